This design comes from an exercise in tuning for small area on the open sky130 flow, not from production work.
In this exercise RTL edits were held to simulation tests only and were not proved equivalent to the original.
Order is by start time. A run may have started before the one above it ended, and the first run may already hold edits.
The series may have gaps, and a smaller design here may also do less where the tests do not look.
No driver is modelled on the clock port, so clocking that relies on it looks cheaper here than on a real chip.

[design.v]
module bdm_engine (
    input  wire        clk,
    input  wire        rst,         
    input  wire        req_valid,
    input  wire [3:0]  req_op,
    input  wire [31:0] req_a,
    input  wire [31:0] req_d,
    output reg         busy,
    output reg         done,
    output reg  [1:0]  ts,
    output reg  [3:0]  res_kind,
    output reg  [3:0]  res_cause,
    output reg  [31:0] res_data,
    output reg         dsclk,
    output reg         dsi,
    output reg         bkpt_n,
    output reg         tgt_rst_n,
    input  wire        dso
);
    localparam [15:0] OPC_READ_MEM32  = 16'h1980;
    localparam [15:0] OPC_WRITE_MEM32 = 16'h1880;
    localparam [15:0] OPC_READ_REG    = 16'h2180;
    localparam [15:0] OPC_WRITE_REG   = 16'h2080;
    localparam [15:0] OPC_ENTER_DEBUG = 16'h3F00;
    localparam [15:0] OPC_POLL        = 16'h0000;
    localparam [15:0] ENTER_ACK       = 16'hFFFF;
    localparam [1:0]  RETRY_MAX       = 2'd3;
    localparam [7:0]  SYNC_PATTERN    = 8'hA5;
    localparam [7:0]  SYNC_RESPONSE   = 8'h5A;
    localparam [4:0]  SYNC_RESP_W     = 5'd8;
    localparam [4:0]  SYNC_MAX_CYCLES = 5'd16;
    localparam [31:0] REG_COUNT       = 32'd16;
    localparam [4:0]  T_SETUP         = 5'd1;
    localparam [4:0]  T_CLK_HIGH      = 5'd2;
    localparam [4:0]  T_CLK_LOW       = 5'd2;
    localparam [4:0]  T_RESET_HOLD    = 5'd16;
    localparam [4:0]  T_RESET_SETTLE  = 5'd16;
    localparam [4:0]  T_BKPT_HOLD     = 5'd8;
    localparam [2:0] OP_RESET_TARGET = 3'd0;
    localparam [2:0] OP_SYNC         = 3'd1;
    localparam [2:0] OP_ENTER_DEBUG  = 3'd2;
    localparam [2:0] OP_READ_MEM32   = 3'd3;
    localparam [2:0] OP_WRITE_MEM32  = 3'd4;
    localparam [2:0] OP_READ_REG     = 3'd5;
    localparam [2:0] OP_WRITE_REG    = 3'd6;
    localparam [2:0] OP_DISCONNECT   = 3'd7;
    localparam [1:0] TS_UNKNOWN = 2'b00;
    localparam [1:0] TS_RESET   = 2'b01;
    localparam [1:0] TS_SYNCED  = 2'b10;
    localparam [1:0] TS_DEBUG   = 2'b11;
    localparam [3:0] K_OK        = 4'd0;
    localparam [3:0] K_SYNC_ERR  = 4'd1;
    localparam [3:0] K_ENTRY_ERR = 4'd2;
    localparam [3:0] K_STATE_ERR = 4'd4;
    localparam [3:0] K_ALIGN_ERR = 4'd5;
    localparam [3:0] K_INVREG    = 4'd6;
    localparam [3:0] K_MEM_ERR   = 4'd7;
    localparam [3:0] C_NONE      = 4'd0;
    localparam [3:0] C_TIMEOUT   = 4'd3;
    localparam [3:0] C_STATE     = 4'd4;
    localparam [3:0] C_REFUSED   = 4'd8;
    localparam [3:0] S_IDLE       = 4'd0;
    localparam [3:0] S_DECODE     = 4'd1;
    localparam [3:0] S_RST_HOLD   = 4'd2;
    localparam [3:0] S_RST_SETTLE = 4'd3;
    localparam [3:0] S_BKPT_HOLD  = 4'd4;
    localparam [3:0] S_SETUP      = 4'd5;    
    localparam [3:0] S_HIGH       = 4'd6;    
    localparam [3:0] S_LOW        = 4'd7;    
    localparam [2:0] STG_SYNCPAT = 3'd0;     
    localparam [2:0] STG_SYNCWIN = 3'd1;     
    localparam [2:0] STG_CMD     = 3'd2;     
    localparam [2:0] STG_ADDR    = 3'd3;     
    localparam [2:0] STG_DATA    = 3'd4;     
    localparam [2:0] STG_RESP    = 3'd5;     
    localparam [2:0] STG_POLL    = 3'd6;     
    reg [3:0]  state;
    reg [2:0]  stage;
    reg [2:0]  op_r;
    reg [31:0] a_r;
    reg [31:0] d_r;
    reg [31:0] out_sr;       
    reg [32:0] in_sr;        
    reg [5:0]  bit_cnt;      
    reg [4:0]  dly_cnt;      
    reg [1:0]  polls;        
    reg [7:0]  win;          
    reg [4:0]  cyc;          
    wire        resp_w16  = (op_r == OP_ENTER_DEBUG);
    wire        resp_s    = resp_w16 ? in_sr[16] : in_sr[32];
    wire [7:0]  win_next  = {win[6:0], dso};
    always @(posedge clk) begin
        if (rst) begin
            state     <= S_IDLE;
            stage     <= STG_CMD;
            busy      <= 1'b0;
            done      <= 1'b0;
            ts        <= TS_UNKNOWN;
            res_kind  <= K_OK;
            res_cause <= C_NONE;
            res_data  <= 32'd0;
            dsclk     <= 1'b0;
            dsi       <= 1'b0;
            bkpt_n    <= 1'b1;
            tgt_rst_n <= 1'b1;
            dly_cnt   <= 5'd0;
            bit_cnt   <= 6'd0;
            polls     <= 2'd0;
            cyc       <= 5'd0;
        end else begin
            done <= 1'b0;
            case (state)
            S_IDLE: begin
                if (req_valid && !req_op[3]) begin
                    op_r  <= req_op[2:0];
                    a_r   <= req_a;
                    d_r   <= req_d;
                    busy  <= 1'b1;
                    state <= S_DECODE;
                end
            end
            S_DECODE: begin
                case (op_r)
                OP_RESET_TARGET: begin
                    tgt_rst_n <= 1'b0;
                    dly_cnt   <= T_RESET_HOLD - 5'd1;
                    state     <= S_RST_HOLD;
                end
                OP_SYNC: begin
                    if (ts != TS_RESET) begin
                        finish(K_STATE_ERR, C_NONE);
                    end else begin
                        bkpt_n  <= 1'b0;
                        dly_cnt <= T_BKPT_HOLD - 5'd1;
                        state   <= S_BKPT_HOLD;
                    end
                end
                OP_ENTER_DEBUG: begin
                    if (ts != TS_SYNCED) begin
                        finish(K_STATE_ERR, C_NONE);
                    end else begin
                        polls <= 2'd0;
                        start_out({OPC_ENTER_DEBUG, 16'd0}, 6'd16, STG_CMD);
                    end
                end
                OP_READ_MEM32, OP_WRITE_MEM32: begin
                    if (a_r[1:0] != 2'b00) begin
                        finish(K_ALIGN_ERR, C_NONE);
                    end else if (ts != TS_DEBUG) begin
                        finish(K_MEM_ERR, C_STATE);
                    end else begin
                        polls <= 2'd0;
                        if (op_r == OP_READ_MEM32)
                            start_out({OPC_READ_MEM32, 16'd0}, 6'd16, STG_CMD);
                        else
                            start_out({OPC_WRITE_MEM32, 16'd0}, 6'd16, STG_CMD);
                    end
                end
                OP_READ_REG, OP_WRITE_REG: begin
                    if (a_r >= REG_COUNT) begin
                        finish(K_INVREG, C_NONE);
                    end else if (ts != TS_DEBUG) begin
                        finish(K_MEM_ERR, C_STATE);
                    end else begin
                        polls <= 2'd0;
                        if (op_r == OP_READ_REG)
                            start_out({OPC_READ_REG | {12'd0, a_r[3:0]}, 16'd0}, 6'd16, STG_CMD);
                        else
                            start_out({OPC_WRITE_REG | {12'd0, a_r[3:0]}, 16'd0}, 6'd16, STG_CMD);
                    end
                end
                default: begin  
                    ts <= TS_UNKNOWN;
                    finish(K_OK, C_NONE);
                end
                endcase
            end
            S_RST_HOLD: begin
                if (dly_cnt == 5'd0) begin
                    tgt_rst_n <= 1'b1;
                    dly_cnt   <= T_RESET_SETTLE - 5'd1;
                    state     <= S_RST_SETTLE;
                end else begin
                    dly_cnt <= dly_cnt - 5'd1;
                end
            end
            S_RST_SETTLE: begin
                if (dly_cnt == 5'd0) begin
                    ts <= TS_RESET;
                    finish(K_OK, C_NONE);
                end else begin
                    dly_cnt <= dly_cnt - 5'd1;
                end
            end
            S_BKPT_HOLD: begin
                if (dly_cnt == 5'd0) begin
                    bkpt_n <= 1'b1;
                    start_out({SYNC_PATTERN, 24'd0}, 6'd8, STG_SYNCPAT);
                end else begin
                    dly_cnt <= dly_cnt - 5'd1;
                end
            end
            S_SETUP: begin
                if (dly_cnt == 5'd0) begin
                    dsclk   <= 1'b1;
                    dly_cnt <= T_CLK_HIGH - 5'd1;
                    state   <= S_HIGH;
                end else begin
                    dly_cnt <= dly_cnt - 5'd1;
                end
            end
            S_HIGH: begin
                if (dly_cnt == 5'd0) begin
                    dsclk <= 1'b0;
                    if (stage == STG_RESP)
                        in_sr <= {in_sr[31:0], dso};
                    if (stage == STG_SYNCWIN) begin
                        win <= win_next;
                        cyc <= cyc + 5'd1;
                    end
                    dly_cnt <= T_CLK_LOW - 5'd1;
                    state   <= S_LOW;
                end else begin
                    dly_cnt <= dly_cnt - 5'd1;
                end
            end
            S_LOW: begin
                if (dly_cnt != 5'd0) begin
                    dly_cnt <= dly_cnt - 5'd1;
                end else if (stage == STG_SYNCWIN) begin
                    if (cyc >= SYNC_RESP_W && win == SYNC_RESPONSE) begin
                        ts <= TS_SYNCED;
                        finish(K_OK, C_NONE);
                    end else if (cyc == SYNC_MAX_CYCLES) begin
                        finish(K_SYNC_ERR, C_NONE);
                    end else begin
                        next_pulse();
                    end
                end else if (bit_cnt != 6'd0) begin
                    bit_cnt <= bit_cnt - 6'd1;
                    if (stage == STG_RESP) begin
                        next_pulse();
                    end else begin
                        dsi     <= out_sr[31];
                        out_sr  <= {out_sr[30:0], 1'b0};
                        dly_cnt <= T_SETUP - 5'd1;
                        state   <= S_SETUP;
                    end
                end else begin
                    case (stage)
                    STG_SYNCPAT: begin
                        dsi     <= 1'b0;
                        win     <= 8'd0;
                        cyc     <= 5'd0;
                        stage   <= STG_SYNCWIN;
                        dly_cnt <= T_SETUP - 5'd1;
                        state   <= S_SETUP;
                    end
                    STG_CMD: begin
                        case (op_r)
                        OP_READ_MEM32, OP_WRITE_MEM32:
                            start_out(a_r, 6'd32, STG_ADDR);
                        OP_WRITE_REG:
                            start_out(d_r, 6'd32, STG_DATA);
                        default:  
                            start_in();
                        endcase
                    end
                    STG_ADDR: begin
                        if (op_r == OP_WRITE_MEM32)
                            start_out(d_r, 6'd32, STG_DATA);
                        else
                            start_in();
                    end
                    STG_DATA: begin
                        finish(K_OK, C_NONE);
                    end
                    STG_POLL: begin
                        start_in();
                    end
                    default: begin  
                        if (resp_s) begin
                            if (polls == RETRY_MAX) begin
                                if (op_r == OP_ENTER_DEBUG) begin
                                    finish(K_ENTRY_ERR, C_TIMEOUT);
                                end else begin
                                    ts <= TS_UNKNOWN;
                                    finish(K_MEM_ERR, C_TIMEOUT);
                                end
                            end else begin
                                polls <= polls + 2'd1;
                                start_out({OPC_POLL, 16'd0}, 6'd16, STG_POLL);
                            end
                        end else if (op_r == OP_ENTER_DEBUG) begin
                            if (in_sr[15:0] == ENTER_ACK) begin
                                ts <= TS_DEBUG;
                                finish(K_OK, C_NONE);
                            end else begin
                                res_data <= {16'd0, in_sr[15:0]};
                                finish(K_ENTRY_ERR, C_REFUSED);
                            end
                        end else begin
                            res_data <= in_sr[31:0];
                            finish(K_OK, C_NONE);
                        end
                    end
                    endcase
                end
            end
            default: state <= S_IDLE;
            endcase
        end
    end
    task start_out(input [31:0] v, input [5:0] n, input [2:0] stg);
        begin
            dsi     <= v[31];
            out_sr  <= {v[30:0], 1'b0};
            bit_cnt <= n - 6'd1;
            stage   <= stg;
            dly_cnt <= T_SETUP - 5'd1;
            state   <= S_SETUP;
        end
    endtask
    task start_in;
        begin
            dsi     <= 1'b0;
            in_sr   <= 33'd0;
            bit_cnt <= resp_w16 ? 6'd16 : 6'd32;
            stage   <= STG_RESP;
            dly_cnt <= T_SETUP - 5'd1;
            state   <= S_SETUP;
        end
    endtask
    task next_pulse;
        begin
            dsclk   <= 1'b1;
            dly_cnt <= T_CLK_HIGH - 5'd1;
            state   <= S_HIGH;
        end
    endtask
    task finish(input [3:0] kind, input [3:0] cause);
        begin
            res_kind  <= kind;
            res_cause <= cause;
            done      <= 1'b1;
            busy      <= 1'b0;
            state     <= S_IDLE;
        end
    endtask
endmodule
[run.sh]
#!/bin/bash
# synth_recipe.tcl (not shown) runs the flow's synth.tcl, then flattens the netlist and writes it again
# the make line also repeats each setting of config.mk as NAME=value (left out here)
make -C /OpenROAD-flow-scripts/flow DESIGN_CONFIG=/design/flow/config.mk WORK_HOME=/design/flow/orfs CLKGATE_MAP_FILE= SYNTH_SCRIPT=/design/flow/synth_recipe.tcl finish
[config.mk]
export PLATFORM = sky130hd
export DESIGN_NAME = bdm_engine
export DESIGN_NICKNAME = bdm_engine
export VERILOG_FILES = /design/flow/design.v
export SDC_FILE = /design/flow/constraint.sdc
export NUM_CORES = 4
export LEC_CHECK = 0
export CAP_MARGIN = 20
export CORE_MARGIN = 2
export CORE_UTILIZATION = 40
export PLACE_DENSITY = 0.6
export SLEW_MARGIN = 20
[constraint.sdc]
create_clock -name core_clock -period 5.0 [get_ports {clk}]
set_input_delay 1.0000 -clock core_clock [delete_from_list [all_inputs] [get_ports {clk}]]
set_output_delay 1.0000 -clock core_clock [all_outputs]
set_load 0.01 [all_outputs]
==> qor.yml, run 1 <==
hp-start: "res_data[18]"
synth_adder_area_share: 0.00645
setup_violations: 0
r2r_slack_ps: 1670
synth_comb_area_leader: "simple AND/OR/NAND/NOR gates"
drive_gt1_frac: 0.0771
synth_fp_nets: 989
antenna_found_initial: 0
fp.dieH_um: 160
cts_root_buffer: "clkbuf_16"
io_buffers: 119
hold_path_end: "res_data[18]"
drc: 0
cts.hold.buffers_added: 0
globalplace.congestion: 0.964
clk_pin_slew_ps: 60
holdPathStages: 2
placed_area_um2: 11200
grt_max_degree: 68
avgSynthCellArea_um2: 10.6
rows: 56
boundaryPins: 120
finalHoldViolCount: 0
dp_hpwl_um: 17000
antenna_left: 0
tightest_slew_ps: 994
cts_sinks: 211
slew_viol_final: 0
r2r_cells: 7
synth_flop_cell: "edfxtp_1"
start_util: 0.411
tns_ps: 0
netlist_instances: 912
design.die.area_um2: 25500
routedWlPerCell_um: 18.5
critPathSlowestCell: "or3b_1"
cp-start-kind: "flip-flop"
ys_ff_latch: 211
synthSimpleGateAreaFrac: 0.201
finClkSkew_ps: 13.7
synth.distinct_cells: 76
synth_compound_area_frac: 0.159
grt_pass1_wl_um: 39600
antenna_cells: 0
numCtsBuffers: 23
cts_setup_buffers: 0
grt_overflow: 0
post-route-min-period_ps: 3330
path_cells: "or3b_1, a2111oi_4, a21boi_2, and4_1, buf_4, nand3_1, a21oi_1"
die_w_um: 160
worstPathMaxFanout: 32
synthMuxAreaShare: 0.0105
syn_area_um2: 9700
final_area_um2: 11900
rr_endpoint: "res_data[18]"
cts_tree: "done"
dr.pass1.iters: 6
grt_usage: 0.190
worst_ep_arrival_time_ps: 3770
via_count: 7520
hold_class: "flip-flop to flip-flop"
grt_pass1_vias: 7266
cap_violations: 0
cts.repair.resized: 0
synthArstFlopShare: 0
hold_ws_ps: 445
finalCritPeriodShare: 0.666
synth_warnings: 1
cpPeakStageDelay_ps: 830
post_synth_xor_area_fraction: 0.00903
fin_util: 0.503
worstSetupPathType: "flip-flop to flip-flop"
core_area_um2: 23600
yosysSeqAreaShare: 0.579
clk_latency_ps: 510
area.growth.synth_to_final_pct: 22.4
nets: 1085
path_buf_inv: 1
drt_iter0_drc: 643
fmax_mhz: 301
wl_um: 24800
rsz0062_at_grt: "false"
end_kind: "flip-flop"
clk_path_buf_depth: 3
htree_levels: 1
r2r-start: "op_r[1]"
outcome: "complete, no violations"
critPathTopFamily: "simple AND/OR/NAND/NOR gates"
required_ps: 5440
slew_headroom: 0.337
vias_per_cell: 5.60
synth-edff-count: 139
==> cell type report <==
type / count / area, um2
Fill cell: 2175 / 11700
Clock buffer: 33 / 633
Clock inverter: 9 / 53.8
Tap cell: 319 / 399
Inverter: 14 / 52.6
Timing Repair Buffer: 138 / 1330
Sequential cell: 211 / 5620
Multi-Input combinational cell: 620 / 3790
==> cells by family after synthesis <==
| group | count (synthesis) |
|---|---|
| AO/OA/AOI/OAI | 218 |
| flip-flops | 211 |
| multiplexers | 10 |
| XOR/XNOR | 10 |
| buffers and inverters | 81 |
| AND/OR/NAND/NOR | 377 |
| adder cells (fa/ha/maj) | 5 |
==> per-layer routing <==
metal	track usage	share of wire
met1	0.266	0.46
met5	0	0
met4	0.0562	0.026
met2	0.297	0.45
met3	0.0408	0.064
==> cells in the final DEF (no fill, tap or decap), types with 8 or more instances in the layout <==
cell type | synthesis | routed
a211o_1 | 8 | 8
a21oi_1 | 65 | 64
a221oi_1 | 30 | 30
a31oi_1 | 8 | 8
and2_1 | 50 | 50
buf_4 | 2 | 19
clkbuf_1 | 48 | 8
clkbuf_16 | 0 | 23
clkdlybuf4s50_1 | 0 | 118
dfxtp_1 | 72 | 72
edfxtp_1 | 139 | 139
inv_1 | 13 | 13
mux2i_1 | 9 | 9
nand2_1 | 92 | 92
nand2b_1 | 9 | 9
nand3_1 | 30 | 29
nand4_1 | 10 | 10
nor2_1 | 68 | 66
nor2b_1 | 8 | 8
nor3_1 | 47 | 45
nor4_1 | 9 | 9
o21ai_0 | 26 | 26
o31ai_1 | 16 | 16
or3_1 | 9 | 9
==> stage by stage <==
step / std cells / setup WS [ps]
6_report: 1344 / 1670
5_1_grt: 1344 / 1420
4_1_cts: 1344 / 1670
3_5_place_dp: 1302 / 1700
3_3_place_gp: 1302 / 1780
2_1_floorplan: 912 / 598
==> synthesized netlist by cell type (all sizes together), types with 3 or more instances <==
master   number  area, um2
edfxtp      139       4170
nand2        93        352
dfxtp        72       1440
nor2         69        267
a21oi        66        334
and2         50        313
clkbuf       48        180
nor3         47        235
a221oi       30        263
nand3        30        150
o21ai        28        140
buf          19        105
o31ai        16        120
inv          13       48.8
nand4        10       62.6
mux2i         9       90.1
nand2b        9       56.3
nor4          9       56.3
or3           9       56.3
a211o         8       70.1
a31oi         8       50.1
nor2b         8       50.1
nor3b         8       65.1
and3          7       43.8
o211ai        7       52.6
a22oi         6       45.0
xnor2         6       52.6
a2111oi       5       68.8
a211oi        5       37.5
ha            5       62.6
a311o         4       40.0
a311oi        4       35.0
a31o          4       35.0
and4          4       35.0
nand3b        4       30.0
or3b          4       35.0
or4           4       30.0
xor2          4       35.0
a221o         3       30.0
o32ai         3       26.3
or4bb         3       33.8
==> worst min-delay path, cell delays in order (launching register included) <==
cell and delay, ps:
dfxtp_1 300, nand2_1 50, a21oi_1 50
==> flip-flops by register name, summed over array words and instances, names as in the netlist, 2 cells and up <==
name       flops
out_sr        31
polls          2
cyc            5
d_r           32
state          3
res_kind       4
op_r           3
win            8
res_data      32
in_sr         33
a_r           32
dly_cnt        5
ts             2
stage          3
bit_cnt        6
res_cause      4
==> worst max path at each step <==
| stage | slack (ps) | endpoint | depth (start not counted) | start |
|---|---|---|---|---|
| floorplan | 600 | in_sr[0] | 4 | rst |
| global placement | 1780 | res_data[18] | 7 | op_r[1] |
| detailed placement | 1700 | res_data[18] | 7 | op_r[1] |
| CTS | 1670 | res_data[18] | 7 | op_r[1] |
| global route | 1420 | res_data[21] | 7 | op_r[1] |
| finish | 1670 | res_data[18] | 7 | op_r[1] |
Power of run 1 is not shown: the default activity estimate is doubtful for this run.
==> run 2, diff against run 1 <==
==> design.v (replaced) <==
module bdm_engine (
    input  wire        clk,
    input  wire        rst,         
    input  wire        req_valid,
    input  wire [3:0]  req_op,
    input  wire [31:0] req_a,
    input  wire [31:0] req_d,
    output wire        busy,
    output wire        done,
    output reg  [1:0]  ts,
    output reg  [3:0]  res_kind,
    output reg  [3:0]  res_cause,
    output reg  [31:0] res_data,
    output wire        dsclk,
    output reg         dsi,
    output wire        bkpt_n,
    output wire        tgt_rst_n,
    input  wire        dso
);
    localparam [3:0] F_IDLE  = 4'b0000;
    localparam [3:0] F_START = 4'b0001;
    localparam [3:0] F_RSTH  = 4'b0010;
    localparam [3:0] F_RSTS  = 4'b0011;
    localparam [3:0] F_BKPT  = 4'b0100;
    localparam [3:0] F_DONE  = 4'b0101;
    localparam [3:0] F_SYNC  = 4'b1000;    
    localparam [3:0] F_OUT   = 4'b1001;    
    localparam [3:0] F_DATA  = 4'b1010;    
    localparam [3:0] F_RESP  = 4'b1011;    
    localparam [1:0] O_OK    = 2'd0;
    localparam [1:0] O_CHK1  = 2'd1;    
    localparam [1:0] O_CHK2  = 2'd2;    
    localparam [1:0] O_TOUT  = 2'd3;    
    localparam [4:0] C_IDLE = 5'b01010;    
    localparam [4:0] C_TICK = 5'b00111;
    reg [3:0]  F;
    reg [4:0]  c;
    reg [5:0]  k;         
    reg [1:0]  polls;
    reg [2:0]  op_r;
    reg [1:0]  o;
    reg [31:0] X;         
    wire idle = (F == F_IDLE);
    wire tick = (c == C_TICK);
    wire acc  = idle & req_valid & ~req_op[3];
    assign busy      = ~idle & (F != F_DONE);
    assign done      = (F == F_DONE);
    assign bkpt_n    = (F != F_BKPT);
    assign tgt_rst_n = (F != F_RSTH);
    assign dsclk     = F[3] & (c[4:1] == 4'b1111);
    wire is_enter = (op_r == 3'd2);
    wire is_mem   = (op_r == 3'd3) | (op_r == 3'd4);
    wire is_reg   = (op_r == 3'd5) | (op_r == 3'd6);
    wire is_write = (op_r == 3'd4) | (op_r == 3'd6);
    wire align_bad = X[18] | X[17];
    wire reg_bad   = (|X[31:21]) | (|X[16:0]);
    reg [15:0] cmd;
    always @* begin
        case (op_r)
        3'd2:    cmd = 16'h3F00;
        3'd3:    cmd = 16'h1980;
        3'd4:    cmd = 16'h1880;
        3'd5:    cmd = 16'h2180;
        default: cmd = 16'h2080;
        endcase
    end
    wire [3:0] kn = k[3:0] + 4'd1;
    wire out_bit = (k[5] | k[4] | (k[3:0] == 4'd15)) ? X[0] :
                   (k[3:0] >= 4'd11) ? (is_reg & X[0]) : cmd[~kn];
    wire [7:0] pat = 8'b0100_1010;      
    wire pat_bit = pat[~k[2:0]];
    wire k15      = (k[3:0] == 4'd15);
    wire out_end  = k15 & (~is_mem | k[5]);
    wire data_end = k15 & k[4];
    wire resp_end = k[5] & (is_enter | k[4]);
    wire resp_s   = is_enter ? res_data[15] : res_data[31];
    wire ack      = &{res_data[14:0], dso};
    wire sync_hit = ({res_data[6:0], dso} == 8'h5A);
    reg [3:0]  F_n;
    reg [1:0]  ts_n, polls_n, o_n;
    reg [5:0]  k_n;
    reg        dsi_n, shR, rin;
    always @* begin
        F_n = F; ts_n = ts; dsi_n = dsi; k_n = k;
        polls_n = polls; o_n = o; shR = 1'b0; rin = 1'b0;
        case (F)
        F_IDLE: if (acc) F_n = F_START;
        F_DONE: F_n = F_IDLE;
        default: if (tick) begin
            k_n = k + 6'd1;
            case (F)
            F_START: begin
                k_n = 6'd0;
                polls_n = 2'd0;
                case (op_r)
                3'd0: F_n = F_RSTH;
                3'd1: begin
                    if (ts != 2'd1) begin F_n = F_DONE; o_n = O_CHK1; end
                    else F_n = F_BKPT;
                end
                3'd2: begin
                    if (ts != 2'd2) begin F_n = F_DONE; o_n = O_CHK1; end
                    else begin F_n = F_OUT; dsi_n = 1'b0; end
                end
                3'd3, 3'd4: begin
                    if (align_bad)       begin F_n = F_DONE; o_n = O_CHK1; end
                    else if (ts != 2'd3) begin F_n = F_DONE; o_n = O_CHK2; end
                    else begin F_n = F_OUT; dsi_n = 1'b0; end
                end
                3'd5, 3'd6: begin
                    if (reg_bad)         begin F_n = F_DONE; o_n = O_CHK1; end
                    else if (ts != 2'd3) begin F_n = F_DONE; o_n = O_CHK2; end
                    else begin F_n = F_OUT; dsi_n = 1'b0; end
                end
                default: begin ts_n = 2'd0; F_n = F_DONE; o_n = O_OK; end
                endcase
            end
            F_RSTH: F_n = F_RSTS;
            F_RSTS: begin ts_n = 2'd1; F_n = F_DONE; o_n = O_OK; end
            F_BKPT: begin F_n = F_SYNC; dsi_n = 1'b1; k_n = 6'd8; end
            F_SYNC: begin
                shR = 1'b1;
                if (k[4]) begin
                    rin = dso;
                    if (sync_hit)  begin ts_n = 2'd2; F_n = F_DONE; o_n = O_OK; end
                    else if (k15)  begin F_n = F_DONE; o_n = O_CHK2; end
                end else begin
                    rin = 1'b1;
                    dsi_n = pat_bit;
                end
            end
            F_OUT: begin
                shR = ~is_write;
                if (out_end) begin
                    if (is_write) begin
                        F_n = F_DATA; k_n = 6'd0; dsi_n = res_data[31]; shR = 1'b1;
                    end else begin
                        F_n = F_RESP; k_n = 6'd16; dsi_n = 1'b0;
                    end
                end else dsi_n = out_bit;
            end
            F_DATA: begin
                shR = 1'b1;
                if (data_end) begin F_n = F_DONE; o_n = O_OK; end
                else dsi_n = res_data[31];
            end
            default: begin  
                shR = 1'b1;
                rin = (k[5] | k[4]) & dso;
                if (resp_end) begin
                    if (resp_s) begin
                        if (polls == 2'd3) begin
                            F_n = F_DONE; o_n = O_TOUT;
                            if (!is_enter) ts_n = 2'd0;
                        end else begin
                            polls_n = polls + 2'd1;
                            k_n = 6'd0;
                        end
                    end else if (is_enter) begin
                        F_n = F_DONE;
                        if (ack) begin ts_n = 2'd3; o_n = O_OK; end
                        else o_n = O_CHK2;
                    end else begin
                        F_n = F_DONE; o_n = O_OK;
                    end
                end
            end
            endcase
        end
        endcase
    end
    always @(posedge clk) begin
        if (rst) begin
            F   <= F_IDLE;
            ts  <= 2'd0;
            dsi <= 1'b0;
        end else begin
            F   <= F_n;
            ts  <= ts_n;
            dsi <= dsi_n;
        end
    end
    always @(posedge clk) begin
        c     <= idle ? C_IDLE : {c[3:0], c[4] ^ c[2]};
        X     <= idle ? req_a : {X[0], X[31:1]};
        k     <= k_n;
        polls <= polls_n;
        o     <= o_n;
        if (acc) begin
            op_r     <= req_op[2:0];
            res_data <= req_d;
        end else if (shR) begin
            res_data <= {res_data[30:0], rin};
        end
    end
    always @* begin
        res_kind  = 4'd0;
        res_cause = 4'd0;
        case (o)
        O_OK: ;
        O_CHK1: res_kind = (op_r == 3'd1 || op_r == 3'd2) ? 4'd4 : is_mem ? 4'd5 : 4'd6;
        O_CHK2: begin
            if (op_r == 3'd1)      res_kind = 4'd1;
            else if (is_enter)     begin res_kind = 4'd2; res_cause = 4'd8; end
            else                   begin res_kind = 4'd7; res_cause = 4'd4; end
        end
        default: begin
            res_kind  = is_enter ? 4'd2 : 4'd7;
            res_cause = 4'd3;
        end
        endcase
    end
endmodule
--- a/config.mk
+++ b/config.mk
@@ -7,2 +7,3 @@
 export LEC_CHECK = 0
+export ABC_AREA = 1
 export CAP_MARGIN = 20
==> qor.yml, run 2 <==
outcome: "complete, no violations"
finClkSkew_ps: 10.1
largestRegisters: "X x32, res_data x32, k x6"
rsz0062_at_grt: "false"
globalplace.congestion: 0.944
clk_latency_ps: 340
worstPathMaxFanout: 8
avgSynthCellArea_um2: 7.45
clk_pin_slew_ps: 60
antenna_cells: 0
post-route-min-period_ps: 3180
r2r_slack_ps: 1850
finalHoldViolCount: 0
syn_area_um2: 4820
crit_start: "op_r[2]"
io_buffers: 118
vias_per_cell: 4.93
finalCritPeriodShare: 0.635
grt_overflow: 0
nets: 842
synthArstFlopShare: 0
yosysTopAreaCell: "edfxtp_1"
dr.pass1.iters: 4
cts_setup_buffers: 0
end_kind: "output pin"
hold_class: "flip-flop to flip-flop"
design.die.area_um2: 12900
rows: 40
synth_flop_cell: "edfxtp_1"
yosysSeqAreaShare: 0.463
drc: 0
cts_root_buffer: "clkbuf_16"
critPathSlowestCell: "clkdlybuf4s50_1"
cts_sinks: 89
required_ps: 4000
netlist_top_cells_count: "241 x nand2_1, 72 x inv_1, 60 x nor2_1"
routedWlPerCell_um: 14.3
cap_violations: 0
grt_pass1_wl_um: 21200
grt_pass1_vias: 4442
tightest_slew_ps: 657
drive_gt1_frac: 0.0847
mostFrequentLayoutCells: "241 x nand2_1, 118 x clkdlybuf4s50_1, 74 x inv_1, 60 x nor2_1, 45 x edfxtp_1"
layout_commonest_cell: "nand2_1"
grt_util_met3: 0.0324
cts.hold.buffers_added: 0
cpPeakStageDelay_ps: 570
grt_max_degree: 58
rr_endpoint: "res_data[24]"
core_area_um2: 11900
synth_warnings: 1
path_cells: "nor2_1, inv_1, nor2_1, inv_1, nand2_1, o31ai_1, clkdlybuf4s50_1"
die_w_um: 114
start_util: 0.405
yosysMostFrequentCell: "nand2_1"
worst_ep_arrival_time_ps: 2180
grt_usage: 0.208
grt.met1_usage: 0.264
dp_hpwl_um: 10200
clk_path_buf_depth: 2
antenna_left: 0
drt_iter0_drc: 219
grt_util_met2: 0.350
netlist_instances: 647
numCtsBuffers: 9
synth-edff-count: 45
cts_tree: "done"
fp.dieH_um: 114
ys_ff_latch: 89
boundaryPins: 120
synth_fp_nets: 727
synthTopCellsByArea: "edfxtp_1 28%, nand2_1 19%, dfxtp_1 18%"
cp-endpoint: "res_kind[1]"
slew_viol_final: 0
cp-start-kind: "flip-flop"
synth.distinct_cells: 44
r2r_cells: 10
antenna_found_initial: 0
fmax_mhz: 315
netlist.area_leader.share: 0.280
htree_levels: 3
area.growth.synth_to_final_pct: 33.4
slew_headroom: 0.558
via_count: 4509
wl_um: 13100
worstSetupPathType: "flip-flop to output pin"
r2r-start: "F[2]"
cts.repair.resized: 0
busiest_layer: "met2"
setup_violations: 0
tns_ps: 0
-- run 2: critical path: cells and delay by family (launching register included) --
| family | cells | cell delay [ps] |
|---|---|---|
| simple gates | 3 | 280 |
| flops | 1 | 560 |
| compound gates | 1 | 200 |
| buf+inv | 3 | 810 |
-- run 2: logic make-up after synthesis --
group / Yosys count / synth area share
compound gates: 64 / 0.0794
xor+xnor: 2 / 0.00363
fa+ha+maj: 8 / 0.0208
buf+inv: 104 / 0.0851
flops: 89 / 0.463
other cells: 1 / 0.000778
simple gates: 379 / 0.347
-- run 2: stage by stage --
step                      hold WS [ps]  instances  utilization  worst slack [ps]  area, um2
after floorplan                    396        647            -              1030       4820
final                              425        914        0.540              1820       6430
after global placement             413        898        0.515              1730       6140
after CTS                          426        914        0.540              1800       6430
after detailed placement           418        898        0.515              1690       6140
after global routing               453        914        0.540              1500       6430
-- run 2: worst min-delay path by stage --
| stage | startpoint | to | slack, ps | depth (start not counted) |
|---|---|---|---|---|
| 4_1_cts | X[20] | X[19] | 430 | 2 |
| 2_1_floorplan | X[19] | X[18] | 400 | 2 |
| 3_3_place_gp | X[20] | X[19] | 410 | 2 |
| 5_1_grt | X[20] | X[19] | 450 | 2 |
| 3_5_place_dp | X[20] | X[19] | 420 | 2 |
| 6_report | X[20] | X[19] | 430 | 2 |
-- run 2: final cells by class --
| class | instances | area [um2] |
|---|---|---|
| multi-input cells | 454 | 2190 |
| flip-flops and latches | 89 | 2230 |
| well taps | 147 | 184 |
| clock inverters | 5 | 27.5 |
| fillers | 1167 | 5480 |
| clock buffers | 11 | 264 |
| inverters | 86 | 324 |
| repair buffers | 122 | 1210 |
-- run 2: routing by layer --
metal,vias to the layer above,share of wire
li1,2306,-
met2,101,0.50
met3,32,0.031
met4,0,0.033
met1,2070,0.44
met5,-,0
Power of run 2 is not shown: the default activity estimate is doubtful for this run.
==> run 3, diff against run 2 <==
==> design.v (replaced) <==
module bdm_engine (
    input  wire        clk,
    input  wire        rst,         
    input  wire        req_valid,
    input  wire [3:0]  req_op,
    input  wire [31:0] req_a,
    input  wire [31:0] req_d,
    output wire        busy,
    output wire        done,
    output reg  [1:0]  ts,
    output reg  [3:0]  res_kind,
    output reg  [3:0]  res_cause,
    output reg  [31:0] res_data,
    output wire        dsclk,
    output reg         dsi,
    output wire        bkpt_n,
    output wire        tgt_rst_n,
    input  wire        dso
);
    localparam [2:0] F_IDLE  = 3'b000;
    localparam [2:0] F_DONE  = 3'b001;
    localparam [2:0] F_START = 3'b010;
    localparam [2:0] F_RST   = 3'b011;
    localparam [2:0] F_SYNC  = 3'b100;
    localparam [2:0] F_OUT   = 3'b101;
    localparam [2:0] F_DATA  = 3'b110;
    localparam [2:0] F_RESP  = 3'b111;
    localparam [4:0] C_IDLE = 5'b01010;    
    localparam [4:0] C_TICK = 5'b00111;
    reg [2:0]  F;
    reg [4:0]  c;
    reg [5:0]  k;
    reg [1:0]  polls;
    reg [2:0]  op_r;
    reg [1:0]  o;         
    reg [31:0] X;         
    wire idle = (F == F_IDLE);
    wire tick = (c == C_TICK);
    wire acc  = idle & req_valid & ~req_op[3];
    wire s_start = (F == F_START);
    wire s_rst   = (F == F_RST);
    wire s_sync  = (F == F_SYNC);
    wire s_out   = (F == F_OUT);
    wire s_data  = (F == F_DATA);
    wire s_resp  = (F == F_RESP);
    wire bkpt_on = s_sync & ~k[4] & ~k[3];
    assign busy      = F[2] | F[1];
    assign done      = (F == F_DONE);
    assign bkpt_n    = ~bkpt_on;
    assign tgt_rst_n = ~(s_rst & ~k[0]);
    assign dsclk     = F[2] & ~bkpt_on & (c[4:1] == 4'b1111);
    wire op_sync  = (op_r == 3'd1);
    wire is_enter = (op_r == 3'd2);
    wire is_mem   = (op_r == 3'd3) | (op_r == 3'd4);
    wire is_reg   = (op_r == 3'd5) | (op_r == 3'd6);
    wire is_write = (op_r == 3'd4) | (op_r == 3'd6);
    wire is_disc  = (op_r == 3'd7);
    wire align_bad = X[18] | X[17];
    wire reg_bad   = (|X[31:21]) | (|X[16:0]);
    wire ts_bad    = op_sync  ? (ts != 2'd1) :
                     is_enter ? (ts != 2'd2) : (ts != 2'd3);
    wire chk1      = (op_sync | is_enter) ? ts_bad :
                     is_mem ? align_bad : is_reg & reg_bad;
    wire chk2      = (is_mem | is_reg) & ts_bad;
    wire go_out    = ~chk1 & ~chk2 & ~op_r[2] | ~chk1 & ~chk2 & is_mem | ~chk1 & ~chk2 & is_reg;
    reg [15:0] cmd;
    always @* begin
        case (op_r)
        3'd2:    cmd = 16'h3F00;
        3'd3:    cmd = 16'h1980;
        3'd4:    cmd = 16'h1880;
        3'd5:    cmd = 16'h2180;
        default: cmd = 16'h2080;
        endcase
    end
    wire [3:0] kn  = k[3:0] + 4'd1;
    wire k15       = (k[3:0] == 4'd15);
    wire out_bit   = (is_mem & (k[5] | k[4] | k15)) ? X[0] :
                     (k[3:0] >= 4'd11) ? (is_reg & X[0]) : cmd[~kn];
    wire [7:0] pat = 8'b0100_1010;      
    wire pat_bit   = pat[~k[2:0]];
    wire out_end   = k[5] & ~k[4] & k15;              
    wire data_end  = ~k[5] & ~k[4] & k15;             
    wire resp_end  = s_resp & ~k[5] & (k[3:0] == 4'd0) & (k[4] ^ is_enter);
    wire resp_smp  = ~k[5] | k[4];
    wire resp_s    = is_enter ? res_data[15] : res_data[31];
    wire ack       = &{res_data[14:0], dso};
    wire sync_hit  = ({res_data[6:0], dso} == 8'h5A);
    wire sync_fail = &k;
    wire tout      = resp_end & resp_s & (polls == 2'd3);
    wire repoll    = resp_end & resp_s & (polls != 2'd3);
    reg [2:0]  F_n;
    reg [1:0]  ts_n, o_n;
    reg        dsi_n, shR, rin;
    always @* begin
        F_n = F; ts_n = ts; dsi_n = dsi; o_n = o; shR = 1'b0; rin = 1'b0;
        if (idle) begin
            if (acc) F_n = F_START;
        end else if (F == F_DONE) begin
            F_n = F_IDLE;
        end else if (tick) begin
            o_n = 2'd0;
            case (F)
            F_START: begin
                o_n = {chk2 & ~chk1, chk1};
                if (chk1 | chk2)          F_n = F_DONE;
                else if (op_r == 3'd0)    F_n = F_RST;
                else if (op_sync)         F_n = F_SYNC;
                else if (is_disc)         begin F_n = F_DONE; ts_n = 2'd0; end
                else                      begin F_n = F_OUT; dsi_n = 1'b0; end
            end
            F_RST: begin
                if (k[0]) begin F_n = F_DONE; ts_n = 2'd1; end
            end
            F_SYNC: begin
                shR = 1'b1;
                rin = ~k[4] | dso;
                o_n = {1'b1, 1'b0};
                if (k[4]) begin
                    dsi_n = 1'b0;
                    if (sync_hit)       begin F_n = F_DONE; ts_n = 2'd2; o_n = 2'd0; end
                    else if (sync_fail) F_n = F_DONE;
                end else if (k[3]) dsi_n = pat_bit;
                else if (k[2:0] == 3'd7) dsi_n = 1'b1;
            end
            F_OUT: begin
                shR = ~is_write;
                if (out_end) begin
                    if (is_write) begin F_n = F_DATA; dsi_n = res_data[31]; shR = 1'b1; end
                    else          begin F_n = F_RESP; dsi_n = 1'b0; end
                end else dsi_n = out_bit;
            end
            F_DATA: begin
                shR = 1'b1;
                if (data_end) F_n = F_DONE;
                else dsi_n = res_data[31];
            end
            default: begin  
                shR = 1'b1;
                rin = resp_smp & dso;
                o_n = {tout | is_enter & ~resp_s & ~ack, tout};
                if (resp_end & ~repoll) F_n = F_DONE;
                if (tout & ~is_enter) ts_n = 2'd0;
                if (resp_end & ~resp_s & is_enter & ack) ts_n = 2'd3;
            end
            endcase
        end
    end
    always @(posedge clk) begin
        if (rst) begin
            F   <= F_IDLE;
            ts  <= 2'd0;
            dsi <= 1'b0;
        end else begin
            F   <= F_n;
            ts  <= ts_n;
            dsi <= dsi_n;
        end
    end
    always @(posedge clk) begin
        c <= idle ? C_IDLE : {c[3:0], c[4] ^ c[2]};
        X <= idle ? req_a : {X[0], X[31:1]};
        o <= o_n;
        if (tick) begin
            if (s_start)       k <= {~is_mem, 5'd0};
            else if (repoll)   k <= 6'd32;
            else               k <= k + 6'd1;
        end
        if (s_start) polls <= 2'd0;
        else if (tick & repoll) polls <= polls + 2'd1;
        if (acc) begin
            op_r     <= req_op[2:0];
            res_data <= req_d;
        end else if (shR) begin
            res_data <= {res_data[30:0], rin};
        end
    end
    always @* begin
        res_kind  = 4'd0;
        res_cause = 4'd0;
        case (o)
        2'd0: ;
        2'd1: res_kind = (op_sync | is_enter) ? 4'd4 : is_mem ? 4'd5 : 4'd6;
        2'd2: begin
            if (op_sync)       res_kind = 4'd1;
            else if (is_enter) begin res_kind = 4'd2; res_cause = 4'd8; end
            else               begin res_kind = 4'd7; res_cause = 4'd4; end
        end
        default: begin
            res_kind  = is_enter ? 4'd2 : 4'd7;
            res_cause = 4'd3;
        end
        endcase
    end
endmodule
==> qor.yml, run 3 <==
outcome: "complete, no violations"
cts.hold.buffers_added: 0
ys_ff_latch: 88
grt_pass1_vias: 3626
synth_flop_cell: "dfxtp_1"
fin_cells: 822
design.die.area_um2: 11800
seq_area_um2: 2190
tns_ps: 0
globalplace.congestion: 0.888
drc: 0
layout_commonest_cell: "nand2_1"
worstSetupPathType: "flip-flop to output pin"
antenna_left: 0
dr.pass1.iters: 4
synthArstFlopShare: 0
avgSynthCellArea_um2: 7.75
fmax_mhz: 310
post-route-min-period_ps: 3230
yosysTopAreaCell: "edfxtp_1"
finalCritPeriodShare: 0.645
netlist_top_cells_count: "177 x nand2_1, 76 x inv_1, 50 x o21ai_0"
clk_path_buf_depth: 2
hp-start: "X[20]"
busiest_layer: "met2"
htree_levels: 3
path_cells: "inv_2, nand2_1, nor2_1, inv_1, a31o_2, inv_1, clkdlybuf4s50_1"
r2r_slack_ps: 2300
rsz0062_at_grt: "false"
worst_path_most_repeated_cell: "inv_1"
netlist_instances: 563
die_w_um: 108
synth_fp_nets: 641
cts_setup_buffers: 0
cts_tree: "done"
critPathSlowestCell: "clkdlybuf4s50_1"
grt_util_met2: 0.327
slew_headroom: 0.514
cts_root_buffer: "clkbuf_8"
worstPathMaxFanout: 5
io_buffers: 118
via_count: 3968
r2r_cells: 8
netlist.area_leader.share: 0.296
hold_path_end: "X[19]"
synth_warnings: 1
wl_um: 11800
drt_iter0_drc: 198
setup_violations: 0
grt.met1_usage: 0.272
drive_gt1_frac: 0.0543
holdPathStages: 2
numCtsBuffers: 9
rows: 38
finClkSkew_ps: 11.3
synth.distinct_cells: 41
hold_class: "flip-flop to flip-flop"
antenna_cells: 0
largestRegisters: "X x32, res_data x32, k x6"
grt_usage: 0.203
fin_util: 0.544
cp-start-kind: "flip-flop"
required_ps: 4000
synthTopCellsByArea: "edfxtp_1 30%, dfxtp_1 21%, nand2_1 15%"
cts.repair.resized: 0
tightest_slew_ps: 728
dp_hpwl_um: 9190
cap_violations: 0
fill_cells: 1079
routedWlPerCell_um: 14.4
slew_viol_final: 0
clk_pin_slew_ps: 90
grt_max_degree: 66
start_util: 0.406
mostFrequentLayoutCells: "177 x nand2_1, 118 x clkdlybuf4s50_1, 76 x inv_1, 49 x o21ai_0, 46 x nor2_1"
fp.dieH_um: 108
yosysMostFrequentCell: "nand2_1"
nets: 756
r2r-start: "F[2]"
finalHoldViolCount: 0
grt_pass1_wl_um: 18200
rr_endpoint: "res_data[6]"
syn_area_um2: 4360
boundaryPins: 120
grt_overflow: 0
grt_util_met3: 0.0434
fin_ws_ps: 1770
yosysSeqAreaShare: 0.502
antenna_found_initial: 0
cpPeakStageDelay_ps: 520
core_area_um2: 10700
clk_latency_ps: 360
dp_cells: 807
end_kind: "output pin"
cts_sinks: 88
synth-edff-count: 43
place_ws_ps: 1690
vias_per_cell: 4.83
area.growth.synth_to_final_pct: 34.0
worst_ep_arrival_time_ps: 2230
multi_input_area_um2: 1790
[run 3: cell types whose count changed after synthesis, sizes merged, moves of 4 or more]
cell    before  now
nand3       17   25
buf          9    4
nor2        71   49
nand4       15   11
nand2      247  177
nor3        16    6
clkbuf       9   13
nor4         8    4
o21ai       35   57
[run 3: worst max-delay path: cells and delay by family, from the launching register on]
| kind | cells | cell delay (ps) |
|---|---|---|
| DFF | 1 | 510 |
| AOI/OAI and AO/OA | 1 | 250 |
| buffers and inverters | 4 | 800 |
| and+or+nand+nor | 2 | 300 |
[run 3: layout make-up]
cell class              instances  share of cell area
flip-flops and latches         88               0.375
clock inverters                 5             0.00514
multi-input cells             373               0.306
well taps                     140              0.0300
repair buffers                121               0.206
clock buffers                  10              0.0235
inverters                      85              0.0546
[run 3: cell families after synthesis]
kind of cell,Yosys count,synth area share
and+or+nand+nor,277,0.272
other,1,0.000860
DFF,88,0.502
AOI/OAI and AO/OA,84,0.107
adders and majority gates,6,0.0172
buffers and inverters,102,0.0906
xor gates and xnor gates,5,0.0100
[run 3: worst max-delay path by stage]
| stage | end | startpoint | cells past startpoint | slack [ps] |
|---|---|---|---|---|
| 2_1_floorplan | res_data[0] | k[0] | 7 | 1220 |
| 3_3_place_gp | res_data[23] | req_valid | 6 | 1720 |
| 3_5_place_dp | res_data[23] | req_valid | 6 | 1690 |
| 4_1_cts | res_kind[1] | op_r[0] | 7 | 1770 |
| 5_1_grt | res_kind[1] | op_r[0] | 7 | 1670 |
| 6_report | res_kind[1] | op_r[0] | 7 | 1770 |
[run 3: per-stage QoR]
step | hold slack, ps | instance area, um2
final | 418 | 5840
after global routing | 451 | 5840
after CTS | 432 | 5840
after floorplan | 396 | 4360
after global placement | 407 | 5680
after detailed placement | 416 | 5680
[run 3: per-layer routing]
layer  vias up  part of all wire
li1       2047                 -
met1      1809              0.46
met2        95              0.48
met3        17             0.048
met4         0             0.016
met5         -                 0
Power of run 3 is not shown: the default activity estimate is doubtful for this run.
==> run 4, diff against run 3 <==
--- a/design.v
+++ b/design.v
@@ -32,5 +32,4 @@
     reg [5:0]  k;
-    reg [1:0]  polls;
     reg [2:0]  op_r;
-    reg [1:0]  o;         
+    reg [1:0]  q;         
     reg [31:0] X;         
@@ -89,9 +88,9 @@
     wire sync_fail = &k;
-    wire tout      = resp_end & resp_s & (polls == 2'd3);
-    wire repoll    = resp_end & resp_s & (polls != 2'd3);
+    wire tout      = resp_end & resp_s & (q == 2'd3);
+    wire repoll    = resp_end & resp_s & (q != 2'd3);
     reg [2:0]  F_n;
-    reg [1:0]  ts_n, o_n;
+    reg [1:0]  ts_n, q_n;
     reg        dsi_n, shR, rin;
     always @* begin
-        F_n = F; ts_n = ts; dsi_n = dsi; o_n = o; shR = 1'b0; rin = 1'b0;
+        F_n = F; ts_n = ts; dsi_n = dsi; q_n = q; shR = 1'b0; rin = 1'b0;
         if (idle) begin
@@ -101,6 +100,5 @@
         end else if (tick) begin
-            o_n = 2'd0;
             case (F)
             F_START: begin
-                o_n = {chk2 & ~chk1, chk1};
+                q_n = {chk2 & ~chk1, chk1};
                 if (chk1 | chk2)          F_n = F_DONE;
@@ -117,6 +115,6 @@
                 rin = ~k[4] | dso;
-                o_n = {1'b1, 1'b0};
                 if (k[4]) begin
                     dsi_n = 1'b0;
-                    if (sync_hit)       begin F_n = F_DONE; ts_n = 2'd2; o_n = 2'd0; end
+                    q_n = {~sync_hit, 1'b0};
+                    if (sync_hit)       begin F_n = F_DONE; ts_n = 2'd2; end
                     else if (sync_fail) F_n = F_DONE;
@@ -140,3 +138,4 @@
                 rin = resp_smp & dso;
-                o_n = {tout | is_enter & ~resp_s & ~ack, tout};
+                if (repoll) q_n = q + 2'd1;
+                else if (resp_end & ~resp_s) q_n = {is_enter & ~ack, 1'b0};
                 if (resp_end & ~repoll) F_n = F_DONE;
@@ -148,2 +147,4 @@
     end
+    wire r_sh   = ~acc & shR;
+    wire r_hold = ~acc & ~shR;
     always @(posedge clk) begin
@@ -162,3 +163,3 @@
         X <= idle ? req_a : {X[0], X[31:1]};
-        o <= o_n;
+        q <= q_n;
         if (tick) begin
@@ -168,10 +169,4 @@
         end
-        if (s_start) polls <= 2'd0;
-        else if (tick & repoll) polls <= polls + 2'd1;
-        if (acc) begin
-            op_r     <= req_op[2:0];
-            res_data <= req_d;
-        end else if (shR) begin
-            res_data <= {res_data[30:0], rin};
-        end
+        if (acc) op_r <= req_op[2:0];
+        res_data <= ({32{acc}} & req_d) | ({32{r_sh}} & {res_data[30:0], rin}) | ({32{r_hold}} & res_data);
     end
@@ -180,3 +175,3 @@
         res_cause = 4'd0;
-        case (o)
+        case (q)
         2'd0: ;
==> flow/run.sh (new file) <==
#!/bin/bash
# Standard layout, run through standard.sh.
set -e
ls -la > ls_workdir.log
cp standard.sh synth_recipe.tcl config.mk constraint.sdc out/ 2>/dev/null || true
bash standard.sh > standard.log 2>&1
==> standard.sh (new file) <==
#!/bin/bash
# synth_recipe.tcl (not shown) runs the flow's synth.tcl, then flattens the netlist and writes it again
# the make line also repeats each setting of config.mk as NAME=value (left out here)
make -C /OpenROAD-flow-scripts/flow DESIGN_CONFIG=/design/flow/config.mk WORK_HOME=/design/flow/orfs CLKGATE_MAP_FILE= SYNTH_SCRIPT=/design/flow/synth_recipe.tcl "${@:-finish}"
removed: run.sh
==> qor.yml, run 4 <==
outcome: "complete, no violations"
cp-start-kind: "flip-flop"
cts_tree: "done"
tightest_slew_ps: 767
crit_cells: 6
holdPathStages: 2
synth_fp_nets: 697
path_buf_inv: 3
htree_levels: 3
io_buffers: 118
fin_ws_ps: 1770
yosysMostFrequentCell: "nand2_1"
netlist.area_leader.share: 0.341
syn_area_um2: 4410
core_area_um2: 10800
cts.hold.buffers_added: 0
mostFrequentLayoutCells: "218 x nand2_1, 118 x clkdlybuf4s50_1, 75 x dfxtp_1, 69 x nor2_1, 62 x inv_1"
synthSimpleGateAreaFrac: 0.362
via_count: 4209
worstSetupPathType: "flip-flop to output pin"
drive_gt1_frac: 0.0832
synth_flop_cell: "dfxtp_1"
cts_setup_buffers: 0
yosysSeqAreaShare: 0.416
ys_ff_latch: 86
cts_sinks: 86
netlist_instances: 618
drt_iter0_drc: 242
numCtsBuffers: 9
place_ws_ps: 2010
slew_headroom: 0.488
cts.repair.resized: 0
synth.distinct_cells: 42
grt_usage: 0.215
start_util: 0.408
layout_commonest_cell: "nand2_1"
synth_warnings: 1
synth_adder_area_share: 0.0199
boundaryPins: 120
finClkSkew_ps: 10.2
cts_root_buffer: "clkbuf_8"
worst_ep_arrival_time_ps: 2230
finalHoldViolCount: 0
top_layer: "met4"
wl_met2_um: 5340
cpPeakStageDelay_ps: 560
required_ps: 4000
cap_violations: 0
synthMuxAreaShare: 0
worstPathMaxFanout: 7
design.die.area_um2: 11900
avgSynthCellArea_um2: 7.13
drc: 0
hold_class: "flip-flop to flip-flop"
slew_viol_final: 0
grt_pass1_wl_um: 19500
fmax_mhz: 309
clk_pin_slew_ps: 80
met1_length_um: 5560
routedWlPerCell_um: 13.8
clk_path_buf_depth: 2
fp.dieH_um: 109
synthArstFlopShare: 0
post-route-min-period_ps: 3230
grt_max_degree: 47
grt_overflow: 0
critPathTopFamily: "buffers and inverters"
antenna_cells: 0
grt_pass1_vias: 4058
rsz0062_at_grt: "false"
synth_comb_area_leader: "simple AND/OR/NAND/NOR gates"
dr.pass1.iters: 5
clk_latency_ps: 370
area.growth.synth_to_final_pct: 33.0
path_cells: "inv_2, nand3_1, nand2_1, inv_1, o21ai_0, clkdlybuf4s50_1"
post_synth_xor_area_fraction: 0.0116
synth_compound_area_frac: 0.0988
tns_ps: 0
setup_violations: 0
antenna_found_initial: 0
wl_um: 12100
r2r_cells: 8
largestRegisters: "X x32, res_data x32, k x6"
synth-edff-count: 11
synthTopCellsByArea: "dfxtp_1 34%, nand2_1 19%, edfxtp_1 7.5%"
finalCritPeriodShare: 0.647
critPathSlowestCell: "clkdlybuf4s50_1"
vias_per_cell: 4.82
globalplace.congestion: 0.922
netlist_top_cells_count: "218 x nand2_1, 75 x dfxtp_1, 69 x nor2_1"
antenna_left: 0
wl_met3_um: 898
yosysTopAreaCell: "dfxtp_1"
die_w_um: 109
dp_hpwl_um: 9350
nets: 807
end_kind: "output pin"
rows: 38
[run 4: kinds of logic after synthesis]
family | Yosys count
xor gates and xnor gates | 5
DFF | 86
AOI/OAI and AO/OA | 57
other | 1
and+or+nand+nor | 368
buffers and inverters | 94
adders and majority gates | 7
[run 4: layout make-up]
| type | count | area (um2) |
|---|---|---|
| tap | 140 | 175 |
| sequential | 86 | 1830 |
| clock inverter | 2 | 38.8 |
| timing repair buffer | 119 | 1190 |
| multi-input combinational | 438 | 2170 |
| inverter | 74 | 280 |
| fill | 1055 | 4930 |
| clock buffer | 14 | 173 |
[run 4: per-stage QoR]
step / area (um2) / hold slack (ps) / utilization / std cells
2_1_floorplan: 4410 / 396 / - / 618
3_3_place_gp: 5650 / 402 / 0.523 / 857
3_5_place_dp: 5650 / 405 / 0.523 / 857
4_1_cts: 5860 / 425 / 0.543 / 873
5_1_grt: 5860 / 469 / 0.543 / 873
6_report: 5860 / 420 / 0.543 / 873
[run 4: tightest hold or removal path, stage by stage, from the launching register on]
cell,delay [ps]
dfxtp_1,310
nand2_1,50
nand2_1,40
[run 4: worst paths after layout]
check | endpoint | slack [ps] | start
max | res_kind[0] | 1770 | op_r[2]
min | X[19] | 420 | X[20]
max reg2reg | res_data[5] | 2320 | F[2]
min reg2reg | X[19] | 420 | X[20]
[run 4: layer usage]
metal / up-vias / track usage
li1: 2188 / -
met1: 1872 / 0.290
met2: 129 / 0.321
met3: 20 / 0.0634
met4: 0 / 0.0897
met5: - / 0
Power of run 4 is not shown: the default activity estimate is doubtful for this run.
==> run 5, diff against run 4 <==
==> flow/run.sh (replaced) <==
#!/bin/bash
# Layout flow: the standard ORFS flow with two changes that only
# affect area:
#  - synthesis maps with an area-only ABC script (flow/my_synth.tcl);
#  - the port buffers are the smallest buffer, sky130_fd_sc_hd__buf_1.
# Each tool's output goes to its own log in this folder and under orfs/logs.
set -euo pipefail
W=$PWD
export MY_ABC_SCRIPT=$W/flow/area.abc
make -C "$FLOW_HOME" DESIGN_CONFIG=$W/config.mk WORK_HOME=$W/orfs CLKGATE_MAP_FILE= \
  SYNTH_SCRIPT=$W/flow/my_synth.tcl \
  "BUFFER_PORTS_ARGS=-buffer_cell sky130_fd_sc_hd__buf_1" \
  finish > $W/make_finish.log 2>&1
R=$W/orfs/results/$FLOW_PLATFORM/bdm_engine/base
: # left out here: write the final layout as DEF
==> flow/area.abc (new file) <==
strash
dch
map -a
mfs2
strash
dch
map -a
mfs2
strash
dch
map -a
==> flow/my_synth.tcl (new file) <==
# The standard synthesis (synth_recipe.tcl), with ORFS's ABC call
# pointed at an area-only mapping script (flow/area.abc) and no delay
# target. Everything before ABC, the flip-flop mapping included, is the
# standard flow's, so the registers are the same.
proc synth {args} { yosys synth -nofsm -noshare {*}$args }
proc abc {args} {
  set out {}
  set skip 0
  foreach a $args {
    if {$skip} { set skip 0; continue }
    if {$a eq "-script"} { lappend out -script $::env(MY_ABC_SCRIPT); set skip 1; continue }
    if {$a eq "-D"} { set skip 1; continue }
    lappend out $a
  }
  puts "abc (area script): $out"
  yosys abc {*}$out
}
source $::env(SCRIPTS_DIR)/synth.tcl
# left out here: clear keep_hierarchy, flatten, clean up, hide names made inside functions, write 1_2_yosys.v
==> qor.yml, run 5 <==
outcome: "complete, no violations"
synth-edff-count: 11
fill_cells: 988
fin_ws_ps: 1500
grt_pass1_wl_um: 17100
cap_violations: 0
r2r_cells: 11
worst_ep_arrival_time_ps: 2500
placed_area_um2: 4480
wl_um: 10700
yosysTopAreaCell: "dfxtp_1"
finalHoldViolCount: 0
worstPathMaxFanout: 7
numCtsBuffers: 9
nets: 723
synth_flop_cell: "dfxtp_1"
drt_iter0_drc: 242
cp-start-kind: "flip-flop"
cts_tree: "done"
io_buffers: 118
vias_per_cell: 5.03
via_count: 3915
cts.hold.buffers_added: 0
cts_root_buffer: "clkbuf_8"
largestRegisters: "X x32, res_data x32, k x6"
netlist.area_leader.share: 0.389
worstSetupPathType: "flip-flop to output pin"
avgSynthCellArea_um2: 7.50
clk_path_buf_depth: 2
boundaryPins: 120
netlist_instances: 514
drive_gt1_frac: 0.0354
htree_levels: 3
tightest_slew_ps: 896
place_ws_ps: 1680
grt_usage: 0.208
clk_latency_ps: 350
grt_max_degree: 40
drc: 0
ys_ff_latch: 86
slew_viol_final: 0
grt_overflow: 0
post-route-min-period_ps: 3500
design.die.area_um2: 10400
synth.distinct_cells: 29
layout_commonest_cell: "nand2_1"
synthTopCellsByArea: "dfxtp_1 39%, nand2_1 17%, edfxtp_1 8.6%"
yosysSeqAreaShare: 0.475
syn_area_um2: 3860
cts.repair.resized: 0
core_area_um2: 9280
dr.pass1.iters: 5
finClkSkew_ps: 14.4
rows: 35
antenna_cells: 0
antenna_found_initial: 0
final_area_um2: 4670
yosysMostFrequentCell: "nand2_1"
grt_pass1_vias: 3657
slew_headroom: 0.399
holdPathStages: 2
fp.dieH_um: 102
setup_violations: 0
rsz0062_at_grt: "false"
cts_sinks: 86
mostFrequentLayoutCells: "178 x nand2_1, 118 x buf_1, 75 x dfxtp_1, 50 x clkinv_1, 49 x nor2_1"
cts_setup_buffers: 0
die_w_um: 102
dp_hpwl_um: 7980
finalCritPeriodShare: 0.701
synthArstFlopShare: 0
fmax_mhz: 286
globalplace.congestion: 0.994
required_ps: 4000
hold_class: "flip-flop to flip-flop"
tns_ps: 0
synth_fp_nets: 593
clk_pin_slew_ps: 80
area.growth.synth_to_final_pct: 21.1
start_util: 0.415
r2r_slack_ps: 1770
netlist_top_cells_count: "178 x nand2_1, 75 x dfxtp_1, 52 x nor2_1"
antenna_left: 0
synth_warnings: 1
routedWlPerCell_um: 13.8
end_kind: "output pin"
-- run 5: changes by cell type in the layout (fill, tap and decap cells not counted), sizes merged, moves of 6 or more --
cell	delta
buf	+120
a31oi	+7
nor4	+9
clkinv	+51
nand3	-42
clkdlybuf4s50	-118
inv	-73
a21oi	-6
nor2	-20
nand2	-47
o221ai	-14
a22oi	+34
o21ai	+7
-- run 5: area by class of cell --
cell class / instances / area [um2] / share of cell area
clock inverter: 5 / 57.6 / 0.0123
timing repair buffer: 121 / 465 / 0.0997
clock buffer: 11 / 131 / 0.0281
sequential: 86 / 1830 / 0.392
multi-input combinational: 376 / 1830 / 0.393
tap: 129 / 161 / 0.0346
inverter: 50 / 188 / 0.0402
-- run 5: path summary, 6_finish.rpt --
path / start / to
min reg2reg: X[19] / X[18]
min: X[19] / X[18]
max: F[2] / bkpt_n
max reg2reg: F[1] / F[1]
-- run 5: critical path: stages (launching register included) --
cell and delay (ps):
dfxtp_1 380, clkinv_1 200, nor3_1 370, clkinv_1 220
nor2_1 350, clkinv_1 160, nor2_1 190, clkinv_1 140
buf_1 150
-- run 5: kinds of logic (layout without fill, tap and decap cells) --
kind of cell             count (synthesis)  in the layout  synth area share
buffers and inverters                   52            187            0.0526
flip-flops                              86             86             0.475
XOR/XNOR                                 3              3           0.00682
other                                    1              1          0.000972
adder cells (fa/ha/maj)                  7              7            0.0227
AO/OA/AOI/OAI                           92             92             0.154
AND/OR/NAND/NOR                        273            273             0.288
-- run 5: routing by layer --
layer  GRT usage  routed length [um]  vias up  share of wire
met4      0.0615                 125        0          0.012
li1            -                   -     2005              -
met1       0.283                4900     1780           0.46
met3      0.0431                 690       13          0.064
met2       0.337                5010      117           0.47
met5           0                   0        -              0
-- run 5: metrics by stage --
stage	instances	hold WS (ps)	utilization
final	778	434	0.503
after detailed placement	762	419	0.482
after global routing	778	469	0.503
after CTS	778	444	0.502
after global placement	762	400	0.482
after floorplan	514	396	-
Power of run 5 is not shown: the default activity estimate is doubtful for this run.
==> run 6, diff against run 5 <==
--- a/flow/run.sh
+++ b/flow/run.sh
@@ -4,3 +4,4 @@
 #  - synthesis maps with an area-only ABC script (flow/my_synth.tcl);
-#  - the port buffers are the smallest buffer, sky130_fd_sc_hd__buf_1.
+#  - the port buffers are the smallest buffer, sky130_fd_sc_hd__buf_1;
+#  - the clock tree uses clkbuf_8 buffers and no dummy loads.
 # Each tool's output goes to its own log in this folder and under orfs/logs.
@@ -12,2 +13,3 @@
   "BUFFER_PORTS_ARGS=-buffer_cell sky130_fd_sc_hd__buf_1" \
+  "CTS_ARGS=-sink_clustering_enable -repair_clock_nets -buf_list sky130_fd_sc_hd__clkbuf_8 -dont_use_dummy_load" \
   finish > $W/make_finish.log 2>&1
==> flow/area.abc (replaced) <==
strash
ifraig
scorr
dc2
strash
dch -f
amap
mfs2
strash
dch -f
amap
==> qor.yml, run 6 <==
core_area_um2: 9110
synth.distinct_cells: 37
htree_levels: 3
start_util: 0.407
routedWlPerCell_um: 15.2
cts_tree: "done"
fp.dieH_um: 100
drive_gt1_frac: 0.0353
critPathSlowestCell: "nor3_1"
cp-start-kind: "flip-flop"
rr_endpoint: "ts[0]"
synth_flop_cell: "dfxtp_1"
setup_violations: 0
area.growth.synth_to_final_pct: 20.2
post-route-min-period_ps: 3440
required_ps: 4000
yosysSeqAreaShare: 0.494
cts.hold.buffers_added: 0
crit_cells: 6
holdPathStages: 2
end_kind: "output pin"
synthTopCellsByArea: "dfxtp_1 40%, edfxtp_1 8.9%, clkinv_1 7.4%"
cpPeakStageDelay_ps: 680
synth_comb_area_leader: "compound AO/OA/AOI/OAI gates"
syn_area_um2: 3710
synthSimpleGateAreaFrac: 0.149
fmax_mhz: 291
vias_per_cell: 5.54
worstSetupPathType: "flip-flop to output pin"
dp_hpwl_um: 7380
antenna_found_initial: 0
yosysMostFrequentCell: "dfxtp_1"
worst_ep_arrival_time_ps: 2440
synth_adder_area_share: 0.0236
hold_class: "flip-flop to flip-flop"
clk_latency_ps: 360
rows: 35
drc: 0
fin_ws_ps: 1560
cap_violations: 0
via_count: 3600
rsz0062_at_grt: "false"
yosysTopAreaCell: "dfxtp_1"
grt_pass1_wl_um: 15800
synth_fp_nets: 487
numCtsBuffers: 9
r2r_slack_ps: 1710
grt_pass1_vias: 3366
mostFrequentLayoutCells: "118 x buf_1, 75 x dfxtp_1, 73 x clkinv_1, 48 x nor2_1, 31 x o22a_1"
layout_commonest_cell: "buf_1"
netlist_top_cells_count: "75 x dfxtp_1, 73 x clkinv_1, 51 x nor2_1"
synthArstFlopShare: 0
io_buffers: 118
antenna_left: 0
antenna_cells: 0
outcome: "complete, no violations"
cts.repair.resized: 0
nets: 620
r2r_cells: 11
design.die.area_um2: 10100
netlist_instances: 408
wl_um: 9910
crit_start: "F[2]"
finClkSkew_ps: 38.4
grt_usage: 0.197
post_synth_xor_area_fraction: 0
critPathTopFamily: "simple AND/OR/NAND/NOR gates"
cts_setup_buffers: 0
avgSynthCellArea_um2: 9.10
synthMuxAreaShare: 0
tightest_slew_ps: 764
worst_path_most_repeated_cell: "clkinv_1"
drt_iter0_drc: 221
die_w_um: 100
boundaryPins: 120
cts_root_buffer: "clkbuf_8"
path_cells: "clkinv_1, nor3_1, nand2_1, nor2_1, clkinv_1, buf_1"
netlist.area_leader.share: 0.405
synth_compound_area_frac: 0.255
slew_viol_final: 0
finalCritPeriodShare: 0.687
r2r-start: "op_r[2]"
cts_sinks: 86
clk_path_buf_depth: 2
worstPathMaxFanout: 8
globalplace.congestion: 0.890
synth_warnings: 1
synth-edff-count: 11
slew_headroom: 0.486
cp-endpoint: "bkpt_n"
largestRegisters: "X x32, res_data x32, k x6"
ys_ff_latch: 86
grt_max_degree: 38
finalHoldViolCount: 0
grt_overflow: 0
clk_pin_slew_ps: 70
path_buf_inv: 3
place_ws_ps: 1740
tns_ps: 0
dr.pass1.iters: 7
run 6: layout make-up:
cell class,count,area (um2)
fill,933,4650
sequential,86,1830
multi-input combinational,247,1600
timing repair buffer,124,492
inverter,73,274
tap,111,139
clock buffer,9,124
run 6: cells by family after synthesis:
group,Yosys count
other,1
adder cells (fa/ha/maj),7
flip-flops,86
AO/OA/AOI/OAI,120
buffers and inverters,75
AND/OR/NAND/NOR,119
run 6: worst register-to-register path: stages (launching register included):
cell and delay [ps]:
edfxtp_1 360, clkinv_1 180, nand3_1 440, clkinv_1 340
o22ai_1 240, nand2b_1 120, nor3_1 250, nor2_1 90
o311a_1 140, nor4b_1 550, o21ai_0 210, o221a_1 250
run 6: per-layer routing:
layer	global-route usage	part of all wire
met1	0.261	0.46
met2	0.318	0.47
met3	0.0439	0.057
met4	0.0664	0.013
met5	0	0
run 6: through the flow:
stage	cells	utilization	area (um2)	hold WS, ps
final	650	0.490	4460	438
after global routing	650	0.490	4460	465
after CTS	649	0.489	4450	440
after detailed placement	640	0.475	4330	431
after global placement	640	0.475	4330	435
after floorplan	408	-	3710	418
run 6: worst min-delay path by stage:
stage          from    to  slack [ps]
2_1_floorplan  c[3]  c[4]         420
3_3_place_gp   c[3]  c[4]         430
3_5_place_dp   c[3]  c[4]         430
4_1_cts        c[3]  c[4]         440
5_1_grt        c[3]  c[4]         470
6_report       c[3]  c[4]         440
Power of run 6 is not shown: the default activity estimate is doubtful for this run.
==> run 7, diff against run 6 <==
--- a/flow/run.sh
+++ b/flow/run.sh
@@ -1,3 +1,3 @@
 #!/bin/bash
-# Layout flow: the standard ORFS flow with two changes that only
+# Layout flow: the standard ORFS flow with three changes that only
 # affect area:
==> flow/area.abc (replaced) <==
strash
ifraig
scorr
dc2
strash
dch -f
amap
mfs2 -W 6 -F 6 -D 30
strash
dch -f
amap
mfs2 -W 6 -F 6 -D 30
strash
dch -f
amap
==> qor.yml, run 7 <==
outcome: "complete, no violations"
cp-start-kind: "flip-flop"
yosysSeqAreaShare: 0.496
cts.repair.resized: 0
tightest_slew_ps: 650
cts_setup_buffers: 0
fmax_mhz: 299
htree_levels: 3
nets: 613
setup_violations: 0
netlist.area_leader.share: 0.407
clk_pin_slew_ps: 70
die_w_um: 100
drive_gt1_frac: 0.0320
synth_warnings: 1
antenna_left: 0
dr.pass1.iters: 6
antenna_cells: 0
yosysMostFrequentCell: "dfxtp_1"
worstPathMaxFanout: 6
fill_cells: 936
area.growth.synth_to_final_pct: 20.1
wl_um: 9930
avgSynthCellArea_um2: 9.18
finClkSkew_ps: 22.3
grt_max_degree: 40
path_cells: "clkinv_1, nor3_1, clkinv_1, nor2_1, clkinv_1, nor2_1, clkinv_1, buf_1"
yosysTopAreaCell: "dfxtp_1"
synthArstFlopShare: 0
synth-edff-count: 11
dp_hpwl_um: 7450
synth.distinct_cells: 38
grt_usage: 0.199
synthTopCellsByArea: "dfxtp_1 41%, edfxtp_1 9.0%, o22a_1 7.6%"
worst_path_most_repeated_cell: "clkinv_1"
worstSetupPathType: "flip-flop to output pin"
boundaryPins: 120
drc: 0
path_buf_inv: 5
layout_commonest_cell: "buf_1"
syn_area_um2: 3690
rsz0062_at_grt: "false"
slew_headroom: 0.566
globalplace.congestion: 0.900
grt_overflow: 0
finalHoldViolCount: 0
cap_violations: 0
clk_path_buf_depth: 2
end_kind: "output pin"
synth_fp_nets: 481
start_util: 0.405
vias_per_cell: 5.66
design.die.area_um2: 10000
antenna_found_initial: 0
critPathTopFamily: "buffers and inverters"
routedWlPerCell_um: 15.4
cts_root_buffer: "clkbuf_8"
cts.hold.buffers_added: 0
cts_sinks: 86
required_ps: 4000
netlist_instances: 402
finalCritPeriodShare: 0.669
mostFrequentLayoutCells: "118 x buf_1, 75 x dfxtp_1, 70 x clkinv_1, 44 x nor2_1, 32 x o22a_1"
core_area_um2: 9110
hold_class: "flip-flop to flip-flop"
clk_latency_ps: 350
numCtsBuffers: 9
drt_iter0_drc: 349
post-route-min-period_ps: 3350
fp.dieH_um: 100
cpPeakStageDelay_ps: 410
grt_pass1_vias: 3253
netlist_top_cells_count: "75 x dfxtp_1, 70 x clkinv_1, 47 x nor2_1"
worst_ep_arrival_time_ps: 2350
critPathSlowestCell: "dfxtp_1"
cts_tree: "done"
tns_ps: 0
ys_ff_latch: 86
io_buffers: 118
largestRegisters: "X x32, res_data x32, k x6"
grt_pass1_wl_um: 15800
slew_viol_final: 0
via_count: 3638
rows: 35
synth_flop_cell: "dfxtp_1"
[run 7: changes by cell type after synthesis, sizes merged, moves of 2 or more]
| cell | delta |
|---|---|
| nor3 | -8 |
| a31oi | +2 |
| o221ai | -2 |
| nor2 | -4 |
| a211oi | -4 |
| o21a | +2 |
| nand2 | +3 |
| clkinv | -3 |
| o21ai | +3 |
[run 7: final timing paths]
kind | start | endpoint | slack, ps | cells after the start
setup reg to reg | F[2] | F[2] | 1990 | 13
hold reg to reg | c[3] | c[4] | 430 | 2
hold / removal | c[3] | c[4] | 430 | 2
setup / recovery | F[2] | bkpt_n | 1650 | 8
[run 7: stage by stage]
step                area [um2]  utilization  hold slack (ps)  instances  setup WS [ps]
finish                    4430        0.486              431        643           1650
CTS                       4430        0.486              429        643           1660
floorplan                 3690            -              418        402            319
detailed placement        4300        0.472              428        634           1750
global route              4430        0.486              467        643           1430
global placement          4300        0.472              427        634           1760
[run 7: tightest hold or removal path, stage by stage (launching register included)]
cell and delay, ps:
dfxtp_1 310, clkinv_1 50, nor2_1 40
[run 7: logic make-up after synthesis]
group                    share of synthesized area
adder cells (fa/ha/maj)                     0.0237
other                                      0.00102
buffers and inverters                       0.0753
AO/OA/AOI/OAI                                0.269
AND/OR/NAND/NOR                              0.135
flip-flops                                   0.496
[run 7: routing by layer]
layer / part of all wire / wire length [um] / track usage
met2: 0.47 / 4680 / 0.310
met4: 0.011 / 112 / 0.0601
met3: 0.071 / 702 / 0.0515
met5: 0 / 0 / 0
met1: 0.45 / 4440 / 0.272
[run 7: cell type report]
cell class	count	area [um2]	share of cell area
Tap cell	111	139	0.0313
Sequential cell	86	1830	0.413
Inverter	70	263	0.0593
Clock buffer	9	124	0.0280
Timing Repair Buffer	123	480	0.108
Multi-Input combinational cell	244	1590	0.360
Power of run 7 is not shown: the default activity estimate is doubtful for this run.
==> run 8, diff against run 7 <==
--- a/flow/run.sh
+++ b/flow/run.sh
@@ -5,3 +5,6 @@
 #  - the port buffers are the smallest buffer, sky130_fd_sc_hd__buf_1;
-#  - the clock tree uses clkbuf_8 buffers and no dummy loads.
+#  - the clock tree is built by flow/clock_tree.tcl before TritonCTS runs:
+#    the clock port drives one small root buffer, which drives a grid of
+#    leaf clock buffers, each for a region of the flip-flops. TritonCTS
+#    is then only pointed at the clock port's net, which it leaves alone.
 # Each tool's output goes to its own log in this folder and under orfs/logs.
@@ -10,2 +13,3 @@
 export MY_ABC_SCRIPT=$W/flow/area.abc
+export MY_CLK_BUF=sky130_fd_sc_hd__clkbuf_8 MY_CLK_COLS=3 MY_CLK_ROWS=2 MY_ROOT_BUF=sky130_fd_sc_hd__clkbuf_1
 make -C "$FLOW_HOME" DESIGN_CONFIG=$W/config.mk WORK_HOME=$W/orfs CLKGATE_MAP_FILE= \
@@ -13,3 +17,3 @@
   "BUFFER_PORTS_ARGS=-buffer_cell sky130_fd_sc_hd__buf_1" \
-  "CTS_ARGS=-sink_clustering_enable -repair_clock_nets -buf_list sky130_fd_sc_hd__clkbuf_8 -dont_use_dummy_load" \
+  PRE_CTS_TCL=$W/flow/clock_tree.tcl "CTS_ARGS=-clk_nets clk" \
   finish > $W/make_finish.log 2>&1
==> flow/clock_tree.tcl (new file) <==
# Clock distribution for this small design: the clock port drives one root
# clock buffer (MY_ROOT_BUF), which drives a few leaf clock buffers
# (MY_CLK_BUF), each driving the clock pins of the flip-flops in one region
# of the core. TritonCTS is then pointed only at the clock port's net, which
# has a single sink, so it adds nothing.
set block [ord::get_db_block]
set db [ord::get_db]
set master [$db findMaster $::env(MY_CLK_BUF)]
set rmaster [$db findMaster $::env(MY_ROOT_BUF)]
set clknet [$block findNet clk]
set sinks {}
foreach it [$clknet getITerms] {
  set ii [$it getInst]
  if {[[$ii getMaster] isSequential]} {
    set b [$ii getBBox]
    lappend sinks [list $it [expr {([$b xMin] + [$b xMax]) / 2}] [expr {([$b yMin] + [$b yMax]) / 2}]]
  }
}
set n [llength $sinks]
set xs [lmap s $sinks {lindex $s 1}]; set ys [lmap s $sinks {lindex $s 2}]
set dx [expr {[tcl::mathfunc::max {*}$xs] - [tcl::mathfunc::min {*}$xs]}]
set dy [expr {[tcl::mathfunc::max {*}$ys] - [tcl::mathfunc::min {*}$ys]}]
# a grid of MY_CLK_COLS strips along the longer side, each cut into
# MY_CLK_ROWS pieces, every piece with about the same number of flip-flops
set cols $::env(MY_CLK_COLS)
set rows $::env(MY_CLK_ROWS)
set k1 [expr {$dx >= $dy ? 1 : 2}]
set k2 [expr {3 - $k1}]
set sorted [lsort -integer -index $k1 $sinks]
set groups {}
for {set ci 0} {$ci < $cols} {incr ci} {
  set strip [lrange $sorted [expr {$ci * $n / $cols}] [expr {($ci + 1) * $n / $cols - 1}]]
  set strip [lsort -integer -index $k2 $strip]
  set m [llength $strip]
  for {set ri 0} {$ri < $rows} {incr ri} {
    lappend groups [lrange $strip [expr {$ri * $m / $rows}] [expr {($ri + 1) * $m / $rows - 1}]]
  }
}
set nbuf [llength $groups]
set rootnet [odb::dbNet_create $block clk_root_net]
$rootnet setSigType CLOCK
set root [odb::dbInst_create $block $rmaster clk_root_buf]
[$root findITerm A] connect $clknet
[$root findITerm X] connect $rootnet
set cx 0; set cy 0
set gi 0
foreach g $groups {
  set net [odb::dbNet_create $block clk_leaf_net_$gi]
  $net setSigType CLOCK
  set inst [odb::dbInst_create $block $master clk_leaf_buf_$gi]
  set sx 0; set sy 0
  foreach s $g {
    set it [lindex $s 0]
    $it disconnect
    $it connect $net
    set sx [expr {$sx + [lindex $s 1]}]; set sy [expr {$sy + [lindex $s 2]}]
  }
  [$inst findITerm A] connect $rootnet
  [$inst findITerm X] connect $net
  set lx [expr {$sx / [llength $g]}]; set ly [expr {$sy / [llength $g]}]
  $inst setLocation $lx $ly
  $inst setPlacementStatus PLACED
  set cx [expr {$cx + $lx}]; set cy [expr {$cy + $ly}]
  puts "clock leaf buffer $gi drives [llength $g] clock pins"
  incr gi
}
$root setLocation [expr {$cx / $nbuf}] [expr {$cy / $nbuf}]
$root setPlacementStatus PLACED
detailed_placement
==> qor.yml, run 8 <==
finalCritPeriodShare: 0.765
die_w_um: 100
core_area_um2: 9110
netlist_instances: 402
mostFrequentLayoutCells: "118 x buf_1, 75 x dfxtp_1, 70 x clkinv_1, 44 x nor2_1, 32 x o22a_1"
grt_overflow: 0
finClkSkew_ps: 22.2
hold_path_end: "op_r[1]"
grt.met1_usage: 0.266
vias_per_cell: 5.63
yosysTopAreaCell: "dfxtp_1"
synth-edff-count: 11
synth_compound_area_frac: 0.269
setup_violations: 0
grt_pass1_wl_um: 15700
busiest_layer: "met2"
cts_setup_buffers: 0
rows: 35
fp.dieH_um: 100
avgSynthCellArea_um2: 9.18
slew_headroom: 0.571
layout_commonest_cell: "buf_1"
grt_util_met2: 0.309
dp_cells: 634
dr.pass1.iters: 6
drive_gt1_frac: 0.0264
hold_class: "input port to flip-flop"
rr_endpoint: "F[1]"
via_count: 3611
grt_max_degree: 40
finalHoldViolCount: 0
worst_ep_arrival_time_ps: 2830
required_ps: 4000
grt_usage: 0.187
hp-start: "req_op[1]"
boundaryPins: 120
grt_pass1_vias: 3248
slew_viol_final: 0
fin_util: 0.482
globalplace.congestion: 0.900
netlist_top_cells_count: "75 x dfxtp_1, 70 x clkinv_1, 47 x nor2_1"
end_kind: "output pin"
design.die.area_um2: 10000
outcome: "complete, no violations"
io_buffers: 118
antenna_found_initial: 0
cp-start-kind: "flip-flop"
antenna_cells: 0
fmax_mhz: 261
worstPathMaxFanout: 6
netlist.area_leader.share: 0.407
fin_cells: 641
r2r-start: "op_r[1]"
placed_area_um2: 4300
cap_violations: 0
synth_comb_area_leader: "compound AO/OA/AOI/OAI gates"
ys_ff_latch: 86
nets: 611
syn_area_um2: 3690
synth.distinct_cells: 38
largestRegisters: "X x32, res_data x32, k x6"
fill_cells: 941
post_synth_xor_area_fraction: 0
drc: 0
synth_fp_nets: 481
synth_warnings: 1
clk_latency_ps: 810
cts.repair.resized: 0
antenna_left: 0
synthTopCellsByArea: "dfxtp_1 41%, edfxtp_1 9.0%, o22a_1 7.6%"
cts.hold.buffers_added: 0
yosysMostFrequentCell: "dfxtp_1"
synth_adder_area_share: 0.0237
clk_pin_slew_ps: 110
yosysSeqAreaShare: 0.496
tightest_slew_ps: 644
grt_util_met3: 0.0327
worstSetupPathType: "flip-flop to output pin"
drt_iter0_drc: 253
synthSimpleGateAreaFrac: 0.135
holdPathStages: 1
synth_flop_cell: "dfxtp_1"
start_util: 0.405
post-route-min-period_ps: 3830
rsz0062_at_grt: "false"
dp_hpwl_um: 7450
routedWlPerCell_um: 15.5
synthMuxAreaShare: 0
synthArstFlopShare: 0
tns_ps: 0
r2r_slack_ps: 1990
area.growth.synth_to_final_pct: 19.1
r2r_cells: 12
final_area_um2: 4390
wl_um: 9920
[run 8: metrics by stage]
| stage | hold WS (ps) | worst slack [ps] |
|---|---|---|
| floorplan | 418 | 319 |
| global placement | 427 | 1760 |
| detailed placement | 428 | 1750 |
| CTS | 429 | 1750 |
| global route | 318 | 909 |
| finish | 350 | 1170 |
[run 8: how the worst max path moves through the flow]
stage	startpoint	end	slack, ps
after floorplan	F[2]	res_data[11]	320
after global placement	k[0]	res_data[10]	1760
after detailed placement	k[0]	res_data[9]	1750
after CTS	k[0]	res_data[9]	1750
after global routing	F[2]	bkpt_n	910
final	F[2]	bkpt_n	1170
[run 8: final cells by class]
type | instances | area [um2] | area share
multi-input combinational | 244 | 1590 | 0.363
tap | 111 | 139 | 0.0316
inverter | 70 | 263 | 0.0598
sequential | 86 | 1830 | 0.417
timing repair buffer | 123 | 480 | 0.109
buffer | 7 | 86.3 | 0.0197
[run 8: kinds of logic after synthesis]
group | after synthesis
flops | 86
buf+inv | 72
compound gates | 127
simple gates | 109
other cells | 1
fa+ha+maj | 7
[run 8: layer usage]
| layer | vias up | part of all wire |
|---|---|---|
| li1 | 1765 | - |
| met1 | 1697 | 0.44 |
| met2 | 139 | 0.47 |
| met3 | 10 | 0.079 |
| met4 | 0 | 0.014 |
| met5 | - | 0 |
[run 8: critical path, cell delays in order, from the launching register on]
cell and delay, ps:
dfxtp_1 430, clkinv_1 180, nor3_1 400, clkinv_1 210, nor2_1 180, clkinv_1 170, nor2_1 180, clkinv_1 130
buf_1 140
Power of run 8 is not shown: the default activity estimate is doubtful for this run.
==> run 9, diff against run 8 <==
--- a/flow/run.sh
+++ b/flow/run.sh
@@ -13,3 +13,3 @@
 export MY_ABC_SCRIPT=$W/flow/area.abc
-export MY_CLK_BUF=sky130_fd_sc_hd__clkbuf_8 MY_CLK_COLS=3 MY_CLK_ROWS=2 MY_ROOT_BUF=sky130_fd_sc_hd__clkbuf_1
+export MY_CLK_BUF=sky130_fd_sc_hd__clkbuf_16 MY_CLK_COLS=2 MY_CLK_ROWS=2 MY_ROOT_BUF=sky130_fd_sc_hd__clkbuf_1
 make -C "$FLOW_HOME" DESIGN_CONFIG=$W/config.mk WORK_HOME=$W/orfs CLKGATE_MAP_FILE= \
==> qor.yml, run 9 <==
end_kind: "output pin"
synthTopCellsByArea: "dfxtp_1 41%, edfxtp_1 9.0%, o22a_1 7.6%"
path_buf_inv: 5
synth_adder_area_share: 0.0237
dr.pass1.iters: 7
netlist_instances: 402
finalHoldViolCount: 0
worstPathMaxFanout: 6
drc: 0
dp_hpwl_um: 7450
rsz0062_at_grt: "false"
area.growth.synth_to_final_pct: 19.5
critPathSlowestCell: "dfxtp_1"
netlist_top_cells_count: "75 x dfxtp_1, 70 x clkinv_1, 47 x nor2_1"
largestRegisters: "X x32, res_data x32, k x6"
netlist.area_leader.share: 0.407
grt_usage: 0.186
fin_ws_ps: 1250
required_ps: 4000
post_synth_xor_area_fraction: 0
cts.repair.resized: 0
start_util: 0.405
finalCritPeriodShare: 0.749
crit_cells: 8
crit_start: "F[2]"
final_area_um2: 4410
seq_area_um2: 1830
synth_comb_area_leader: "compound AO/OA/AOI/OAI gates"
drive_gt1_frac: 0.0227
hold_class: "input port to flip-flop"
fmax_mhz: 267
post-route-min-period_ps: 3750
grt_max_degree: 40
boundaryPins: 120
synth_fp_nets: 481
avgSynthCellArea_um2: 9.18
via_count: 3593
multi_input_area_um2: 1590
slew_viol_final: 0
drt_iter0_drc: 273
mostFrequentLayoutCells: "118 x buf_1, 75 x dfxtp_1, 70 x clkinv_1, 44 x nor2_1, 32 x o22a_1"
worstSetupPathType: "flip-flop to output pin"
cts_setup_buffers: 0
core_area_um2: 9110
synth.distinct_cells: 38
routedWlPerCell_um: 15.3
place_ws_ps: 1750
outcome: "complete, no violations"
yosysMostFrequentCell: "dfxtp_1"
cpPeakStageDelay_ps: 420
synth_flop_cell: "dfxtp_1"
fin_util: 0.484
nets: 609
tns_ps: 0
finClkSkew_ps: 11.6
r2r_cells: 12
synthSimpleGateAreaFrac: 0.135
rr_endpoint: "F[1]"
layout_commonest_cell: "buf_1"
r2r_slack_ps: 1990
path_cells: "clkinv_1, nor3_1, clkinv_1, nor2_1, clkinv_1, nor2_1, clkinv_1, buf_1"
clk_latency_ps: 730
cts.hold.buffers_added: 0
grt_pass1_wl_um: 15600
yosysSeqAreaShare: 0.496
setup_violations: 0
antenna_found_initial: 0
synthArstFlopShare: 0
worst_path_most_repeated_cell: "clkinv_1"
fill_cells: 943
fp.dieH_um: 100
design.die.area_um2: 10000
cp-endpoint: "bkpt_n"
worst_ep_arrival_time_ps: 2750
globalplace.congestion: 0.900
io_buffers: 118
synthMuxAreaShare: 0
syn_area_um2: 3690
synth_compound_area_frac: 0.269
cap_violations: 0
antenna_left: 0
grt_overflow: 0
ys_ff_latch: 86
wl_um: 9810
placed_area_um2: 4300
vias_per_cell: 5.62
grt_pass1_vias: 3231
slew_headroom: 0.562
critPathTopFamily: "buffers and inverters"
tightest_slew_ps: 656
die_w_um: 100
synth-edff-count: 11
rows: 35
clk_pin_slew_ps: 100
r2r-start: "op_r[1]"
cp-start-kind: "flip-flop"
synth_warnings: 1
yosysTopAreaCell: "dfxtp_1"
antenna_cells: 0
[run 9: cell count changes in the layout (fill, tap and decap cells not counted), sizes merged]
| cell | change |
|---|---|
| clkbuf | -2 |
[run 9: worst min-delay path by stage]
stage | start | endpoint | slack [ps] | cells past startpoint
floorplan | c[3] | c[4] | 420 | 2
global route | req_op[2] | op_r[2] | 340 | 1
CTS | c[3] | c[4] | 430 | 2
detailed placement | c[3] | c[4] | 430 | 2
finish | req_op[1] | op_r[1] | 430 | 1
global placement | c[3] | c[4] | 430 | 2
[run 9: per-layer routing]
layer  GRT usage  part of all wire  up-vias
met2       0.308              0.47      146
met4      0.0190             0.011        0
met5           0                 0        -
met3      0.0334             0.081        9
li1            -                 -     1757
met1       0.264              0.43     1681
[run 9: layout make-up]
class                   instances  share of cell area
inverters                      70              0.0596
multi-input cells             244               0.361
plain buffers                   5              0.0235
well taps                     111              0.0315
flip-flops and latches         86               0.415
repair buffers                123               0.109
[run 9: stage by stage]
step | std cells | hold WS [ps]
finish | 639 | 431
detailed placement | 634 | 428
floorplan | 402 | 418
global placement | 634 | 427
CTS | 639 | 429
global route | 639 | 340
[run 9: logic make-up (layout without fill, tap and decap cells)]
group | after synthesis | after routing
other | 1 | 1
AOI/OAI and AO/OA | 127 | 127
adders and majority gates | 7 | 7
and+or+nand+nor | 109 | 109
DFF | 86 | 86
buffers and inverters | 72 | 198
Power of run 9 is not shown: the default activity estimate is doubtful for this run.
==> run 10, diff against run 9 <==
--- a/flow/run.sh
+++ b/flow/run.sh
@@ -13,3 +13,3 @@
 export MY_ABC_SCRIPT=$W/flow/area.abc
-export MY_CLK_BUF=sky130_fd_sc_hd__clkbuf_16 MY_CLK_COLS=2 MY_CLK_ROWS=2 MY_ROOT_BUF=sky130_fd_sc_hd__clkbuf_1
+export MY_CLK_BUF=sky130_fd_sc_hd__clkbuf_16 MY_CLK_COLS=3 MY_CLK_ROWS=1 MY_ROOT_BUF=sky130_fd_sc_hd__clkbuf_1
 make -C "$FLOW_HOME" DESIGN_CONFIG=$W/config.mk WORK_HOME=$W/orfs CLKGATE_MAP_FILE= \
==> qor.yml, run 10 <==
outcome: "complete, no violations"
drc: 0
grt_util_met2: 0.309
synth_flop_cell: "dfxtp_1"
routedWlPerCell_um: 15.4
holdPathStages: 2
yosysSeqAreaShare: 0.496
dr.pass1.iters: 6
r2r_cells: 13
synth_warnings: 1
design.die.area_um2: 10000
post-route-min-period_ps: 3640
boundaryPins: 120
multi_input_area_um2: 1590
hp-start: "c[3]"
cts.hold.buffers_added: 0
rsz0062_at_grt: "false"
grt_pass1_wl_um: 15600
grt_pass1_vias: 3237
tns_ps: 0
clk_pin_slew_ps: 120
nets: 608
die_w_um: 100
cp-start-kind: "flip-flop"
synth.distinct_cells: 38
syn_area_um2: 3690
grt_overflow: 0
dp_cells: 634
largestRegisters: "X x32, res_data x32, k x6"
finClkSkew_ps: 12.6
io_buffers: 118
grt_max_degree: 40
via_count: 3609
yosysMostFrequentCell: "dfxtp_1"
wl_um: 9850
worstSetupPathType: "flip-flop to output pin"
avgSynthCellArea_um2: 9.18
critPathTopFamily: "buffers and inverters"
dp_hpwl_um: 7450
hold_class: "flip-flop to flip-flop"
finalCritPeriodShare: 0.729
drt_iter0_drc: 285
core_area_um2: 9110
cts.repair.resized: 0
slew_viol_final: 0
tightest_slew_ps: 660
fin_cells: 638
grt.met1_usage: 0.268
ys_ff_latch: 86
setup_violations: 0
synthArstFlopShare: 0
rows: 35
required_ps: 4000
antenna_left: 0
start_util: 0.405
mostFrequentLayoutCells: "118 x buf_1, 75 x dfxtp_1, 70 x clkinv_1, 44 x nor2_1, 32 x o22a_1"
yosysTopAreaCell: "dfxtp_1"
grt_util_met3: 0.0279
cap_violations: 0
cts_setup_buffers: 0
clk_latency_ps: 630
drive_gt1_frac: 0.0209
crit_start: "F[2]"
netlist.area_leader.share: 0.407
seq_area_um2: 1830
synth-edff-count: 11
end_kind: "output pin"
fill_cells: 945
busiest_layer: "met2"
fin_util: 0.481
netlist_top_cells_count: "75 x dfxtp_1, 70 x clkinv_1, 47 x nor2_1"
slew_headroom: 0.559
grt_usage: 0.186
synth_fp_nets: 481
worstPathMaxFanout: 6
crit_cells: 8
netlist_instances: 402
fp.dieH_um: 100
vias_per_cell: 5.66
antenna_cells: 0
r2r-start: "F[2]"
critPathSlowestCell: "dfxtp_1"
finalHoldViolCount: 0
worst_path_most_repeated_cell: "clkinv_1"
path_buf_inv: 5
fmax_mhz: 274
area.growth.synth_to_final_pct: 18.9
worst_ep_arrival_time_ps: 2640
layout_commonest_cell: "buf_1"
cpPeakStageDelay_ps: 430
synthTopCellsByArea: "dfxtp_1 41%, edfxtp_1 9.0%, o22a_1 7.6%"
globalplace.congestion: 0.900
path_cells: "clkinv_1, nor3_1, clkinv_1, nor2_1, clkinv_1, nor2_1, clkinv_1, buf_1"
antenna_found_initial: 0
run 10: cell counts after synthesis:
No cell type changed its count.
run 10: final cells by class:
cell class	count	area share
sequential	86	0.418
multi-input combinational	244	0.363
timing repair buffer	123	0.110
inverter	70	0.0599
tap	111	0.0317
buffer	4	0.0180
run 10: per-stage QoR:
stage                     area (um2)  hold slack (ps)  setup slack [ps]
after floorplan                 3690              418               319
after global placement          4300              427              1760
after detailed placement        4300              428              1750
after CTS                       4380              429              1750
after global routing            4390              471              1090
final                           4390              442              1360
run 10: metal layers:
layer | wire (um) | share of wire
met5 | 0 | 0
met4 | 123 | 0.012
met3 | 698 | 0.071
met2 | 4630 | 0.47
met1 | 4400 | 0.45
run 10: cell families after synthesis:
kind of cell / share of synthesized area
compound gates: 0.269
simple gates: 0.135
flops: 0.496
buf+inv: 0.0753
fa+ha+maj: 0.0237
other cells: 0.00102
run 10: final timing paths:
path,end,slack [ps]
max,bkpt_n,1360
min,c[4],440
max reg2reg,F[2],1980
min reg2reg,c[4],440
run 10: worst min-delay path, cell delays in order, from the launching register on:
cell and delay [ps]:
dfxtp_1 330, clkinv_1 50, nor2_1 40
Power of run 10 is not shown: the default activity estimate is doubtful for this run.
==> run 11, diff against run 10 <==
--- a/flow/run.sh
+++ b/flow/run.sh
@@ -13,3 +13,3 @@
 export MY_ABC_SCRIPT=$W/flow/area.abc
-export MY_CLK_BUF=sky130_fd_sc_hd__clkbuf_16 MY_CLK_COLS=3 MY_CLK_ROWS=1 MY_ROOT_BUF=sky130_fd_sc_hd__clkbuf_1
+export MY_CLK_BUF=sky130_fd_sc_hd__clkbuf_8 MY_CLK_COLS=5 MY_CLK_ROWS=1 MY_ROOT_BUF=sky130_fd_sc_hd__clkbuf_1
 make -C "$FLOW_HOME" DESIGN_CONFIG=$W/config.mk WORK_HOME=$W/orfs CLKGATE_MAP_FILE= \
==> qor.yml, run 11 <==
outcome: "complete, no violations"
drive_gt1_frac: 0.0246
grt_usage: 0.186
worst_path_most_repeated_cell: "clkinv_1"
slew_viol_final: 0
synth.distinct_cells: 38
fp.dieH_um: 100
seq_area_um2: 1830
synth_warnings: 1
syn_area_um2: 3690
finClkSkew_ps: 5.53
ys_ff_latch: 86
dp_cells: 634
die_w_um: 100
grt_util_met3: 0.0265
netlist.area_leader.share: 0.407
rsz0062_at_grt: "false"
dp_hpwl_um: 7450
area.growth.synth_to_final_pct: 18.7
start_util: 0.405
multi_input_area_um2: 1590
cpPeakStageDelay_ps: 430
dr.pass1.iters: 5
antenna_found_initial: 0
cp-start-kind: "flip-flop"
drt_iter0_drc: 244
grt_max_degree: 40
synth-edff-count: 11
netlist_top_cells_count: "75 x dfxtp_1, 70 x clkinv_1, 47 x nor2_1"
finalCritPeriodShare: 0.729
synth_fp_nets: 481
wl_um: 9820
drc: 0
design.die.area_um2: 10000
cts.hold.buffers_added: 0
hold_class: "flip-flop to flip-flop"
synthArstFlopShare: 0
globalplace.congestion: 0.900
fmax_mhz: 274
cts.repair.resized: 0
yosysMostFrequentCell: "dfxtp_1"
fin_cells: 640
avgSynthCellArea_um2: 9.18
vias_per_cell: 5.61
slew_headroom: 0.565
fin_ws_ps: 1360
via_count: 3591
post-route-min-period_ps: 3640
setup_violations: 0
clk_latency_ps: 600
synthTopCellsByArea: "dfxtp_1 41%, edfxtp_1 9.0%, o22a_1 7.6%"
tightest_slew_ps: 651
synth_flop_cell: "dfxtp_1"
core_area_um2: 9110
largestRegisters: "X x32, res_data x32, k x6"
netlist_instances: 402
path_cells: "clkinv_1, nor3_1, clkinv_1, nor2_1, clkinv_1, nor2_1, clkinv_1, buf_1"
cts_setup_buffers: 0
mostFrequentLayoutCells: "118 x buf_1, 75 x dfxtp_1, 70 x clkinv_1, 44 x nor2_1, 32 x o22a_1"
tns_ps: 0
boundaryPins: 120
grt_pass1_vias: 3238
layout_commonest_cell: "buf_1"
busiest_layer: "met2"
grt_pass1_wl_um: 15600
routedWlPerCell_um: 15.3
antenna_cells: 0
place_ws_ps: 1750
clk_pin_slew_ps: 110
grt.met1_usage: 0.272
yosysSeqAreaShare: 0.496
worstSetupPathType: "flip-flop to output pin"
grt_overflow: 0
rows: 35
io_buffers: 118
critPathSlowestCell: "dfxtp_1"
yosysTopAreaCell: "dfxtp_1"
fill_cells: 945
antenna_left: 0
required_ps: 4000
worstPathMaxFanout: 6
worst_ep_arrival_time_ps: 2640
cap_violations: 0
nets: 610
grt_util_met2: 0.304
end_kind: "output pin"
finalHoldViolCount: 0
[run 11: cell counts after synthesis]
No cell type changed its count.
[run 11: area by class of cell]
type | count | share of cell area
Inverter | 70 | 0.0600
Buffer | 6 | 0.0166
Timing Repair Buffer | 123 | 0.110
Sequential cell | 86 | 0.418
Multi-Input combinational cell | 244 | 0.364
Tap cell | 111 | 0.0317
[run 11: final timing paths]
kind	from	to	slack, ps	cells past startpoint
hold reg to reg	c[3]	c[4]	450	2
setup reg to reg	F[2]	F[2]	1970	13
hold / removal	c[3]	c[4]	450	2
setup / recovery	F[2]	bkpt_n	1360	8
[run 11: routing by layer]
layer | up-vias | share of wire
li1 | 1760 | -
met1 | 1693 | 0.45
met2 | 127 | 0.46
met5 | - | 0
met4 | 0 | 0.011
met3 | 11 | 0.073
[run 11: stage by stage]
step | hold WS (ps) | utilization | cell area [um2]
after floorplan | 418 | - | 3690
after global placement | 427 | 0.472 | 4300
after detailed placement | 428 | 0.472 | 4300
after CTS | 429 | 0.480 | 4370
after global routing | 472 | 0.481 | 4380
final | 445 | 0.481 | 4380
[run 11: cell families (layout without fill, tap and decap cells)]
kind of cell | Yosys count | count (layout) | share of synthesized area
buffers and inverters | 72 | 199 | 0.0753
other | 1 | 1 | 0.00102
AND/OR/NAND/NOR | 109 | 109 | 0.135
flip-flops | 86 | 86 | 0.496
adder cells (fa/ha/maj) | 7 | 7 | 0.0237
AO/OA/AOI/OAI | 127 | 127 | 0.269
[run 11: critical path: cells and delay by family, from the launching register on]
kind                   cells  cell delay [ps]
buffers and inverters      5              830
DFF                        1              430
and+or+nand+nor            3              780
Power of run 11 is not shown: the default activity estimate is doubtful for this run.
==> run 12, diff against run 11 <==
--- a/config.mk
+++ b/config.mk
@@ -10,4 +10,4 @@
 export CORE_MARGIN = 2
-export CORE_UTILIZATION = 40
-export PLACE_DENSITY = 0.6
+export CORE_UTILIZATION = 65
+export PLACE_DENSITY = 0.85
 export SLEW_MARGIN = 20
==> qor.yml, run 12 <==
outcome: "complete, no violations"
yosysMostFrequentCell: "dfxtp_1"
mostFrequentLayoutCells: "118 x buf_1, 75 x dfxtp_1, 70 x clkinv_1, 45 x nor2_1, 32 x o22a_1"
cts.repair.resized: 0
cap_violations: 0
required_ps: 4000
avgSynthCellArea_um2: 9.18
rr_endpoint: "res_data[10]"
boundaryPins: 120
core_area_um2: 5510
slew_headroom: 0.355
worstPathMaxFanout: 6
grt_pass1_vias: 3297
synth.distinct_cells: 38
antenna_left: 0
cp-start-kind: "flip-flop"
layout_commonest_cell: "buf_1"
critPathSlowestCell: "dfxtp_1"
synth_fp_nets: 481
syn_area_um2: 3690
setup_violations: 0
hp-start: "c[1]"
fin_util: 0.786
largestRegisters: "X x32, res_data x32, k x6"
critPathTopFamily: "buffers and inverters"
netlist_top_cells_count: "75 x dfxtp_1, 70 x clkinv_1, 47 x nor2_1"
synth_flop_cell: "dfxtp_1"
finalCritPeriodShare: 0.717
tightest_slew_ps: 964
nets: 611
synthArstFlopShare: 0
r2r_cells: 11
yosysSeqAreaShare: 0.496
globalplace.congestion: 1.03
synth_warnings: 1
via_count: 3650
post-route-min-period_ps: 3580
clk_pin_slew_ps: 110
hold_path_end: "c[2]"
fp.dieH_um: 79.3
drc: 0
synthTopCellsByArea: "dfxtp_1 41%, edfxtp_1 9.0%, o22a_1 7.6%"
r2r-start: "k[0]"
hold_class: "flip-flop to flip-flop"
slew_viol_final: 0
worstSetupPathType: "flip-flop to output pin"
ys_ff_latch: 86
end_kind: "output pin"
dr.pass1.iters: 7
wl_um: 9710
start_util: 0.670
fmax_mhz: 279
yosysTopAreaCell: "dfxtp_1"
finalHoldViolCount: 0
area.growth.synth_to_final_pct: 17.4
rows: 27
fin_ws_ps: 1420
place_ws_ps: 1930
tns_ps: 0
io_buffers: 118
netlist_instances: 402
path_buf_inv: 5
cpPeakStageDelay_ps: 430
r2r_slack_ps: 1810
path_cells: "clkinv_1, nor3_1, clkinv_1, nor2_1, clkinv_1, nor2_1, clkinv_1, buf_1"
holdPathStages: 2
grt_usage: 0.293
grt_max_degree: 40
worst_ep_arrival_time_ps: 2580
cts_setup_buffers: 0
rsz0062_at_grt: "false"
synth-edff-count: 11
worst_path_most_repeated_cell: "clkinv_1"
antenna_found_initial: 0
drive_gt1_frac: 0.0245
grt_overflow: 0
netlist.area_leader.share: 0.407
clk_latency_ps: 560
cts.hold.buffers_added: 0
die_w_um: 79.3
design.die.area_um2: 6300
vias_per_cell: 6.06
finClkSkew_ps: 9.21
routedWlPerCell_um: 16.1
grt_pass1_wl_um: 15200
drt_iter0_drc: 431
dp_hpwl_um: 7370
antenna_cells: 0
-- run 12: stage by stage --
stage / cell area (um2) / hold WS [ps] / instances
2_1_floorplan: 3690 / 418 / 402
4_1_cts: 4330 / 451 / 602
3_5_place_dp: 4260 / 446 / 596
6_report: 4330 / 469 / 602
3_3_place_gp: 4260 / 429 / 596
5_1_grt: 4330 / 487 / 602
-- run 12: worst reg2reg max path, stage by stage (launching register included) --
cell	delay, ps
edfxtp_1	490
ha_1	280
nand3_1	170
clkinv_1	110
nand2_1	110
nor2_1	70
o211a_1	210
buf_4	230
nor2_1	770
buf_4	340
clkinv_1	140
o21ai_0	180
-- run 12: worst max-delay path by stage --
stage	slack, ps	to	from	cells past startpoint
CTS	1910	res_data[10]	k[0]	11
global route	1140	bkpt_n	F[2]	8
finish	1420	bkpt_n	F[2]	8
global placement	2090	res_data[6]	k[0]	11
floorplan	320	res_data[11]	F[2]	8
detailed placement	1930	res_data[9]	k[0]	11
-- run 12: final cells by class --
class / count / area (um2)
Sequential cell: 86 / 1830
Multi-Input combinational cell: 244 / 1590
Fill cell: 412 / 1180
Timing Repair Buffer: 124 / 488
Inverter: 70 / 263
Tap cell: 72 / 90.1
Buffer: 6 / 72.6
-- run 12: logic make-up (layout without fill, tap and decap cells) --
logic type,Yosys count,in the layout,share of synthesized area
DFF,86,86,0.496
other,1,1,0.00102
adders and majority gates,7,7,0.0237
AOI/OAI and AO/OA,127,127,0.269
and+or+nand+nor,109,109,0.135
buffers and inverters,72,200,0.0753
-- run 12: metal layers --
metal	vias to the layer above	GRT usage	routed length, um
met2	191	0.493	4650
met4	0	0.0690	171
li1	1762	-	-
met3	14	0.0250	714
met1	1683	0.411	4170
met5	-	0	0
Power of run 12 is not shown: the default activity estimate is doubtful for this run.

[what the ideal ports hide]
How much do the figures lean on ideal ports? The routed layouts below were timed once more, with nothing changed but the port constraints. Step 1 assumes that a clkbuf_16 drives the clock port and a buf_2 every other input. Step 2 also shifts input and output timing later by t, the mid clock arrival at the registers, as if the neighbouring blocks saw the same clock. Slacks: ideal / step 1 / step 2; pairs: ideal / step 1.
run | t, ns | setup slack, ns | worst setup path at the end | worst slew at a driven data input, ns | pins driven straight from the clock port
run 1 | 0.553 | 1.672 / 1.672 / 1.672 | register to register | 0.06 | 1
run 2 | 0.372 | 1.824 / 1.787 / 1.733 | input to register | 0.06 | 1
run 3 | 0.392 | 1.774 / 1.740 / 1.684 | input to register | 0.07 | 1
run 4 | 0.403 | 1.767 / 1.734 / 2.025 | input to register | 0.05 | 1
run 5 | 0.374 | 1.497 / 1.465 / 1.765 | register to register | 0.04 | 1
run 6 | 0.378 | 1.563 / 1.529 / 1.668 | input to register | 0.05 | 1
run 7 | 0.375 | 1.654 / 1.620 / 1.993 | register to register | 0.05 | 1
run 8 | 0.827 | 1.173 / 1.143 / 1.970 | register to output | 0.05 | 1
run 9 | 0.752 | 1.255 / 1.226 / 1.979 | register to output | 0.05 | 1
run 10 | 0.648 | 1.357 / 1.329 / 1.977 | register to output | 0.05 | 1
run 11 | 0.625 | 1.357 / 1.329 / 1.954 | register to output | 0.05 | 1
run 12 | 0.583 | 1.416 / 1.389 / 1.815 | register to register | 0.05 | 1
After both steps every run listed still meets setup and hold. For run 2, which loses most, drivers alone change the setup slack by -0.037 ns; drivers and shift together by -0.091 ns.
